Context: an optimization exercise on an open-source flow, tuned for small area. The choices shown serve that exercise and are no tape-out recipe. Where RTL was checked, it was by simulation tests only, not by an equivalence proof against the original. The runs stand in the order in which they began. Some may have run side by side, so a run need not build on the results above it, and the first need not be the original design. Not every run is shown, and edits may drop behaviour that the tests do not exercise. For run 2, only the layout was checked, not whether the RTL still works. No activity file was given, so power comes from the tool's default toggle rates. No driver is modelled on the clock port, so clocking that relies on it looks cheaper here than on a real chip.

==> flow/run.sh <==
#!/bin/bash
# synth_recipe.tcl (not shown) runs the flow's synth.tcl, then flattens the netlist and writes it again
# the make line also repeats each setting of config.mk as NAME=value (left out here)
make -C /OpenROAD-flow-scripts/flow DESIGN_CONFIG=/design/flow/config.mk WORK_HOME=/design/flow/orfs CLKGATE_MAP_FILE= SYNTH_SCRIPT=/design/flow/synth_recipe.tcl finish
==> flow/config.mk <==
export PLATFORM = sky130hd
export DESIGN_NAME = debounce_vertical_counter
export DESIGN_NICKNAME = debounce_vertical_counter
export VERILOG_FILES = /design/flow/design.v
export SDC_FILE = /design/flow/constraint.sdc
export NUM_CORES = 4
export LEC_CHECK = 0
export CAP_MARGIN = 20
export CORE_MARGIN = 2
export CORE_UTILIZATION = 40
export SLEW_MARGIN = 20
==> flow/constraint.sdc <==
create_clock -name core_clock -period 10.0 [get_ports {clk}]
set_input_delay 2.0000 -clock core_clock [delete_from_list [all_inputs] [get_ports {clk}]]
set_output_delay 2.0000 -clock core_clock [all_outputs]
set_load 0.01 [all_outputs]
==> flow/design.v <==
module debounce_vertical_counter (
    input  wire        clk,
    input  wire        rst,           
    input  wire        bus_req,
    input  wire        bus_we,
    input  wire [9:0]  bus_addr,
    input  wire [1:0]  bus_size,      
    input  wire [31:0] bus_wdata,
    output wire        bus_ack,
    output wire        bus_err,
    output wire [31:0] bus_rdata,
    input  wire [31:0] sample_in,
    output wire        evt_valid
);
    localparam TW = 41;                   
    localparam P_PIN = 0;                 
    localparam P_HR  = 5;                 
    localparam P_HF  = 14;                
    localparam P_AR  = 23;                
    localparam P_AF  = 32;                
    localparam [1:0] S_IDLE = 2'd0;
    localparam [1:0] S_PASS = 2'd1;
    localparam [1:0] S_WALK = 2'd2;
    localparam [1:0] S_DONE = 2'd3;
    localparam [1:0] OP_ZERO = 2'd0;
    localparam [1:0] OP_TICK = 2'd1;
    localparam [1:0] OP_REG  = 2'd2;
    localparam [1:0] OP_FIN  = 2'd3;
    reg [4:0]  ph;
    reg [1:0]  st;
    reg [1:0]  op;
    reg        run;           
    reg        anye;          
    reg        first;         
    reg [31:0] raw_r, c0_r, c1_r, last_r, dl_r, ri_r, fa_r;
    reg [TW*32-1:0] tab;
    reg        disp;
    reg [5:0]  count;
    reg [2:0]  result;
    reg        fault;
    reg [1:0]  fcode;
    reg [4:0]  cur_e;
    reg        cur_ph;
    reg        ev_ap;
    reg [7:0]  ev_at;
    reg [7:0]  ev_ht;
    wire [TW-1:0] th  = tab[TW-1:0];
    wire [4:0]  h_pin = th[P_PIN +: 5];
    wire [8:0]  h_hr  = th[P_HR +: 9];
    wire [8:0]  h_hf  = th[P_HF +: 9];
    wire [8:0]  h_ar  = th[P_AR +: 9];
    wire [8:0]  h_af  = th[P_AF +: 9];
    wire req_bad   = (bus_size != 2'd2) || (bus_addr[1:0] != 2'b00);
    wire is_cmd    = bus_we && (bus_addr[9:2] == 8'h01);
    wire [31:0] v  = bus_wdata;
    wire [3:0]  opc = v[31:28];
    wire dec_tick  = (opc == 4'h1) && (v[27:0] == 28'd0);
    wire dec_reg   = (opc == 4'h2) && (v[27:8] == 20'd0);
    wire dec_set   = ((opc == 4'h3) || (opc == 4'h4)) && (v[27:24] == 4'd0) && (v[14:9] == 6'd0);
    wire dec_ack   = (opc == 4'h5) && (v[27:1] == 27'd0);
    wire dec_reset = (v == 32'hF0000000);
    wire [7:0] f_entry = v[23:16];
    wire       f_edge  = v[15];
    wire [8:0] f_tok   = {v[8], v[8] ? v[7:0] : 8'd0};
    wire       f_raised = v[0];
    wire idle   = (st == S_IDLE);
    wire exec   = idle && bus_req && !req_bad && is_cmd;
    wire set_ok  = ({2'd0, count} > f_entry);
    wire at_ent  = (ph == f_entry[4:0]);
    wire at_cur  = (ph == cur_e);
    wire in_pass = (st == S_PASS) && run;
    wire p_zero  = in_pass && (op == OP_ZERO);
    wire p_tick  = in_pass && (op == OP_TICK);
    wire p_reg   = in_pass && (op == OP_REG);
    wire p_fin   = in_pass && (op == OP_FIN);
    wire ph_last = (ph == 5'd31);
    wire s   = sample_in[ph];
    wire r   = raw_r[0];
    wire a0  = c0_r[0];
    wire a1  = c1_r[0];
    wire l   = last_r[0];
    wire d   = s ^ r;
    wire c1n = (a1 ^ a0) & d;
    wire c0n = ~a0 & d;
    wire rn  = r ^ (c0n & c1n);
    wire rin = rn & ~l;
    wire fan = ~rn & l;
    wire edge_any = anye | rin | fan;
    wire raw_in  = p_zero ? 1'b0 : p_tick ? rn  : p_reg ? s : r;
    wire last_in = p_zero ? 1'b0 : p_reg  ? s   : p_fin ? r : l;
    wire c0_in   = p_zero ? 1'b0 : p_tick ? c0n : a0;
    wire c1_in   = p_zero ? 1'b0 : p_tick ? c1n : a1;
    wire dl_in   = p_zero ? 1'b0 : p_tick ? d   : dl_r[0];
    wire ri_in   = p_zero ? 1'b0 : p_tick ? rin : ri_r[0];
    wire fa_in   = p_zero ? 1'b0 : p_tick ? fan : fa_r[0];
    wire       walk    = (st == S_WALK) && !(first && !at_cur);
    wire [4:0] idx     = h_pin - ph;            
    wire       w_end   = ({1'b0, ph} >= count);
    wire       mR      = !first && h_hr[8] && ri_r[idx];
    wire       mF      = !(first && cur_ph) && h_hf[8] && fa_r[idx];
    wire       w_match = !w_end && (mR || mF);
    wire       w_fin   = w_end || (!w_match && ph_last);
    wire wr_reg = p_reg && (ph == count[4:0]);
    wire wr_set = exec && !fault && dec_set && set_ok && at_ent;
    wire wr_hr  = wr_set && !opc[2] && !f_edge;
    wire wr_hf  = wr_set && !opc[2] &&  f_edge;
    wire wr_ar  = wr_set &&  opc[2] && !f_edge;
    wire wr_af  = wr_set &&  opc[2] &&  f_edge;
    wire [TW-1:0] tin;
    assign tin[P_PIN +: 5] = wr_reg ? v[4:0] : h_pin;
    assign tin[P_HR +: 9]  = wr_reg ? 9'd0 : wr_hr ? f_tok : h_hr;
    assign tin[P_HF +: 9]  = wr_reg ? 9'd0 : wr_hf ? f_tok : h_hf;
    assign tin[P_AR +: 9]  = wr_reg ? 9'd0 : wr_ar ? f_tok : h_ar;
    assign tin[P_AF +: 9]  = wr_reg ? 9'd0 : wr_af ? f_tok : h_af;
    wire [4:0] rd_i     = {bus_addr[9], bus_addr[7:4]};
    wire       rd_lo    = (bus_addr[9:8] == 2'b00);
    wire       rd_tab   = (bus_addr[9] != bus_addr[8]);
    wire       rd_lane  = rd_lo && (bus_addr[7:2] >= 6'h03) && (bus_addr[7:2] <= 6'h09);
    wire       rd_event = rd_lo && (bus_addr[7:2] == 6'h0A);
    wire       e_valid  = ({1'b0, rd_i} < count);
    wire rd_ready = rd_lane  ? (ph == 5'd0) :
                    rd_tab   ? (ph == rd_i) :
                    rd_event ? (!disp || at_cur) : 1'b1;
    wire cmd_now  = dec_reset || fault ||
                    (dec_tick && disp) ||
                    (dec_reg && (disp || (v[7:5] != 3'd0) || count[5])) ||
                    (dec_set && (!set_ok || at_ent)) ||
                    (dec_ack && (!disp || f_raised)) ||
                    !(dec_tick || dec_reg || dec_set || dec_ack);
    assign bus_ack = (st == S_DONE) ||
                     (idle && (req_bad || (bus_we ? (!is_cmd || cmd_now) : rd_ready)));
    assign bus_err = req_bad;
    assign evt_valid = disp;
    reg [31:0] rdv;
    always @(*) begin
        rdv = 32'd0;
        if (rd_lo) begin
            case (bus_addr[7:2])
                6'h00: rdv = 32'h42544E31;
                6'h02: rdv = {8'd0, 2'd0, count, 4'd0, 2'd0, fcode,
                              2'd0, fault, disp, 1'b0, result};
                6'h03: rdv = raw_r;
                6'h04: rdv = c0_r;
                6'h05: rdv = c1_r;
                6'h06: rdv = last_r;
                6'h07: rdv = dl_r;
                6'h08: rdv = ri_r;
                6'h09: rdv = fa_r;
                6'h0A: rdv = disp ? {1'b1, cur_e, cur_ph, ev_ap, ev_at, ev_ht, 3'd0, h_pin} : 32'd0;
                6'h0B: rdv = 32'h00082020;
                default: rdv = 32'd0;
            endcase
        end else if (rd_tab && e_valid) begin
            case (bus_addr[3:2])
                2'd0: rdv = {1'b1, 23'd0, 3'd0, h_pin};
                2'd1: rdv = {7'd0, h_ar, 7'd0, h_hr};
                2'd2: rdv = {7'd0, h_af, 7'd0, h_hf};
                default: rdv = 32'd0;
            endcase
        end
    end
    assign bus_rdata = rdv;
    always @(posedge clk) begin
        raw_r  <= {raw_in,  raw_r[31:1]};
        c0_r   <= {c0_in,   c0_r[31:1]};
        c1_r   <= {c1_in,   c1_r[31:1]};
        last_r <= {last_in, last_r[31:1]};
        dl_r   <= {dl_in,   dl_r[31:1]};
        ri_r   <= {ri_in,   ri_r[31:1]};
        fa_r   <= {fa_in,   fa_r[31:1]};
        tab    <= {tin, tab[TW*32-1:TW]};
    end
    always @(posedge clk) begin
        if (walk && w_match) begin
            cur_e  <= ph;
            cur_ph <= !mR;
            ev_ht  <= mR ? h_hr[7:0] : h_hf[7:0];
            ev_ap  <= mR ? h_ar[8]   : h_af[8];
            ev_at  <= mR ? h_ar[7:0] : h_af[7:0];
        end
    end
    wire do_reset = rst || (exec && dec_reset);
    always @(posedge clk) begin
        if (do_reset) begin
            ph     <= 5'd0;
            st     <= S_PASS;
            op     <= OP_ZERO;
            run    <= 1'b1;
            disp   <= 1'b0;
            count  <= 6'd0;
            result <= 3'd0;
            fault  <= 1'b0;
            fcode  <= 2'd0;
        end else begin
            ph <= ph + 5'd1;
            case (st)
                S_IDLE: if (exec) begin
                    if (fault) begin
                        result <= 3'd7;
                    end else if (dec_tick) begin
                        if (disp) begin
                            fault  <= 1'b1;
                            fcode  <= 2'd1;
                            result <= 3'd7;
                        end else begin
                            result <= 3'd0;
                            anye   <= 1'b0;
                            st     <= S_PASS;
                            op     <= OP_TICK;
                            run    <= ph_last;
                        end
                    end else if (dec_reg) begin
                        if (disp) begin
                            fault  <= 1'b1;
                            fcode  <= 2'd2;
                            result <= 3'd7;
                        end else if (v[7:5] != 3'd0) begin
                            result <= 3'd2;
                        end else if (count[5]) begin
                            result <= 3'd3;
                        end else begin
                            result <= 3'd0;
                            st     <= S_PASS;
                            op     <= OP_REG;
                            run    <= ph_last;
                        end
                    end else if (dec_set) begin
                        result <= set_ok ? 3'd0 : 3'd4;
                    end else if (dec_ack) begin
                        if (!disp) begin
                            result <= 3'd5;
                        end else if (f_raised) begin
                            disp   <= 1'b0;
                            result <= 3'd6;
                        end else begin
                            result <= 3'd0;
                            st     <= S_WALK;
                            first  <= 1'b1;
                        end
                    end else begin
                        result <= 3'd1;
                    end
                end
                S_PASS: begin
                    if (!run) begin
                        run <= ph_last;
                    end else begin
                        if (op == OP_TICK)
                            anye <= edge_any;
                        if (ph_last) begin
                            run <= 1'b0;
                            case (op)
                                OP_ZERO: st <= S_IDLE;
                                OP_TICK: begin
                                    st    <= edge_any ? S_WALK : S_DONE;
                                    first <= 1'b0;
                                end
                                OP_REG: begin
                                    st    <= S_DONE;
                                    count <= count + 6'd1;
                                end
                                default: st <= S_DONE;
                            endcase
                        end
                    end
                end
                S_WALK: if (walk) begin
                    first <= 1'b0;
                    if (w_match) begin
                        disp <= 1'b1;
                        st   <= S_DONE;
                    end else if (w_fin) begin
                        disp <= 1'b0;
                        st   <= S_PASS;
                        op   <= OP_FIN;
                        run  <= ph_last;
                    end
                end
                default: st <= S_IDLE;
            endcase
        end
    end
endmodule
==> results by group, run 1 <==
Worst setup path
  – Crit. End Element: output pin
  – CP Data Arrival Time: 5.93 ns
  – R2R depth: 10
  – CP required: 8.00 ns
  – Crit start category: input pin
  – Worst Path Max Fanout: 32
  – Critical path type: input pin to output pin

Logic synthesis
  – Average size of a mapped cell: 15.6 sq um
  – Unique cell type count in the Yosys netlist: 69
  – Cells after synthesis: 2416
  – Post-synth EDFFs: 25
  – Count leader, synth: dfxtp_1
  – Ys async rst share: 0
  – Register area share after synthesis: 0.847
  – Post-Syn Area: 37700 sq um
  – Register bit total from synthesis: 1584
  – Area share of the largest cell type after synthesis: 0.827
  – Post-synth top flop: dfxtp_1
  – Cell taking the most area after synthesis: dfxtp_1
  – Post-synth top cells: 1559 x dfxtp_1, 93 x nand2_1, 70 x nor2_1
  – Post-Syn Nets: 2526
  – Synth area leaders: dfxtp_1 83%, edfxtp_1 2.0%, mux4_2 1.6%
  – Warnings from Yosys: 1

Timing
  – Max Freq: 126 MHz
  – Final setup violation count: 0
  – Final hold violations: 0
  – Clk_skew: 0.0516 ns
  – Slew Limit Fails: 0
  – RSZ-0062 raised after global routing: false
  – Final Cycle Share: 0.793
  – Min cycle time layout: 7.93 ns
  – Setup tns final: 0 ns
  – Worst Tran Pin Value: 1.14 ns
  – Rel. slew slack: 0.238

Routing
  – Vias: 18224
  – Routed WL: 75.5 mm
  – Wire per inst: 18.8 microns
  – Antenna viol nets, final: 0
  – Vias per cell: 4.54
  – DRT Pass-1 Iters: 6
  – Starting DRT DRC Count: 1336
  – Drt drc: 0

Die
  – Io pins: 115
  – Die height: 311 microns
  – Die ar.: 96800 sq um
  – Die W: 311 microns
  – Initial Utilization: 0.404
  – CORE AREA: 93500 sq um
  – Num rows: 112

Clocking
  – Total setup buffers inserted after CTS: 0
  – Cts hold-fix bufs: 0
  – Clock Path Buffers: 3
  – Post-cts gate resize count: 0
  – Clock sinks: 1584
  – Register clock-pin slew on the reported worst setup and hold paths: 0.06 ns
  – CTS root buf: clkbuf_16
  – H-tree depth: 4
  – CTS tree: built
  – Clock latency (worst-skew pair): 0.76 ns
  – Num CTS Buffers: 147

Layout
  – Area growth syn-to-layout: 20.8%
  – Fin util: 0.488
  – Nets: 2743
  – Fraction of layout cells with a size suffix above 1: 0.123

Global route
  – Largest net degree at the start of global routing: 44
  – Grt total ovfl: 0
  – First-pass GRT wire length: 115 mm
  – Vias in the first global route: 18477
  – Tot GR Track Use: 0.157
  – Initial antenna violation count: 0

Placed design
  – IO buf count: 114
  – Post-DP HPWL: 50.0 mm
  – Global placer's final weighted congestion: 0.912

Worst hold path
  – Min-delay worst type: flop to flop
  – Hold Path Depth: 0

Power and ir drop
  – Maximum VDD drop: 0.000146 V
  – Pwr per Cell Area: 275 nW/um^2
  – P_leak: 0.0176 uW

Flow run
  – Max-cap violations: 0

Status
  – Status: no timing/DRC/antenna violations
## registers in the layout (all words and copies together) (netlist names), 2 cells and up
name,count
tab,1312
c0_r,32
c1_r,32
dl_r,32
fa_r,32
last_r,32
raw_r,32
ri_r,32
ev_at,8
ev_ht,8
count,6
cur_e,5
ph,5
result,3
fcode,2
op,2
st,2
## layout by cell type, fill, tap and decap left out, types with 17 or more instances in the layout
master and n:
nand2_1 93, a221oi_1 26, inv_1 31, nand3_1 26, o22ai_1 21, a222oi_1 23
clkbuf_16 148, nor2_1 67, mux2_2 26, edfxtp_1 25, a31oi_1 17, buf_4 25
nor3_1 18, clkbuf_1 30, a22oi_1 54, dfxtp_1 1559, mux2i_1 29, a21oi_1 64
clkbuf_8 28, ha_1 29, mux4_2 26, clkdlybuf4s50_1 114
## kinds of logic after synthesis
| logic type | Yosys count | synth area share |
|---|---|---|
| AND/OR/NAND/NOR | 298 | 0.0391 |
| XOR/XNOR | 30 | 0.00696 |
| multiplexers | 81 | 0.0310 |
| adder cells (fa/ha/maj) | 30 | 0.0101 |
| buffers and inverters | 102 | 0.0108 |
| flip-flops | 1584 | 0.847 |
| AO/OA/AOI/OAI | 291 | 0.0553 |
## report_power, final
group	total (uW)	leakage [uW]	internal [uW]	switching, uW
Combinational	278	0.00233	122	157
Sequential	6590	0.0128	6490	92.8
Clock	5690	0.00248	3290	2400
Total	12600	0.0176	9900	2650
## stage by stage
step | worst slack, ns | hold slack (ns) | area (sq um) | power (uW) | instances
after floorplan | 4.07 | 0.310 | 37700 | 6850 | 2416
after global placement | 2.16 | 0.310 | 40400 | 7000 | 3738
after detailed placement | 2.15 | 0.312 | 40400 | 7000 | 3738
after CTS | 2.13 | 0.280 | 45600 | 12700 | 4007
after global routing | 1.94 | 0.295 | 45600 | 13000 | 4007
final | 2.07 | 0.279 | 45600 | 12600 | 4011
## per-layer routing
layer / vias up / wire [microns] / share of wire / global-route usage
met1: 8824 / 35000 / 0.46 / 0.211
met4: 0 / 3010 / 0.040 / 0.0750
met2: 586 / 33300 / 0.44 / 0.240
met3: 166 / 4260 / 0.056 / 0.0371
li1: 8648 / - / - / -
met5: - / 0 / 0 / 0
## worst paths after layout
kind	slack [ns]	from	endpoint
hold / removal	0.28	tab[89]	tab[48]
setup reg to reg	5.50	ph[2]	cur_e[1]
hold reg to reg	0.28	tab[89]	tab[48]
setup / recovery	2.07	bus_addr[2]	bus_rdata[8]
## critical path, stage by stage
cell and delay (ns):
clkdlybuf4s50_1 1.05, nand2_1 0.29, nor2_4 0.80, a221oi_1 0.25, nand3_1 0.13, a221oi_1 0.07
o22ai_1 0.63, clkdlybuf4s50_1 0.68
## cell type report
| class | count | area, sq um |
|---|---|---|
| Antenna cell | 4 | 10.0 |
| Clock inverter | 63 | 958 |
| Clock buffer | 206 | 4200 |
| Inverter | 31 | 116 |
| Fill cell | 7871 | 47900 |
| Tap cell | 1254 | 1570 |
| Multi-Input combinational cell | 730 | 5440 |
| Sequential cell | 1584 | 32000 |
| Timing Repair Buffer | 139 | 1330 |
==> inputs of run 2 (changes only) <==
--- a/flow/design.v
+++ b/flow/design.v
@@ -32,6 +32,7 @@
     reg        run;           
     reg        anye;          
     reg        first;         
+    reg        bq;            
     reg [31:0] raw_r, c0_r, c1_r, last_r, dl_r, ri_r, fa_r;
     reg [TW*32-1:0] tab;
     reg        disp;
@@ -61,13 +62,14 @@
     wire dec_reset = (v == 32'hF0000000);
     wire [7:0] f_entry = v[23:16];
     wire       f_edge  = v[15];
-    wire [8:0] f_tok   = {v[8], v[8] ? v[7:0] : 8'd0};
     wire       f_raised = v[0];
     wire idle   = (st == S_IDLE);
     wire exec   = idle && bus_req && !req_bad && is_cmd;
-    wire set_ok  = ({2'd0, count} > f_entry);
     wire at_ent  = (ph == f_entry[4:0]);
     wire at_cur  = (ph == cur_e);
+    wire ph_eq_cnt = ({1'b0, ph} == count);
+    wire below     = bq && !ph_eq_cnt;
+    wire set_ok    = below && (f_entry[7:5] == 3'd0);
     wire in_pass = (st == S_PASS) && run;
     wire p_zero  = in_pass && (op == OP_ZERO);
     wire p_tick  = in_pass && (op == OP_TICK);
@@ -95,12 +97,12 @@
     wire fa_in   = p_zero ? 1'b0 : p_tick ? fan : fa_r[0];
     wire       walk    = (st == S_WALK) && !(first && !at_cur);
     wire [4:0] idx     = h_pin - ph;            
-    wire       w_end   = ({1'b0, ph} >= count);
+    wire       w_end   = !below;
     wire       mR      = !first && h_hr[8] && ri_r[idx];
     wire       mF      = !(first && cur_ph) && h_hf[8] && fa_r[idx];
     wire       w_match = !w_end && (mR || mF);
     wire       w_fin   = w_end || (!w_match && ph_last);
-    wire wr_reg = p_reg && (ph == count[4:0]);
+    wire wr_reg = p_reg && ph_eq_cnt;
     wire wr_set = exec && !fault && dec_set && set_ok && at_ent;
     wire wr_hr  = wr_set && !opc[2] && !f_edge;
     wire wr_hf  = wr_set && !opc[2] &&  f_edge;
@@ -108,23 +110,27 @@
     wire wr_af  = wr_set &&  opc[2] &&  f_edge;
     wire [TW-1:0] tin;
     assign tin[P_PIN +: 5] = wr_reg ? v[4:0] : h_pin;
-    assign tin[P_HR +: 9]  = wr_reg ? 9'd0 : wr_hr ? f_tok : h_hr;
-    assign tin[P_HF +: 9]  = wr_reg ? 9'd0 : wr_hf ? f_tok : h_hf;
-    assign tin[P_AR +: 9]  = wr_reg ? 9'd0 : wr_ar ? f_tok : h_ar;
-    assign tin[P_AF +: 9]  = wr_reg ? 9'd0 : wr_af ? f_tok : h_af;
+    assign tin[P_HR +: 9]  = wr_hr ? v[8:0] : {h_hr[8] & !wr_reg, h_hr[7:0]};
+    assign tin[P_HF +: 9]  = wr_hf ? v[8:0] : {h_hf[8] & !wr_reg, h_hf[7:0]};
+    assign tin[P_AR +: 9]  = wr_ar ? v[8:0] : {h_ar[8] & !wr_reg, h_ar[7:0]};
+    assign tin[P_AF +: 9]  = wr_af ? v[8:0] : {h_af[8] & !wr_reg, h_af[7:0]};
+    wire [7:0] m_hr = h_hr[8] ? h_hr[7:0] : 8'd0;
+    wire [7:0] m_hf = h_hf[8] ? h_hf[7:0] : 8'd0;
+    wire [7:0] m_ar = h_ar[8] ? h_ar[7:0] : 8'd0;
+    wire [7:0] m_af = h_af[8] ? h_af[7:0] : 8'd0;
     wire [4:0] rd_i     = {bus_addr[9], bus_addr[7:4]};
     wire       rd_lo    = (bus_addr[9:8] == 2'b00);
     wire       rd_tab   = (bus_addr[9] != bus_addr[8]);
     wire       rd_lane  = rd_lo && (bus_addr[7:2] >= 6'h03) && (bus_addr[7:2] <= 6'h09);
     wire       rd_event = rd_lo && (bus_addr[7:2] == 6'h0A);
-    wire       e_valid  = ({1'b0, rd_i} < count);
+    wire       e_valid  = below;               
     wire rd_ready = rd_lane  ? (ph == 5'd0) :
                     rd_tab   ? (ph == rd_i) :
                     rd_event ? (!disp || at_cur) : 1'b1;
     wire cmd_now  = dec_reset || fault ||
                     (dec_tick && disp) ||
                     (dec_reg && (disp || (v[7:5] != 3'd0) || count[5])) ||
-                    (dec_set && (!set_ok || at_ent)) ||
+                    (dec_set && at_ent) ||
                     (dec_ack && (!disp || f_raised)) ||
                     !(dec_tick || dec_reg || dec_set || dec_ack);
     assign bus_ack = (st == S_DONE) ||
@@ -146,15 +152,15 @@
                 6'h07: rdv = dl_r;
                 6'h08: rdv = ri_r;
                 6'h09: rdv = fa_r;
-                6'h0A: rdv = disp ? {1'b1, cur_e, cur_ph, ev_ap, ev_at, ev_ht, 3'd0, h_pin} : 32'd0;
+                6'h0A: rdv = disp ? {1'b1, cur_e, cur_ph, ev_ap, ev_ap ? ev_at : 8'd0, ev_ht, 3'd0, h_pin} : 32'd0;
                 6'h0B: rdv = 32'h00082020;
                 default: rdv = 32'd0;
             endcase
         end else if (rd_tab && e_valid) begin
             case (bus_addr[3:2])
                 2'd0: rdv = {1'b1, 23'd0, 3'd0, h_pin};
-                2'd1: rdv = {7'd0, h_ar, 7'd0, h_hr};
-                2'd2: rdv = {7'd0, h_af, 7'd0, h_hf};
+                2'd1: rdv = {7'd0, h_ar[8], m_ar, 7'd0, h_hr[8], m_hr};
+                2'd2: rdv = {7'd0, h_af[8], m_af, 7'd0, h_hf[8], m_hf};
                 default: rdv = 32'd0;
             endcase
         end
@@ -183,6 +189,7 @@
     always @(posedge clk) begin
         if (do_reset) begin
             ph     <= 5'd0;
+            bq     <= 1'b1;
             st     <= S_PASS;
             op     <= OP_ZERO;
             run    <= 1'b1;
@@ -193,6 +200,7 @@
             fcode  <= 2'd0;
         end else begin
             ph <= ph + 5'd1;
+            bq <= ph_last || below;
             case (st)
                 S_IDLE: if (exec) begin
                     if (fault) begin
==> flow/flow/run.sh (new file) <==
#!/bin/bash
# Own layout flow: the standard flow (standard.sh, unchanged synthesis,
# floorplan, placement, routing), with two placement/CTS arguments changed:
#  * port buffers use the smallest buffer, sky130_fd_sc_hd__buf_1, instead of
#    the flow's default choice (every input and output port still gets one);
#  * clock tree synthesis does not insert dummy loads.
# The full output of the flow goes to flow.log in this folder; ORFS keeps
# each step's own log under orfs/logs/.
set -euo pipefail
export BUFFER_PORTS_ARGS="-buffer_cell sky130_fd_sc_hd__buf_1"
export CTS_ARGS="-sink_clustering_enable -repair_clock_nets -dont_use_dummy_load -buf_list sky130_fd_sc_hd__clkbuf_16 -sink_clustering_size 30 -sink_clustering_max_diameter 100"
bash standard.sh finish > flow.log 2>&1
==> flow/standard.sh (new file) <==
#!/bin/bash
# synth_recipe.tcl (not shown) runs the flow's synth.tcl, then flattens the netlist and writes it again
# the make line also repeats each setting of config.mk as NAME=value (left out here)
make -C /OpenROAD-flow-scripts/flow DESIGN_CONFIG=/design/flow/config.mk WORK_HOME=/design/flow/orfs CLKGATE_MAP_FILE= SYNTH_SCRIPT=/design/flow/synth_recipe.tcl "${@:-finish}"
--- a/flow/config.mk
+++ b/flow/config.mk
@@ -7,5 +7,8 @@
 export LEC_CHECK = 0
 export CAP_MARGIN = 20
 export CORE_MARGIN = 2
-export CORE_UTILIZATION = 40
+export CORE_UTILIZATION = 65
+export CTS_BUF_LIST = sky130_fd_sc_hd__clkbuf_16
+export CTS_CLUSTER_DIAMETER = 100
+export CTS_CLUSTER_SIZE = 30
 export SLEW_MARGIN = 20
removed: flow/run.sh
==> run 2 against run 1 <==
Still clean. Die area fell by 38%. Sequential share of layout area increased by 9.3 points. Critical path type unchanged. Power fell by 22%. Wire length grew 6.2%. Design area decreased by 12%.
==> results by group, run 2 <==
Logic synthesis
  – Post-synth top cells: 1560 x dfxtp_1, 66 x mux2_2, 54 x a21oi_1 (was 1559 x dfxtp_1, 93 x nand2_1, 70 x nor2_1)
  – Cells after synthesis: 2329 (was 2416)
  – Cell taking the most area after synthesis: dfxtp_1 (unchanged)
  – Post-synthesis adder-cell area fraction: 0.00521 (was 0.0101)
  – Multiplexer share of the synthesized area: 0.0418 (was 0.0310)
  – Largest family of logic cells by synthesized area: compound AO/OA/AOI/OAI gates (unchanged)
  – Count leader, synth: dfxtp_1 (unchanged)
  – Area share of the largest cell type after synthesis: 0.833 (was 0.827)
  – Complex-gate fraction of the synthesized area: 0.0490 (was 0.0553)
  – Post-Syn Nets: 2424 (was 2526)
  – Average size of a mapped cell: 16.1 sq um (was 15.6 sq um)
  – Warnings from Yosys: 1 (unchanged)
  – Ys async rst share: 0 (unchanged)
  – Post-synth EDFFs: 25 (unchanged)
  – Post-synth top flop: dfxtp_1 (unchanged)
  – Post-Syn Area: 37500 sq um (was 37700 sq um)
  – Simple-Gate Fraction of Synth Area: 0.0330 (was 0.0391)
  – Unique cell type count in the Yosys netlist: 70 (was 69)
  – Register area share after synthesis: 0.853 (was 0.847)
  – Post-synthesis xor/xnor area fraction: 0.00888 (was 0.00696)
  – Synth area leaders: dfxtp_1 83%, edfxtp_1 2.0%, mux2_2 2.0% (was dfxtp_1 83%, edfxtp_1 2.0%, mux4_2 1.6%)
  – Register bit total from synthesis: 1585 (was 1584)

Layout
  – Fraction of layout cells with a size suffix above 1: 0.0797 (was 0.123)
  – Largest Register: tab (unchanged)
  – # diodes: 0 (was 4)
  – Multi-input combinational cell area: 5220 sq um (was 5440 sq um)
  – Nets: 2555 (was 2743)
  – Max reg flops: 1312 (unchanged)
  – Storage element area: 32000 sq um (about the same)
  – Post-route cell area: 40300 sq um (was 45600 sq um)
  – Fin util: 0.702 (was 0.488)
  – Commonest cells after routing, fill and taps aside: 1560 x dfxtp_1, 113 x buf_1, 66 x mux2_2 (was 1559 x dfxtp_1, 148 x clkbuf_16, 114 x clkdlybuf4s50_1)
  – Area growth syn-to-layout: 7.47% (was 20.8%)
  – Fillers: 3411 (was 7871)
  – Most common cell after layout, fill and taps aside: dfxtp_1 (unchanged)

Worst setup path
  – Critical path type: input pin to output pin (unchanged)
  – Worst r2r src: tab[0] (was ph[2])
  – CP required: 8.00 ns (about the same)
  – Worst Path Max Fanout: 22 (was 32)
  – Reg-to-reg slack, setup: 5.44 ns (was 5.50 ns)
  – CP Data Arrival Time: 5.30 ns (was 5.93 ns)
  – Crit Reg-Reg Endpoint: ev_ht[7] (was cur_e[1])
  – R2R depth: 10 (unchanged)
  – Crit start category: input pin (unchanged)
  – Crit. End Element: output pin (unchanged)

Clocking
  – Clock sinks: 1585 (was 1584)
  – Num CTS Buffers: 59 (was 147)
  – Total setup buffers inserted after CTS: 0 (unchanged)
  – CTS root buf: clkbuf_16 (unchanged)
  – Clock latency (worst-skew pair): 0.68 ns (was 0.76 ns)
  – Cts hold-fix bufs: 0 (unchanged)
  – CTS tree: built (unchanged)
  – Register clock-pin slew on the reported worst setup and hold paths: 0.11 ns (was 0.06 ns)
  – H-tree depth: 2 (was 4)
  – Post-cts gate resize count: 0 (unchanged)
  – Clock Path Buffers: 3 (unchanged)

Timing
  – Final setup violation count: 0 (unchanged)
  – Setup ws final: 2.70 ns (was 2.07 ns)
  – RSZ-0062 raised after global routing: false (unchanged)
  – Setup tns final: 0 ns (unchanged)
  – Rel. slew slack: 0.243 (was 0.238)
  – Final Cycle Share: 0.730 (was 0.793)
  – Clk_skew: 0.0645 ns (was 0.0516 ns)
  – Min cycle time layout: 7.30 ns (was 7.93 ns)
  – Worst Tran Pin Value: 1.13 ns (was 1.14 ns)
  – Final hold violations: 0 (unchanged)
  – Max Freq: 137 MHz (was 126 MHz)
  – Slew Limit Fails: 0 (unchanged)

Die
  – CORE AREA: 57400 sq um (was 93500 sq um)
  – Io pins: 115 (unchanged)
  – Die height: 244 microns (was 311 microns)
  – Die ar.: 59600 sq um (was 96800 sq um)
  – Die W: 244 microns (was 311 microns)
  – Initial Utilization: 0.654 (was 0.404)
  – Num rows: 88 (was 112)

Power and ir drop
  – Sw Ratio: 0.211 (about the same)
  – Sequential fraction of design power: 0.681 (was 0.525)
  – Total power draw: 9730 uW (was 12600 uW)
  – P_leak: 0.0154 uW (was 0.0176 uW)
  – Clock share of power: 0.290 (was 0.453)
  – Combinational power share: 0.029 (was 0.022)
  – Cell internal pwr: 7680 uW (was 9900 uW)
  – Maximum VDD drop: 0.000211 V (was 0.000146 V)
  – Pwr per Cell Area: 242 nW/um^2 (was 275 nW/um^2)
  – Psw: 2050 uW (was 2650 uW)

Placed design
  – Pre-CTS WS: 2.81 ns (was 2.15 ns)
  – Global placer's final weighted congestion: 0.916 (was 0.912)
  – Post-DP HPWL: 49.6 mm (was 50.0 mm)
  – Placed cell areas: 38800 sq um (was 40400 sq um)
  – IO buf count: 114 (unchanged)

Global route
  – Largest net degree at the start of global routing: 35 (was 44)
  – Grt total ovfl: 0 (unchanged)
  – First-pass GRT wire length: 118 mm (was 115 mm)
  – Initial antenna violation count: 4 (was 0)
  – Vias in the first global route: 18003 (was 18477)
  – Tot GR Track Use: 0.269 (was 0.157)

Status
  – Status: no timing/DRC/antenna violations (unchanged)

Routing
  – Routed WL: 80.2 mm (was 75.5 mm)
  – Starting DRT DRC Count: 1312 (was 1336)
  – Drt drc: 0 (unchanged)
  – DRT Pass-1 Iters: 8 (was 6)
  – Vias per cell: 5.38 (was 4.54)
  – Antenna viol nets, final: 0 (unchanged)
  – Vias: 17351 (was 18224)
  – Wire per inst: 24.9 microns (was 18.8 microns)

Worst hold path
  – Min-delay worst type: flop to flop (unchanged)
  – Hold path startpoint: tab[1168] (was tab[89])
  – Hold Path Depth: 0 (unchanged)
  – Hold Path End: tab[1127] (was tab[48])

Flow run
  – Max-cap violations: 0 (unchanged)
## run 2: final cells by class
cell class              count  area share
well taps                 765      0.0238
flip-flops and latches   1585       0.794
repair buffers            134      0.0144
multi-input cells         657       0.129
inverters                  23     0.00214
clock buffers              59      0.0366
## run 2: worst max-delay path by stage
stage               slack, ns            end  cells past startpoint        start
finish                   2.70  bus_rdata[20]                      9  bus_addr[4]
global route             2.58  bus_rdata[18]                      9  bus_addr[4]
CTS                      2.77  bus_rdata[18]                      9  bus_addr[4]
detailed placement       2.81  bus_rdata[20]                      9  bus_addr[4]
global placement         2.90   bus_rdata[5]                     10  bus_addr[3]
floorplan                4.07  bus_rdata[16]                      7  bus_addr[7]
## run 2: cell families (layout without fill, tap and decap cells)
group / count (synthesis) / in the layout
AO/OA/AOI/OAI: 258 / 258
buffers and inverters: 87 / 216
multiplexers: 117 / 117
AND/OR/NAND/NOR: 229 / 229
XOR/XNOR: 38 / 38
flip-flops: 1585 / 1585
adder cells (fa/ha/maj): 15 / 15
## run 2: power by group through the flow
stage	sequential, uW	clock, uW	combinational, uW
2_1_floorplan	6700	0	201
3_3_place_gp	6760	0	273
3_5_place_dp	6760	0	278
4_1_cts	6620	2860	279
5_1_grt	6640	3050	303
6_report	6630	2830	281
## run 2: critical path, stage by stage
cell and delay, ns:
buf_1 0.30, nor3_1 0.45, and4_1 0.96, and2_1 0.57, a222oi_1 0.14, nand3_1 0.14
a21oi_1 0.06, o22ai_1 0.46, buf_1 0.21
## run 2: per-layer routing
layer / vias to the layer above / wire [microns] / part of all wire / track usage
met3: 148 / 4190 / 0.052 / 0.0365
met4: 4 / 2960 / 0.037 / 0.0985
met2: 578 / 38900 / 0.48 / 0.450
met5: - / 25 / 0.00031 / 0
li1: 8078 / - / - / -
met1: 8543 / 34100 / 0.43 / 0.363
## run 2: stage by stage
step,std cells,hold slack [ns]
after global placement,3164,0.309
after global routing,3223,0.284
final,3223,0.297
after floorplan,2329,0.310
after detailed placement,3164,0.312
after CTS,3223,0.284
==> inputs of run 3 (changes only) <==
--- a/flow/design.v
+++ b/flow/design.v
@@ -27,13 +27,15 @@
     localparam [1:0] OP_REG  = 2'd2;
     localparam [1:0] OP_FIN  = 2'd3;
     reg [4:0]  ph;
+    reg [2:0]  sec;
     reg [1:0]  st;
     reg [1:0]  op;
     reg        run;           
     reg        anye;          
     reg        first;         
     reg        bq;            
-    reg [31:0] raw_r, c0_r, c1_r, last_r, dl_r, ri_r, fa_r;
+    reg [159:0] q;
+    reg [31:0] ri_r, fa_r;
     reg [TW*32-1:0] tab;
     reg        disp;
     reg [5:0]  count;
@@ -76,11 +78,14 @@
     wire p_reg   = in_pass && (op == OP_REG);
     wire p_fin   = in_pass && (op == OP_FIN);
     wire ph_last = (ph == 5'd31);
+    wire sec_last = (sec == 3'd4);
+    wire p_start = sec_last && ph_last;        
     wire s   = sample_in[ph];
-    wire r   = raw_r[0];
-    wire a0  = c0_r[0];
-    wire a1  = c1_r[0];
-    wire l   = last_r[0];
+    wire r   = q[0];
+    wire a0  = q[32];
+    wire a1  = q[64];
+    wire l   = q[96];
+    wire dlh = q[128];
     wire d   = s ^ r;
     wire c1n = (a1 ^ a0) & d;
     wire c0n = ~a0 & d;
@@ -92,7 +97,7 @@
     wire last_in = p_zero ? 1'b0 : p_reg  ? s   : p_fin ? r : l;
     wire c0_in   = p_zero ? 1'b0 : p_tick ? c0n : a0;
     wire c1_in   = p_zero ? 1'b0 : p_tick ? c1n : a1;
-    wire dl_in   = p_zero ? 1'b0 : p_tick ? d   : dl_r[0];
+    wire dl_in   = p_zero ? 1'b0 : p_tick ? d   : dlh;
     wire ri_in   = p_zero ? 1'b0 : p_tick ? rin : ri_r[0];
     wire fa_in   = p_zero ? 1'b0 : p_tick ? fan : fa_r[0];
     wire       walk    = (st == S_WALK) && !(first && !at_cur);
@@ -121,10 +126,13 @@
     wire [4:0] rd_i     = {bus_addr[9], bus_addr[7:4]};
     wire       rd_lo    = (bus_addr[9:8] == 2'b00);
     wire       rd_tab   = (bus_addr[9] != bus_addr[8]);
-    wire       rd_lane  = rd_lo && (bus_addr[7:2] >= 6'h03) && (bus_addr[7:2] <= 6'h09);
+    wire       rd_q     = rd_lo && (bus_addr[7:2] >= 6'h03) && (bus_addr[7:2] <= 6'h07);
+    wire       rd_rf    = rd_lo && (bus_addr[7:3] == 5'h04);    
+    wire [2:0] rd_sec   = bus_addr[4:2] - 3'd3;
     wire       rd_event = rd_lo && (bus_addr[7:2] == 6'h0A);
     wire       e_valid  = below;               
-    wire rd_ready = rd_lane  ? (ph == 5'd0) :
+    wire rd_ready = rd_q     ? (ph == 5'd0) && (sec == rd_sec) :
+                    rd_rf    ? (ph == 5'd0) :
                     rd_tab   ? (ph == rd_i) :
                     rd_event ? (!disp || at_cur) : 1'b1;
     wire cmd_now  = dec_reset || fault ||
@@ -145,11 +153,7 @@
                 6'h00: rdv = 32'h42544E31;
                 6'h02: rdv = {8'd0, 2'd0, count, 4'd0, 2'd0, fcode,
                               2'd0, fault, disp, 1'b0, result};
-                6'h03: rdv = raw_r;
-                6'h04: rdv = c0_r;
-                6'h05: rdv = c1_r;
-                6'h06: rdv = last_r;
-                6'h07: rdv = dl_r;
+                6'h03, 6'h04, 6'h05, 6'h06, 6'h07: rdv = q[31:0];
                 6'h08: rdv = ri_r;
                 6'h09: rdv = fa_r;
                 6'h0A: rdv = disp ? {1'b1, cur_e, cur_ph, ev_ap, ev_ap ? ev_at : 8'd0, ev_ht, 3'd0, h_pin} : 32'd0;
@@ -167,11 +171,8 @@
     end
     assign bus_rdata = rdv;
     always @(posedge clk) begin
-        raw_r  <= {raw_in,  raw_r[31:1]};
-        c0_r   <= {c0_in,   c0_r[31:1]};
-        c1_r   <= {c1_in,   c1_r[31:1]};
-        last_r <= {last_in, last_r[31:1]};
-        dl_r   <= {dl_in,   dl_r[31:1]};
+        q      <= {raw_in, q[159:129], dl_in, q[127:97], last_in, q[95:65],
+                   c1_in, q[63:33], c0_in, q[31:1]};
         ri_r   <= {ri_in,   ri_r[31:1]};
         fa_r   <= {fa_in,   fa_r[31:1]};
         tab    <= {tin, tab[TW*32-1:TW]};
@@ -189,6 +190,7 @@
     always @(posedge clk) begin
         if (do_reset) begin
             ph     <= 5'd0;
+            sec    <= 3'd0;
             bq     <= 1'b1;
             st     <= S_PASS;
             op     <= OP_ZERO;
@@ -200,6 +202,8 @@
             fcode  <= 2'd0;
         end else begin
             ph <= ph + 5'd1;
+            if (ph_last)
+                sec <= sec_last ? 3'd0 : sec + 3'd1;
             bq <= ph_last || below;
             case (st)
                 S_IDLE: if (exec) begin
@@ -215,7 +219,7 @@
                             anye   <= 1'b0;
                             st     <= S_PASS;
                             op     <= OP_TICK;
-                            run    <= ph_last;
+                            run    <= p_start;
                         end
                     end else if (dec_reg) begin
                         if (disp) begin
@@ -230,7 +234,7 @@
                             result <= 3'd0;
                             st     <= S_PASS;
                             op     <= OP_REG;
-                            run    <= ph_last;
+                            run    <= p_start;
                         end
                     end else if (dec_set) begin
                         result <= set_ok ? 3'd0 : 3'd4;
@@ -251,7 +255,7 @@
                 end
                 S_PASS: begin
                     if (!run) begin
-                        run <= ph_last;
+                        run <= p_start;
                     end else begin
                         if (op == OP_TICK)
                             anye <= edge_any;
@@ -281,7 +285,7 @@
                         disp <= 1'b0;
                         st   <= S_PASS;
                         op   <= OP_FIN;
-                        run  <= ph_last;
+                        run  <= p_start;
                     end
                 end
                 default: st <= S_IDLE;
==> flow/flow/run.sh (replaced) <==
#!/bin/bash
# Own layout flow: the standard flow (standard.sh: the standard
# synthesis, floorplan, placement, CTS and routing), with two arguments
# changed:
#  * port buffers use the smallest buffer, sky130_fd_sc_hd__buf_1, instead of
#    the flow's default choice (every input and output port still gets one);
#  * clock tree synthesis uses clkbuf_8 for small sink clusters and inserts
#    no dummy loads.
# The full output of the flow goes to flow.log in this folder; ORFS keeps
# each step's own log under orfs/logs/.
set -euo pipefail
export BUFFER_PORTS_ARGS="-buffer_cell sky130_fd_sc_hd__buf_1"
export CTS_ARGS="-sink_clustering_enable -repair_clock_nets -dont_use_dummy_load -buf_list sky130_fd_sc_hd__clkbuf_8 -sink_clustering_size 16 -sink_clustering_max_diameter 50"
bash standard.sh finish > flow.log 2>&1
--- a/flow/config.mk
+++ b/flow/config.mk
@@ -8,7 +8,4 @@
 export CAP_MARGIN = 20
 export CORE_MARGIN = 2
 export CORE_UTILIZATION = 65
-export CTS_BUF_LIST = sky130_fd_sc_hd__clkbuf_16
-export CTS_CLUSTER_DIAMETER = 100
-export CTS_CLUSTER_SIZE = 30
 export SLEW_MARGIN = 20
==> run 3 against run 2 <==
Synthesized cell count is 4.5% lower. Hold slack worse by 0.0091 ns. Register-to-register slack worse by 0.34 ns. Combinational power is 14% lower. Wire length is 25% lower. Still clean. Critical path type unchanged. Non-clock buffer count is 13 lower. Critical path depth stayed put. Largest power group unchanged. Power is 1.8% lower. Sequential power is 0.6% lower. Global-route usage is 6.1 points lower.
==> results by group, run 3 <==
Clocking
  – CTS tree: built (unchanged)
  – CTS root buf: clkbuf_8 (was clkbuf_16)
  – Num CTS Buffers: 114 (was 59)
  – Clock Path Buffers: 3 (unchanged)
  – Clock sinks: 1588 (was 1585)
  – H-tree depth: 3 (was 2)
  – Cts hold-fix bufs: 0 (unchanged)
  – Total setup buffers inserted after CTS: 0 (unchanged)
  – Post-cts gate resize count: 0 (unchanged)
  – Register clock-pin slew on the reported worst setup and hold paths: 0.09 ns (was 0.11 ns)
  – Clock latency (worst-skew pair): 0.70 ns (was 0.68 ns)

Layout
  – Post-route cell area: 39600 sq um (was 40300 sq um)
  – Commonest cells after routing, fill and taps aside: 1563 x dfxtp_1, 114 x clkbuf_8, 114 x buf_1 (was 1560 x dfxtp_1, 113 x buf_1, 66 x mux2_2)
  – Largest registers: tab: 1312 flops, q: 160 flops
  – Fillers: 3618 (was 3411)
  – Area growth syn-to-layout: 7.72% (was 7.47%)
  – Storage element area: 32000 sq um (about the same)
  – Most common cell after layout, fill and taps aside: dfxtp_1 (unchanged)
  – Largest Register: tab (unchanged)
  – Nets: 2513 (was 2555)
  – Fraction of layout cells with a size suffix above 1: 0.0904 (was 0.0797)
  – Max reg flops: 1312 (unchanged)
  – Multi-input combinational cell area: 4460 sq um (was 5220 sq um)

Placed design
  – Placed cell areas: 38000 sq um (was 38800 sq um)
  – Post-DP HPWL: 40.2 mm (was 49.6 mm)
  – Pre-CTS WS: 2.67 ns (was 2.81 ns)
  – Global placer's final weighted congestion: 0.914 (was 0.916)
  – IO buf count: 114 (unchanged)

Worst setup path
  – CP required: 8.00 ns (about the same)
  – Crit. End Element: output pin (unchanged)
  – Reg-to-reg slack, setup: 5.10 ns (was 5.44 ns)
  – Worst r2r src: tab[0] (unchanged)
  – Critical path type: input pin to output pin (unchanged)
  – CP Data Arrival Time: 5.11 ns (was 5.30 ns)
  – Worst Path Max Fanout: 6 (was 22)
  – R2R depth: 10 (unchanged)
  – Crit start category: input pin (unchanged)
  – Crit Reg-Reg Endpoint: ev_ht[3] (was ev_ht[7])

Timing
  – Worst Tran Pin Value: 1.10 ns (was 1.13 ns)
  – Min cycle time layout: 7.11 ns (was 7.30 ns)
  – Rel. slew slack: 0.259 (was 0.243)
  – Hold_ws: 0.288 ns (was 0.297 ns)
  – Final hold violations: 0 (unchanged)
  – RSZ-0062 raised after global routing: false (unchanged)
  – Clk_skew: 0.0855 ns (was 0.0645 ns)
  – Slew Limit Fails: 0 (unchanged)
  – Setup tns final: 0 ns (unchanged)
  – Setup ws final: 2.89 ns (was 2.70 ns)
  – Max Freq: 141 MHz (was 137 MHz)
  – Final Cycle Share: 0.711 (was 0.730)
  – Final setup violation count: 0 (unchanged)

Die
  – Die W: 242 microns (was 244 microns)
  – Io pins: 115 (unchanged)
  – Num rows: 87 (was 88)
  – Die ar.: 58500 sq um (was 59600 sq um)
  – Initial Utilization: 0.655 (was 0.654)
  – CORE AREA: 56200 sq um (was 57400 sq um)
  – Die height: 242 microns (was 244 microns)

Worst hold path
  – Min-delay worst type: flop to flop (unchanged)
  – Hold Path End: fa_r[14] (was tab[1127])
  – Hold Path Depth: 0 (unchanged)
  – Hold path startpoint: fa_r[15] (was tab[1168])

Logic synthesis
  – Post-Syn Nets: 2325 (was 2424)
  – Cells after synthesis: 2225 (was 2329)
  – Ys async rst share: 0 (unchanged)
  – Post-synthesis xor/xnor area fraction: 0.00905 (was 0.00888)
  – Warnings from Yosys: 1 (unchanged)
  – Simple-Gate Fraction of Synth Area: 0.0294 (was 0.0330)
  – Register bit total from synthesis: 1588 (was 1585)
  – Post-synth top flop: dfxtp_1 (unchanged)
  – Average size of a mapped cell: 16.5 sq um (was 16.1 sq um)
  – Largest family of logic cells by synthesized area: compound AO/OA/AOI/OAI gates (unchanged)
  – Cell taking the most area after synthesis: dfxtp_1 (unchanged)
  – Post-Syn Area: 36800 sq um (was 37500 sq um)
  – Register area share after synthesis: 0.871 (was 0.853)
  – Area share of the largest cell type after synthesis: 0.851 (was 0.833)
  – Post-synth top cells: 1563 x dfxtp_1, 47 x mux2_2, 47 x nor2_1 (was 1560 x dfxtp_1, 66 x mux2_2, 54 x a21oi_1)
  – Post-synth EDFFs: 25 (unchanged)
  – Complex-gate fraction of the synthesized area: 0.0387 (was 0.0490)
  – Post-synthesis adder-cell area fraction: 0.00701 (was 0.00521)
  – Unique cell type count in the Yosys netlist: 67 (was 70)
  – Multiplexer share of the synthesized area: 0.0362 (was 0.0418)
  – Count leader, synth: dfxtp_1 (unchanged)
  – Synth area leaders: dfxtp_1 85%, edfxtp_1 2.0%, mux4_2 1.5% (was dfxtp_1 83%, edfxtp_1 2.0%, mux2_2 2.0%)

Flow run
  – Max-cap violations: 0 (unchanged)

Global route
  – Grt total ovfl: 0 (unchanged)
  – First-pass GRT wire length: 92.9 mm (was 118 mm)
  – Vias in the first global route: 16115 (was 18003)
  – Tot GR Track Use: 0.209 (was 0.269)
  – Initial antenna violation count: 6 (was 4)
  – Largest net degree at the start of global routing: 34 (was 35)

Power and ir drop
  – Clock share of power: 0.285 (was 0.290)
  – Sw Ratio: 0.202 (was 0.211)
  – Combinational power share: 0.025 (was 0.029)
  – Sequential fraction of design power: 0.690 (was 0.681)
  – P_leak: 0.0154 uW (about the same)
  – Maximum VDD drop: 0.000170 V (was 0.000211 V)
  – Psw: 1930 uW (was 2050 uW)
  – Cell internal pwr: 7630 uW (was 7680 uW)
  – Pwr per Cell Area: 241 nW/um^2 (was 242 nW/um^2)

Routing
  – Antenna viol nets, final: 0 (unchanged)
  – Drt drc: 0 (unchanged)
  – DRT Pass-1 Iters: 6 (was 8)
  – Vias: 15955 (was 17351)
  – Routed WL: 59.9 mm (was 80.2 mm)
  – Wire per inst: 18.9 microns (was 24.9 microns)
  – Starting DRT DRC Count: 997 (was 1312)
  – Vias per cell: 5.03 (was 5.38)

Status
  – Status: no timing/DRC/antenna violations (unchanged)
-- run 3: kinds of logic after synthesis --
family | Yosys count
and+or+nand+nor | 204
adders and majority gates | 20
xor gates and xnor gates | 38
AOI/OAI and AO/OA | 203
muxes | 93
buffers and inverters | 79
DFF | 1588
-- run 3: power groups by stage --
stage | clock (uW) | combinational, uW | sequential (uW)
CTS | 2820 | 241 | 6600
finish | 2720 | 241 | 6590
global route | 3050 | 263 | 6610
global placement | 0 | 238 | 6740
detailed placement | 0 | 239 | 6740
floorplan | 0 | 168 | 6700
-- run 3: stage by stage --
| stage | util | total power (uW) | instances |
|---|---|---|---|
| 4_1_cts | 0.705 | 9660 | 3167 |
| 3_5_place_dp | 0.677 | 6980 | 3053 |
| 3_3_place_gp | 0.677 | 6980 | 3053 |
| 6_report | 0.705 | 9560 | 3172 |
| 2_1_floorplan | - | 6870 | 2225 |
| 5_1_grt | 0.705 | 9920 | 3168 |
-- run 3: per-layer routing --
metal / track usage / part of all wire
met1: 0.296 / 0.47
met2: 0.322 / 0.45
met3: 0.0437 / 0.060
met4: 0.0730 / 0.025
met5: 0 / 0.00062
-- run 3: worst max path at each step --
stage              end          start  slack, ns  cells after the start
2_1_floorplan  bus_ack   bus_wdata[1]       3.81                      8
4_1_cts        bus_ack  bus_wdata[17]       2.65                      9
6_report       bus_ack  bus_wdata[17]       2.89                      9
3_3_place_gp   bus_ack  bus_wdata[17]       2.90                      9
3_5_place_dp   bus_ack  bus_wdata[17]       2.67                      9
5_1_grt        bus_ack  bus_wdata[17]       2.62                      9
-- run 3: final cells by class --
type,instances,share of cell area
diodes,5,0.000316
flip-flops and latches,1588,0.809
clock buffers,114,0.0396
repair buffers,121,0.0121
multi-input cells,558,0.112
well taps,756,0.0239
inverters,30,0.00284
-- run 3: critical path, stage by stage --
cell and delay [ns]:
buf_1 0.10, nor4_1 0.94, nand3_1 0.38, nor4_1 0.64, o21ai_0 0.26, or4bb_1 0.24
o31ai_1 0.08, a22oi_1 0.27, buf_1 0.20
==> inputs of run 4 (changes only) <==
==> flow/flow/run.sh (replaced) <==
#!/bin/bash
# Own layout flow: the standard flow (standard.sh) with three changes:
#  * synthesis is the standard flow's own script (synth_recipe.tcl, unchanged: same
#    Yosys passes, flattening and renaming, so the same registers) except
#    that ABC maps the logic with an area-oriented script (flow/area.abc);
#  * port buffers use the smallest buffer, sky130_fd_sc_hd__buf_1, instead of
#    the flow's default choice (every input and output port still gets one);
#  * clock tree synthesis uses clkbuf_8 for small sink clusters and inserts
#    no dummy loads.
# The full output of the flow goes to flow.log in this folder; ORFS keeps
# each step's own log under orfs/logs/.
set -euo pipefail
W=$PWD
cat "$W/flow/abc_override.tcl" "$W/synth_recipe.tcl" > "$W/my_synth.tcl"
sed "s#SYNTH_SCRIPT=[^ ]*#SYNTH_SCRIPT=$W/my_synth.tcl#" "$W/standard.sh" > "$W/my_standard.sh"
grep -q "SYNTH_SCRIPT=$W/my_synth.tcl" "$W/my_standard.sh"
export MY_ABC_SCRIPT="$W/flow/area.abc"
export BUFFER_PORTS_ARGS="-buffer_cell sky130_fd_sc_hd__buf_1"
export CTS_ARGS="-sink_clustering_enable -repair_clock_nets -dont_use_dummy_load -buf_list sky130_fd_sc_hd__clkbuf_8 -sink_clustering_size 16 -sink_clustering_max_diameter 50"
bash "$W/my_standard.sh" finish > "$W/flow.log" 2>&1
==> flow/flow/abc_override.tcl (new file) <==
# Prepended to the standard flow's synthesis script (synth_recipe.tcl): the ABC
# technology-mapping call keeps all its arguments but uses the
# area-oriented script in $MY_ABC_SCRIPT instead of ORFS's speed script.
# Flip-flops are mapped and named before ABC runs, so registers are
# exactly those of the standard synthesis.
proc abc {args} {
  set i [lsearch -exact $args -script]
  if {$i >= 0 && [info exists ::env(MY_ABC_SCRIPT)]} {
    lset args [expr {$i + 1}] $::env(MY_ABC_SCRIPT)
  }
  puts "abc (area script): $args"
  yosys abc {*}$args
}
==> flow/flow/area.abc (new file) <==
strash
dch -f
amap -F 4 -A 8
topo
==> run 4 against run 3 <==
Clock skew is 0.028 ns higher. Sequential cell count stayed put. Clock power up 1%. Global-route usage rose by 2.3 points. Cell count increased by 2.1%. Critical endpoint unchanged. Highest routed layer unchanged.
==> results by group, run 4 <==
Timing
  – Setup tns final: 0 ns (unchanged)
  – Final setup violation count: 0 (unchanged)
  – Max Freq: 143 MHz (was 141 MHz)
  – Hold_ws: 0.218 ns (was 0.288 ns)
  – RSZ-0062 raised after global routing: false (unchanged)
  – Clk_skew: 0.113 ns (was 0.0855 ns)
  – Final Cycle Share: 0.701 (was 0.711)
  – Setup ws final: 2.99 ns (was 2.89 ns)
  – Rel. slew slack: 0.298 (was 0.259)
  – Final hold violations: 0 (unchanged)
  – Slew Limit Fails: 0 (unchanged)
  – Min cycle time layout: 7.01 ns (was 7.11 ns)
  – Worst Tran Pin Value: 1.05 ns (was 1.10 ns)

Layout
  – Most common cell after layout, fill and taps aside: dfxtp_1 (unchanged)
  – Fraction of layout cells with a size suffix above 1: 0.0542 (was 0.0904)
  – Largest registers: tab: 1312 flops, q: 160 flops (unchanged)
  – Max reg flops: 1312 (unchanged)
  – Commonest cells after routing, fill and taps aside: 1563 x dfxtp_1, 114 x clkbuf_8, 114 x buf_1 (unchanged)
  – Area growth syn-to-layout: 8.59% (was 7.72%)
  – Cell Count, Final, Fillers Out: 3240 (was 3172)
  – Nets: 2591 (was 2513)
  – Largest Register: tab (unchanged)

Global route
  – Tot GR Track Use: 0.231 (was 0.209)
  – Vias in the first global route: 17214 (was 16115)
  – Largest net degree at the start of global routing: 34 (unchanged)
  – First-pass GRT wire length: 98.9 mm (was 92.9 mm)
  – Initial antenna violation count: 3 (was 6)
  – Grt total ovfl: 0 (unchanged)

Die
  – Die height: 240 microns (was 242 microns)
  – Die W: 240 microns (was 242 microns)
  – Die ar.: 57500 sq um (was 58500 sq um)
  – Initial Utilization: 0.657 (was 0.655)
  – CORE AREA: 55000 sq um (was 56200 sq um)
  – Io pins: 115 (unchanged)
  – Num rows: 86 (was 87)

Logic synthesis
  – Count leader, synth: dfxtp_1 (unchanged)
  – Post-Syn Nets: 2345 (was 2325)
  – Ys async rst share: 0 (unchanged)
  – Post-synth top flop: dfxtp_1 (unchanged)
  – Warnings from Yosys: 1 (unchanged)
  – Post-synth EDFFs: 25 (unchanged)
  – Average size of a mapped cell: 16.1 sq um (was 16.5 sq um)
  – Area share of the largest cell type after synthesis: 0.866 (was 0.851)
  – Post-Syn Area: 36100 sq um (was 36800 sq um)
  – Register bit total from synthesis: 1588 (unchanged)
  – Unique cell type count in the Yosys netlist: 45 (was 67)
  – Cells after synthesis: 2245 (was 2225)
  – Post-synth top cells: 1563 x dfxtp_1, 84 x clkinv_1, 82 x o22ai_1 (was 1563 x dfxtp_1, 47 x mux2_2, 47 x nor2_1)
  – Cell taking the most area after synthesis: dfxtp_1 (unchanged)
  – Synth area leaders: dfxtp_1 87%, edfxtp_1 2.1%, o22ai_1 1.4% (was dfxtp_1 85%, edfxtp_1 2.0%, mux4_2 1.5%)
  – Register area share after synthesis: 0.887 (was 0.871)

Worst setup path
  – CP Data Arrival Time: 5.01 ns (was 5.11 ns)
  – CP required: 8.00 ns (about the same)
  – Critical path type: input pin to output pin (unchanged)
  – Crit. End Element: output pin (unchanged)
  – Worst Path Max Fanout: 8 (was 6)
  – Crit start category: input pin (unchanged)

Routing
  – Wire per inst: 20.0 microns (was 18.9 microns)
  – Antenna viol nets, final: 0 (unchanged)
  – Vias: 16838 (was 15955)
  – Routed WL: 64.7 mm (was 59.9 mm)
  – Vias per cell: 5.20 (was 5.03)
  – Starting DRT DRC Count: 1339 (was 997)
  – DRT Pass-1 Iters: 7 (was 6)
  – Drt drc: 0 (unchanged)

Placed design
  – Post-DP HPWL: 41.0 mm (was 40.2 mm)
  – Pre-CTS WS: 3.02 ns (was 2.67 ns)
  – Placed cells: 3123 (was 3053)
  – IO buf count: 114 (unchanged)
  – Global placer's final weighted congestion: 0.911 (was 0.914)

Power and ir drop
  – Pwr per Cell Area: 253 nW/um^2 (was 241 nW/um^2)
  – P_leak: 0.0151 uW (was 0.0154 uW)
  – Maximum VDD drop: 0.000176 V (was 0.000170 V)

Clocking
  – Clock sinks: 1588 (unchanged)
  – Post-cts gate resize count: 0 (unchanged)
  – Cts hold-fix bufs: 0 (unchanged)
  – H-tree depth: 3 (unchanged)
  – CTS tree: built (unchanged)
  – Num CTS Buffers: 114 (unchanged)
  – Clock Path Buffers: 3 (unchanged)
  – Register clock-pin slew on the reported worst setup and hold paths: 0.09 ns (about the same)
  – Total setup buffers inserted after CTS: 0 (unchanged)
  – CTS root buf: clkbuf_8 (unchanged)
  – Clock latency (worst-skew pair): 0.74 ns (was 0.70 ns)

Flow run
  – Max-cap violations: 0 (unchanged)

Worst hold path
  – Min-delay worst type: flop to flop (unchanged)

Status
  – Status: no timing/DRC/antenna violations (unchanged)
-- run 4: cell types whose count changed in the layout (fill, tap and decap cells not counted), moves of 15 or more --
cell and change:
and2_1 -15, o22ai_1 +63, inv_1 -30, nor2_1 +30, mux2_2 -47, xnor2_1 -18, xor2_1 -20, clkinv_1 +84
mux4_2 -24, o22a_1 +58
-- run 4: critical path: stages --
cell	delay (ns)
buf_1	0.22
nor3_1	0.51
clkinv_1	0.24
or4_1	0.57
nor4_1	0.32
clkinv_1	0.34
o21ai_0	0.23
a31oi_1	0.09
nor2_1	0.11
nor2_1	0.05
o21bai_1	0.15
buf_1	0.17
-- run 4: worst paths after layout --
path                            slack [ns]       end         start  depth (start not counted)
worst max-delay path                  2.99   bus_ack  bus_wdata[6]                         12
worst min-delay path                  0.22  tab[268]      tab[309]                          0
worst min register to register        0.22  tab[268]      tab[309]                          0
worst max register to register        4.48     op[1]        tab[0]                         16
-- run 4: routing by layer --
metal / share of wire / routed length [microns] / global-route usage / vias to the layer above
met5: 0.00020 / 13 / 0 / -
met4: 0.033 / 2120 / 0.0909 / 2
met3: 0.055 / 3540 / 0.0467 / 134
met2: 0.48 / 30800 / 0.379 / 521
met1: 0.44 / 28200 / 0.304 / 8101
li1: - / - / - / 8080
-- run 4: area by class of cell --
cell class	instances	area [sq um]
fillers	3359	15700
clock buffers	114	1570
well taps	748	936
diodes	3	7.51
inverters	84	315
multi-input cells	573	3810
flip-flops and latches	1588	32000
repair buffers	130	568
-- run 4: kinds of logic after synthesis --
family / count (synthesis) / synth area share
flip-flops: 1588 / 0.887
AND/OR/NAND/NOR: 189 / 0.0242
adder cells (fa/ha/maj): 20 / 0.00713
AO/OA/AOI/OAI: 364 / 0.0735
buffers and inverters: 84 / 0.00872
-- run 4: per-stage QoR --
step	cell area [sq um]	utilization	power [uW]
3_5_place_dp	37700	0.685	7320
2_1_floorplan	36100	-	7130
5_1_grt	39200	0.714	10300
3_3_place_gp	37600	0.685	7300
4_1_cts	39200	0.714	10000
6_report	39200	0.714	9930
-- run 4: power breakdown --
part / switching (uW) / internal, uW
registers: 113 / 6670
logic: 253 / 143
clock network: 1740 / 1020
==> inputs of run 5 (changes only) <==
--- a/flow/design.v
+++ b/flow/design.v
@@ -31,7 +31,6 @@
     reg [1:0]  st;
     reg [1:0]  op;
     reg        run;           
-    reg        anye;          
     reg        first;         
     reg        bq;            
     reg [159:0] q;
@@ -78,7 +77,7 @@
     wire p_reg   = in_pass && (op == OP_REG);
     wire p_fin   = in_pass && (op == OP_FIN);
     wire ph_last = (ph == 5'd31);
-    wire sec_last = (sec == 3'd4);
+    wire sec_last = (sec == 3'd7);
     wire p_start = sec_last && ph_last;        
     wire s   = sample_in[ph];
     wire r   = q[0];
@@ -92,7 +91,6 @@
     wire rn  = r ^ (c0n & c1n);
     wire rin = rn & ~l;
     wire fan = ~rn & l;
-    wire edge_any = anye | rin | fan;
     wire raw_in  = p_zero ? 1'b0 : p_tick ? rn  : p_reg ? s : r;
     wire last_in = p_zero ? 1'b0 : p_reg  ? s   : p_fin ? r : l;
     wire c0_in   = p_zero ? 1'b0 : p_tick ? c0n : a0;
@@ -128,10 +126,9 @@
     wire       rd_tab   = (bus_addr[9] != bus_addr[8]);
     wire       rd_q     = rd_lo && (bus_addr[7:2] >= 6'h03) && (bus_addr[7:2] <= 6'h07);
     wire       rd_rf    = rd_lo && (bus_addr[7:3] == 5'h04);    
-    wire [2:0] rd_sec   = bus_addr[4:2] - 3'd3;
     wire       rd_event = rd_lo && (bus_addr[7:2] == 6'h0A);
     wire       e_valid  = below;               
-    wire rd_ready = rd_q     ? (ph == 5'd0) && (sec == rd_sec) :
+    wire rd_ready = rd_q     ? (ph == 5'd0) && (sec == bus_addr[4:2]) :
                     rd_rf    ? (ph == 5'd0) :
                     rd_tab   ? (ph == rd_i) :
                     rd_event ? (!disp || at_cur) : 1'b1;
@@ -190,7 +187,7 @@
     always @(posedge clk) begin
         if (do_reset) begin
             ph     <= 5'd0;
-            sec    <= 3'd0;
+            sec    <= 3'd3;
             bq     <= 1'b1;
             st     <= S_PASS;
             op     <= OP_ZERO;
@@ -203,7 +200,7 @@
         end else begin
             ph <= ph + 5'd1;
             if (ph_last)
-                sec <= sec_last ? 3'd0 : sec + 3'd1;
+                sec <= sec_last ? 3'd3 : sec + 3'd1;
             bq <= ph_last || below;
             case (st)
                 S_IDLE: if (exec) begin
@@ -216,7 +213,6 @@
                             result <= 3'd7;
                         end else begin
                             result <= 3'd0;
-                            anye   <= 1'b0;
                             st     <= S_PASS;
                             op     <= OP_TICK;
                             run    <= p_start;
@@ -257,14 +253,12 @@
                     if (!run) begin
                         run <= p_start;
                     end else begin
-                        if (op == OP_TICK)
-                            anye <= edge_any;
                         if (ph_last) begin
                             run <= 1'b0;
                             case (op)
                                 OP_ZERO: st <= S_IDLE;
                                 OP_TICK: begin
-                                    st    <= edge_any ? S_WALK : S_DONE;
+                                    st    <= S_WALK;
                                     first <= 1'b0;
                                 end
                                 OP_REG: begin
--- a/flow/flow/run.sh
+++ b/flow/flow/run.sh
@@ -16,5 +16,5 @@
 grep -q "SYNTH_SCRIPT=$W/my_synth.tcl" "$W/my_standard.sh"
 export MY_ABC_SCRIPT="$W/flow/area.abc"
 export BUFFER_PORTS_ARGS="-buffer_cell sky130_fd_sc_hd__buf_1"
-export CTS_ARGS="-sink_clustering_enable -repair_clock_nets -dont_use_dummy_load -buf_list sky130_fd_sc_hd__clkbuf_8 -sink_clustering_size 16 -sink_clustering_max_diameter 50"
+export CTS_ARGS="-sink_clustering_enable -repair_clock_nets -dont_use_dummy_load -buf_list sky130_fd_sc_hd__clkbuf_8 -sink_clustering_size 18 -sink_clustering_max_diameter 50"
 bash "$W/my_standard.sh" finish > "$W/flow.log" 2>&1
==> run 5 against run 4 <==
Still clean on timing, DRC and antenna. Sequential power is 1% lower. Synthesized cell count barely moved. First-iteration DRC count rose by 3.4%. Clock power shrank 5%. Via count fell by 1.3%. Design area fell by 0.57%. Sequential cell count is 1 lower. Critical path type unchanged.
==> results by group, run 5 <==
Status
  – Status: no timing/DRC/antenna violations (unchanged)

Power and ir drop
  – Pwr per Cell Area: 253 nW/um^2 (about the same)
  – Maximum VDD drop: 0.000198 V (was 0.000176 V)
  – P_leak: 0.0149 uW (was 0.0151 uW)

Die
  – Initial Utilization: 0.655 (was 0.657)
  – Die W: 239 microns (was 240 microns)
  – Io pins: 115 (unchanged)
  – Num rows: 86 (unchanged)
  – Die height: 239 microns (was 240 microns)
  – CORE AREA: 55000 sq um (unchanged)
  – Die ar.: 57300 sq um (was 57500 sq um)

Layout
  – Largest registers: tab: 1312 flops, q: 160 flops (unchanged)
  – Nets: 2583 (was 2591)
  – Most common cell after layout, fill and taps aside: dfxtp_1 (unchanged)
  – Cell Count, Final, Fillers Out: 3236 (was 3240)
  – Storage element area: 32000 sq um (about the same)
  – Max reg flops: 1312 (unchanged)
  – Multi-input combinational cell area: 3710 sq um (was 3810 sq um)
  – Commonest cells after routing, fill and taps aside: 1563 x dfxtp_1, 114 x buf_1, 105 x clkbuf_8 (was 1563 x dfxtp_1, 114 x clkbuf_8, 114 x buf_1)
  – Fraction of layout cells with a size suffix above 1: 0.0523 (was 0.0542)
  – Fillers: 3320 (was 3359)
  – Largest Register: tab (unchanged)
  – Area growth syn-to-layout: 8.28% (was 8.59%)

Timing
  – Setup tns final: 0 ns (unchanged)
  – Slew Limit Fails: 0 (unchanged)
  – Final Cycle Share: 0.736 (was 0.701)
  – Clk_skew: 0.109 ns (was 0.113 ns)
  – Rel. slew slack: 0.259 (was 0.298)
  – Final hold violations: 0 (unchanged)
  – Min cycle time layout: 7.36 ns (was 7.01 ns)
  – Worst Tran Pin Value: 1.11 ns (was 1.05 ns)
  – Max Freq: 136 MHz (was 143 MHz)
  – RSZ-0062 raised after global routing: false (unchanged)
  – Final setup violation count: 0 (unchanged)

Worst setup path
  – Crit. End Element: output pin (unchanged)
  – Worst Path Max Fanout: 6 (was 8)
  – Crit start category: input pin (unchanged)
  – CP Data Arrival Time: 5.36 ns (was 5.01 ns)
  – Critical path type: input pin to output pin (unchanged)
  – CP required: 8.00 ns (about the same)
  – Crit path max-delay cell type: or4_1 (unchanged)
  – CP Buf/Inv Count: 3 (was 4)
  – CP max stage delay: 0.54 ns (was 0.57 ns)
  – Family with the most delay on the worst path: simple AND/OR/NAND/NOR gates (unchanged)
  – Crit-path cells: buf_1 > or4_1 > or4_1 > or3_1 > or4_1 > nor3_1 > clkinv_1 > nor2_1 > o41a_1 > nor2_1 > nor2_1 > or2_0 > buf_1 (was buf_1 > nor3_1 > clkinv_1 > or4_1 > nor4_1 > clkinv_1 > o21ai_0 > a31oi_1 > nor2_1 > nor2_1 > o21bai_1 > buf_1)

Routing
  – Routed WL: 62.8 mm (was 64.7 mm)
  – Starting DRT DRC Count: 1385 (was 1339)
  – Drt drc: 0 (unchanged)
  – Antenna viol nets, final: 0 (unchanged)
  – Vias: 16616 (was 16838)
  – DRT Pass-1 Iters: 6 (was 7)
  – Vias per cell: 5.13 (was 5.20)
  – Wire per inst: 19.4 microns (was 20.0 microns)

Logic synthesis
  – Cell taking the most area after synthesis: dfxtp_1 (unchanged)
  – Count leader, synth: dfxtp_1 (unchanged)
  – Cells after synthesis: 2247 (was 2245)
  – Register area share after synthesis: 0.888 (was 0.887)
  – Warnings from Yosys: 1 (unchanged)
  – Average size of a mapped cell: 16.0 sq um (was 16.1 sq um)
  – Synth area leaders: dfxtp_1 87%, edfxtp_1 2.0%, o22ai_1 1.5% (was dfxtp_1 87%, edfxtp_1 2.1%, o22ai_1 1.4%)
  – Unique cell type count in the Yosys netlist: 40 (was 45)
  – Post-synth EDFFs: 24 (was 25)
  – Ys async rst share: 0 (unchanged)
  – Post-Syn Area: 36000 sq um (was 36100 sq um)
  – Post-synth top cells: 1563 x dfxtp_1, 92 x nor2_1, 90 x clkinv_1 (was 1563 x dfxtp_1, 84 x clkinv_1, 82 x o22ai_1)
  – Post-Syn Nets: 2343 (was 2345)
  – Area share of the largest cell type after synthesis: 0.868 (was 0.866)
  – Post-synth top flop: dfxtp_1 (unchanged)
  – Register bit total from synthesis: 1587 (was 1588)

Clocking
  – Register clock-pin slew on the reported worst setup and hold paths: 0.10 ns (was 0.09 ns)
  – Clock latency (worst-skew pair): 0.73 ns (was 0.74 ns)
  – H-tree depth: 3 (unchanged)
  – Num CTS Buffers: 105 (was 114)
  – CTS tree: built (unchanged)
  – CTS root buf: clkbuf_8 (unchanged)
  – Clock Path Buffers: 3 (unchanged)
  – Post-cts gate resize count: 0 (unchanged)
  – Clock sinks: 1587 (was 1588)
  – Total setup buffers inserted after CTS: 0 (unchanged)
  – Cts hold-fix bufs: 0 (unchanged)

Global route
  – Vias in the first global route: 16751 (was 17214)
  – Tot GR Track Use: 0.223 (was 0.231)
  – Initial antenna violation count: 3 (unchanged)
  – First-pass GRT wire length: 95.3 mm (was 98.9 mm)
  – Grt total ovfl: 0 (unchanged)
  – Largest net degree at the start of global routing: 38 (was 34)

Placed design
  – IO buf count: 114 (unchanged)
  – Global placer's final weighted congestion: 0.854 (was 0.911)
  – Post-DP HPWL: 41.5 mm (was 41.0 mm)
  – Placed cells: 3128 (was 3123)

Flow run
  – Max-cap violations: 0 (unchanged)

Worst hold path
  – Min-delay worst type: flop to flop (unchanged)
==> run 5: worst reg2reg max path: cells and delay by family (launching register included) <==
| kind | cells | cell delay [ns] |
|---|---|---|
| AOI/OAI and AO/OA | 9 | 2.11 |
| buffers and inverters | 4 | 1.64 |
| and+or+nand+nor | 4 | 0.74 |
| DFF | 1 | 0.36 |
| adders and majority gates | 1 | 0.36 |
==> run 5: report_power, final <==
group          total (uW)  switching, uW  leakage, uW  internal, uW
Sequential           6700           91.0       0.0128          6610
Clock                2630           1690     0.000755           940
Combinational         532            350      0.00133           181
Total                9860           2130       0.0149          7730
==> run 5: kinds of logic after synthesis <==
family	count (synthesis)	share of synthesized area
compound gates	357	0.0718
simple gates	197	0.0249
flops	1587	0.888
fa+ha+maj	16	0.00576
buf+inv	90	0.00937
==> run 5: cell type report <==
| type | count | share of cell area |
|---|---|---|
| Tap cell | 748 | 0.0240 |
| Timing Repair Buffer | 133 | 0.0146 |
| Sequential cell | 1587 | 0.820 |
| Clock buffer | 105 | 0.0370 |
| Inverter | 90 | 0.00866 |
| Antenna cell | 3 | 0.000192 |
| Multi-Input combinational cell | 570 | 0.0952 |
==> run 5: routing by layer <==
layer  part of all wire  vias up  track usage
met2               0.45      586        0.349
met1               0.45     7870        0.310
met3              0.072      126       0.0443
met5                  0        -            0
met4              0.029        0       0.0864
li1                   -     8034            -
==> run 5: stage by stage <==
stage           util  area [sq um]  setup slack [ns]  hold slack, ns  total power [uW]
2_1_floorplan      -         36000              3.11           0.310              7140
3_3_place_gp   0.683         37600              2.76           0.310              7360
3_5_place_dp   0.683         37600              2.68           0.312              7370
4_1_cts        0.710         39000              2.67           0.242              9930
5_1_grt        0.710         39000              2.39           0.233             10200
6_report       0.710         39000              2.64           0.247              9860
==> run 5: path summary, 6_finish.rpt <==
path	cells after the start	start	slack (ns)	endpoint
setup reg to reg	18	tab[0]	4.71	op[1]
hold / removal	0	tab[268]	0.25	tab[227]
hold reg to reg	0	tab[268]	0.25	tab[227]
setup / recovery	13	bus_wdata[10]	2.64	bus_ack

port drivers added, routing unchanged:
The flow's constraints put no driver on any port. The routed layouts listed below were extracted and timed again, unchanged, in two steps.
Step 1, drivers: a clkbuf_16 drives clk and a buf_2 each remaining input, both assumed.
Step 2, shift: input delay + t, output delay - t, t = (earliest + latest rising clock arrival at the registers) / 2. This alone moves slack from input paths to output paths.
Three values: no drivers, after step 1, after step 2; two values: the first two.
run | shift t [ns] | setup slack, ns | worst setup path at the end | latest minus earliest clock arrival (ns) | worst slew at a driven data input, ns
run 1 | 0.793 | 2.066 / 2.035 / 2.035 | input to output | 0.059 / 0.060 | 0.11
run 2 | 0.709 | 2.700 / 2.678 / 2.678 | input to output | 0.065 / 0.065 | 0.05
run 3 | 0.722 | 2.893 / 2.871 / 2.871 | input to output | 0.092 / 0.092 | 0.11
run 4 | 0.739 | 2.988 / 2.946 / 2.946 | input to output | 0.121 / 0.121 | 0.05
run 5 | 0.724 | 2.637 / 2.618 / 2.618 | input to output | 0.112 / 0.112 | 0.06
After both steps every run listed still meets setup and hold. For run 4, which loses most, drivers alone change the setup slack by -0.042 ns; drivers and shift together by -0.042 ns.
